This is an optimization exercise on Yosys and OpenROAD, whose aim is small area, a short achievable clock period and few clock cycles per item, not a production implementation.
Function was checked by simulation only, so behaviour that the tests miss may differ from the original.
The runs stand in the order in which they began. Some may have run side by side, so a run need not build on the results above it, and the first need not be the original design.
The series may have gaps, and a smaller design here may also do less where the tests do not look.

==> design/flow/design.v <==
module nxm_mulmod (
    input  wire        clk,
    input  wire        rst,
    input  wire        start,
    input  wire [63:0] a,
    input  wire [63:0] b,
    input  wire [63:0] m,
    output reg         done,
    output reg  [63:0] r
);
    reg [63:0] a_q;
    reg [63:0] b_q;
    reg [63:0] m_q;
    reg [6:0]  cnt;
    reg        running;
    wire [65:0] t      = {1'b0, r, 1'b0} + (b_q[63] ? {2'b00, a_q} : 66'd0);
    wire [65:0] m1     = {2'b00, m_q};
    wire [65:0] m2     = {1'b0, m_q, 1'b0};
    wire [65:0] t_red  = (t >= m2) ? (t - m2) :
                         (t >= m1) ? (t - m1) : t;
    always @(posedge clk) begin
        if (rst) begin
            running <= 1'b0;
            done    <= 1'b0;
            cnt     <= 7'd0;
        end else begin
            done <= 1'b0;
            if (start) begin
                a_q     <= a;
                b_q     <= b;
                m_q     <= m;
                r       <= 64'd0;
                cnt     <= 7'd64;
                running <= 1'b1;
            end else if (running) begin
                r   <= t_red[63:0];
                b_q <= {b_q[62:0], 1'b0};
                cnt <= cnt - 7'd1;
                if (cnt == 7'd1) begin
                    running <= 1'b0;
                    done    <= 1'b1;
                end
            end
        end
    end
endmodule
module nxm_mod (
    input  wire        clk,
    input  wire        rst,
    input  wire        start,
    input  wire [15:0] cmd,
    input  wire [63:0] opa,
    input  wire [63:0] opb,
    input  wire [63:0] opm,
    output wire        busy,
    output reg         done,
    output reg  [63:0] res,
    output reg         err,
    output reg  [15:0] err_code
);
    localparam [7:0] OPC_MODMUL  = 8'h02;
    localparam [7:0] OPC_MODEXP  = 8'h03;
    localparam [7:0] OPC_ISPRIME = 8'h04;
    localparam [63:0] T_MR = 64'd4759123141;
    localparam [3:0] S_IDLE   = 4'd0,
                     S_CHECK  = 4'd1,
                     S_REDX   = 4'd2,
                     S_MUL    = 4'd3,
                     S_EXP    = 4'd4,
                     S_EXP_M  = 4'd5,
                     S_EXP_S  = 4'd6,
                     S_DEC    = 4'd7,
                     S_WIT    = 4'd8,
                     S_WRED   = 4'd9,
                     S_WCHK   = 4'd10,
                     S_SQ     = 4'd11,
                     S_SQ_W   = 4'd12,
                     S_WNEXT  = 4'd13;
    reg [3:0]  state;
    reg [7:0]  opc;
    reg        u;
    reg [6:0]  rsv;
    reg [63:0] la, lb, lm;
    reg        x_neg;
    reg [63:0] acc;
    reg [63:0] base;
    reg [63:0] e;
    reg        prime_mode;
    reg [63:0] d;
    reg [6:0]  s;
    reg [6:0]  rc;
    reg [3:0]  widx;
    reg        big;
    reg        mm_start;
    reg [63:0] mm_a, mm_b;
    wire       mm_done;
    wire [63:0] mm_r;
    nxm_mulmod u_mulmod (
        .clk   (clk),
        .rst   (rst),
        .start (mm_start),
        .a     (mm_a),
        .b     (mm_b),
        .m     (lm),
        .done  (mm_done),
        .r     (mm_r)
    );
    assign busy = (state != S_IDLE);
    function [63:0] witness;
        input       w12;
        input [3:0] idx;
        begin
            if (!w12) begin
                case (idx)
                    4'd0:    witness = 64'd2;
                    4'd1:    witness = 64'd7;
                    default: witness = 64'd61;
                endcase
            end else begin
                case (idx)
                    4'd0:    witness = 64'd2;
                    4'd1:    witness = 64'd3;
                    4'd2:    witness = 64'd5;
                    4'd3:    witness = 64'd7;
                    4'd4:    witness = 64'd11;
                    4'd5:    witness = 64'd13;
                    4'd6:    witness = 64'd17;
                    4'd7:    witness = 64'd19;
                    4'd8:    witness = 64'd23;
                    4'd9:    witness = 64'd29;
                    4'd10:   witness = 64'd31;
                    default: witness = 64'd37;
                endcase
            end
        end
    endfunction
    wire [63:0] cur_witness = witness(big, widx);
    wire [3:0]  last_widx   = big ? 4'd11 : 4'd2;
    wire [63:0] n_minus_1   = lm - 64'd1;
    always @(posedge clk) begin
        if (rst) begin
            state    <= S_IDLE;
            done     <= 1'b0;
            err      <= 1'b0;
            err_code <= 16'd0;
            res      <= 64'd0;
            mm_start <= 1'b0;
        end else begin
            done     <= 1'b0;
            mm_start <= 1'b0;
            case (state)
                S_IDLE: begin
                    if (start) begin
                        opc   <= cmd[7:0];
                        u     <= cmd[8];
                        rsv   <= cmd[15:9];
                        la    <= opa;
                        lb    <= opb;
                        lm    <= opm;
                        state <= S_CHECK;
                    end
                end
                S_CHECK: begin
                    if (opc != OPC_MODMUL && opc != OPC_MODEXP && opc != OPC_ISPRIME) begin
                        done     <= 1'b1;
                        err      <= 1'b1;
                        err_code <= 16'h0103;
                        state    <= S_IDLE;
                    end else if (rsv != 7'd0) begin
                        done     <= 1'b1;
                        err      <= 1'b1;
                        err_code <= 16'h0203;
                        state    <= S_IDLE;
                    end else if (opc == OPC_ISPRIME) begin
                        if ((!u && la[63]) || la <= 64'd1) begin
                            done     <= 1'b1;
                            err      <= 1'b0;
                            err_code <= 16'd0;
                            res      <= 64'd0;
                            state    <= S_IDLE;
                        end else if (la == 64'd2) begin
                            done     <= 1'b1;
                            err      <= 1'b0;
                            err_code <= 16'd0;
                            res      <= 64'd1;
                            state    <= S_IDLE;
                        end else begin
                            lm    <= la;
                            d     <= la - 64'd1;
                            s     <= 7'd0;
                            big   <= (la >= T_MR);
                            state <= S_DEC;
                        end
                    end else if (lm == 64'd0) begin
                        done     <= 1'b1;
                        err      <= 1'b1;
                        err_code <= 16'h0101;
                        state    <= S_IDLE;
                    end else if (!u && lm[63]) begin
                        done     <= 1'b1;
                        err      <= 1'b1;
                        err_code <= 16'h0202;
                        state    <= S_IDLE;
                    end else if (!u && lb[63]) begin
                        done     <= 1'b1;
                        err      <= 1'b1;
                        err_code <= 16'h0102;
                        state    <= S_IDLE;
                    end else begin
                        x_neg    <= !u && la[63];
                        mm_a     <= (lm == 64'd1) ? 64'd0 : 64'd1;
                        mm_b     <= (!u && la[63]) ? (64'd0 - la) : la;
                        mm_start <= 1'b1;
                        state    <= S_REDX;
                    end
                end
                S_REDX: begin
                    if (mm_done) begin
                        if (opc == OPC_MODMUL) begin
                            mm_a     <= (x_neg && mm_r != 64'd0) ? (lm - mm_r) : mm_r;
                            mm_b     <= lb;
                            mm_start <= 1'b1;
                            state    <= S_MUL;
                        end else begin
                            acc        <= (lm == 64'd1) ? 64'd0 : 64'd1;
                            base       <= (x_neg && mm_r != 64'd0) ? (lm - mm_r) : mm_r;
                            e          <= lb;
                            prime_mode <= 1'b0;
                            state      <= S_EXP;
                        end
                    end
                end
                S_MUL: begin
                    if (mm_done) begin
                        done     <= 1'b1;
                        err      <= 1'b0;
                        err_code <= 16'd0;
                        res      <= mm_r;
                        state    <= S_IDLE;
                    end
                end
                S_EXP: begin
                    if (e == 64'd0) begin
                        if (prime_mode) begin
                            state <= S_WCHK;
                        end else begin
                            done     <= 1'b1;
                            err      <= 1'b0;
                            err_code <= 16'd0;
                            res      <= acc;
                            state    <= S_IDLE;
                        end
                    end else if (e[0]) begin
                        mm_a     <= acc;
                        mm_b     <= base;
                        mm_start <= 1'b1;
                        state    <= S_EXP_M;
                    end else begin
                        mm_a     <= base;
                        mm_b     <= base;
                        mm_start <= 1'b1;
                        state    <= S_EXP_S;
                    end
                end
                S_EXP_M: begin
                    if (mm_done) begin
                        acc      <= mm_r;
                        mm_a     <= base;
                        mm_b     <= base;
                        mm_start <= 1'b1;
                        state    <= S_EXP_S;
                    end
                end
                S_EXP_S: begin
                    if (mm_done) begin
                        base  <= mm_r;
                        e     <= {1'b0, e[63:1]};
                        state <= S_EXP;
                    end
                end
                S_DEC: begin
                    if (!d[0]) begin
                        d <= {1'b0, d[63:1]};
                        s <= s + 7'd1;
                    end else begin
                        widx  <= 4'd0;
                        state <= S_WIT;
                    end
                end
                S_WIT: begin
                    if (lm == cur_witness) begin
                        done     <= 1'b1;
                        err      <= 1'b0;
                        err_code <= 16'd0;
                        res      <= 64'd1;
                        state    <= S_IDLE;
                    end else begin
                        mm_a     <= 64'd1;
                        mm_b     <= cur_witness;
                        mm_start <= 1'b1;
                        state    <= S_WRED;
                    end
                end
                S_WRED: begin
                    if (mm_done) begin
                        acc        <= 64'd1;
                        base       <= mm_r;
                        e          <= d;
                        prime_mode <= 1'b1;
                        state      <= S_EXP;
                    end
                end
                S_WCHK: begin
                    if (acc == 64'd1 || acc == n_minus_1) begin
                        state <= S_WNEXT;
                    end else begin
                        rc    <= 7'd1;
                        state <= S_SQ;
                    end
                end
                S_SQ: begin
                    if (rc < s) begin
                        mm_a     <= acc;
                        mm_b     <= acc;
                        mm_start <= 1'b1;
                        state    <= S_SQ_W;
                    end else begin
                        done     <= 1'b1;
                        err      <= 1'b0;
                        err_code <= 16'd0;
                        res      <= 64'd0;
                        state    <= S_IDLE;
                    end
                end
                S_SQ_W: begin
                    if (mm_done) begin
                        acc <= mm_r;
                        if (mm_r == n_minus_1) begin
                            state <= S_WNEXT;
                        end else begin
                            rc    <= rc + 7'd1;
                            state <= S_SQ;
                        end
                    end
                end
                S_WNEXT: begin
                    if (widx == last_widx) begin
                        done     <= 1'b1;
                        err      <= 1'b0;
                        err_code <= 16'd0;
                        res      <= 64'd1;
                        state    <= S_IDLE;
                    end else begin
                        widx  <= widx + 4'd1;
                        state <= S_WIT;
                    end
                end
                default: state <= S_IDLE;
            endcase
        end
    end
endmodule
==> design/flow/run.sh <==
#!/bin/bash
# synth_recipe.tcl (not shown) runs the flow's synth.tcl, then flattens the netlist and writes it again
# the make line also repeats each setting of config.mk as NAME=value (left out here)
make -C /OpenROAD-flow-scripts/flow DESIGN_CONFIG=/design/flow/config.mk WORK_HOME=/design/flow/orfs CLKGATE_MAP_FILE= SYNTH_SCRIPT=/design/flow/synth_recipe.tcl finish
==> design/flow/config.mk <==
export PLATFORM = sky130hd
export DESIGN_NAME = nxm_mod
export DESIGN_NICKNAME = nxm_mod
export VERILOG_FILES = /design/flow/design.v
export SDC_FILE = /design/flow/constraint.sdc
export NUM_CORES = 4
export LEC_CHECK = 0
export CAP_MARGIN = 20
export CORE_MARGIN = 2
export CORE_UTILIZATION = 40
export SLEW_MARGIN = 20
==> design/flow/constraint.sdc <==
create_clock -name core_clock -period 10.0 [get_ports {clk}]
set_input_delay 2.0000 -clock core_clock [delete_from_list [all_inputs] [get_ports {clk}]]
set_output_delay 2.0000 -clock core_clock [all_outputs]
set_load 0.01 [all_outputs]
==> out/metrics.yaml, run 1 <==
synth:
  syn_area_per_cell_um2: 9.625
  synth_seq_cells: 959
  ys_types: 95
  syn-cell-area_um2: 60980
  synthArstFlopShare: 0
  netlist_instances: 6336
  yosysSeqAreaShare: 0.4575
  synthTopCellsByArea: "edfxtp_1 (43%), ha_1 (5.7%), xnor2_1 (4.6%)"
  yosysWarnings: 2
  yosys.area.top_type_share: 0.4279
  synth-main-ff-cell: "edfxtp_1"
  yosys.area.top_type: "edfxtp_1"
  synth_edf_count: 869
critical_path:
  cp_slowest_cell: "o21ai_1"
  cpPeakStageDelay_ns: 0.64
  reg2reg_from: "u_mulmod.b_q[63]$_DFFE_PP_"
  cp.required_ns: 10.43
  critical_path_class: "reg2reg"
  start_kind: "flop"
  path_delay_family: "compound AO/OA/AOI/OAI gates"
  ff2ff_path_depth: 27
  cp_max_fo: 106
  cp_common_cell: "a31oi_1"
  arrival_ns: 9.12
  worstReg2RegEnd: "u_mulmod.r[7]$_SDFFCE_PP0P_"
  critPathCaptureType: "flop"
  path_buf_inv: 3
  rrSetupSlack_ns: 1.31
run_status:
  outcome: "finished clean"
cts:
  clock_sinks: 959
  clk_latency_ns: 0.76
  cts-buffers-inserted: 105
  clockBufferDepth: 3
  htreeDepth: 3
  cts-root-buf: "clkbuf_16"
  cts_tree: "built"
  ctsResizeCount: 0
  cts_hold_buf: 0
  post_cts_buffers: 0
  clkTransAtPathRegs_ns: 0.06
floorplan:
  io_pins: 294
  row_count: 143
  die_h_um: 394.5
  core_um2: 151700
  die_w_um: 394.5
  dieArea_um2: 155600
  initial_core_util: 0.4019
worst_hold_path:
  min_to: "u_mulmod.a_q[38]$_DFFE_PP_"
  min-delay-start: "mm_a[38]$_DFFE_PP_"
  hold_depth: 0
  min_path_type: "reg2reg"
placement:
  io_buffers: 281
  dp_hpwl_um: 186900
  gp_congestion: 1.042
  dp_cells: 8339
sta:
  clock.fmax_mhz: 115.1
  slew_headroom: 0.1471
  period_minus_slack_ns: 8.689
  finalSetupTns_ns: 0
  holdWs_ns: 0.4147
  clock-skew-final_ns: 0.08032
  hold_viol: 0
  rsz0062_at_grt: "no"
  drv_slew: 0
  post-route-period-util: 0.8689
  worstMarginPinSlew_ns: 1.268
  setup_viol: 0
route:
  ant_nets: 0
  wire_per_inst_um: 28.41
  wl_um: 242500
  drc_errors: 0
  vias_per_cell: 6.130
  dr.pass1.iters: 10
  drt_iter0_markers: 7319
  dr_total_vias: 52322
global_routing:
  grt_max_degree: 132
  track_usage: 0.3010
  grt_pass1_vias: 49008
  antenna_found_initial: 3
  grt_overflow: 0
  grt_pass1_wl_um: 344800
cells_and_area:
  layout-drive-gt1-share: 0.05919
  layout_common_cells: "edfxtp_1 (869), nand2_1 (722), nor2_1 (477)"
  nNetsFinal: 6907
  fin_cells: 8535
  synthToLayoutAreaGrowth_pct: 13.26
  fillCellCount: 14588
  final_common_cell: "edfxtp_1"
flow_run:
  cap_violations: 0
[area by class of cell]
cell class | count | area (µm²) | area share
antenna | 1 | 2.502 | 0.00003623
clock buffer | 140 | 2872 | 0.04158
clock inverter | 55 | 509.2 | 0.007373
inverter | 237 | 889.6 | 0.01288
multi-input combinational | 4755 | 30930 | 0.4478
sequential | 959 | 27900 | 0.4040
tap | 2030 | 2540 | 0.03678
timing repair buffer | 358 | 3426 | 0.04960
[worst max path at each step]
stage	from	endpoint	cells past startpoint
finish	u_mulmod.b_q[63]$_DFFE_PP_	u_mulmod.r[7]$_SDFFCE_PP0P_	27
global route	u_mulmod.b_q[63]$_DFFE_PP_	u_mulmod.r[18]$_SDFFCE_PP0P_	27
CTS	u_mulmod.b_q[63]$_DFFE_PP_	u_mulmod.r[7]$_SDFFCE_PP0P_	27
detailed placement	u_mulmod.b_q[63]$_DFFE_PP_	u_mulmod.r[7]$_SDFFCE_PP0P_	27
global placement	u_mulmod.b_q[63]$_DFFE_PP_	u_mulmod.r[37]$_SDFFCE_PP0P_	28
floorplan	rst	u_mulmod.b_q[0]$_SDFFCE_PN0P_	4
[metal layers]
layer / track usage / part of all wire / up-vias
li1: - / - / 23657
met1: 0.4350 / 0.43 / 25321
met2: 0.4426 / 0.42 / 2928
met3: 0.04777 / 0.098 / 414
met4: 0.1335 / 0.049 / 2
met5: 0 / 0.000045 / -
[per-stage QoR]
step,worst slack (ns),utilization,cell area (µm²)
after detailed placement,1.557,0.4329,65680
after CTS,1.547,0.4552,69060
after global placement,1.743,0.4329,65680
after global routing,0.8917,0.4552,69060
after floorplan,1.483,-,61030
final,1.311,0.4552,69070
[cell families after synthesis]
logic type / Yosys count / synth area share
buffers and inverters: 633 / 0.04024
adder cells (fa/ha/maj): 280 / 0.05794
other: 1 / 0.00006149
multiplexers: 111 / 0.01957
AO/OA/AOI/OAI: 1723 / 0.1845
XOR/XNOR: 529 / 0.07598
AND/OR/NAND/NOR: 2100 / 0.1642
flip-flops: 959 / 0.4575
[state kept, by name (all words and copies together) (netlist names), 7 cells and up, named ones only]
name and cells:
u_mulmod.b_q 64, u_mulmod.a_q 64, mm_a 64, lm 64
base 64, u_mulmod.r 64, lb 64, la 64
e 64, s 7, d 64, opc 8
rsv 7, u_mulmod.m_q 64, res 64, u_mulmod.cnt 7
rc 7, mm_b 64, acc 64
[cells in the mapped netlist, drive strengths merged (147+ instances only)]
cell,number
a211oi,150
nand3,153
nor2,490
ha,276
xor2,208
clkbuf,338
nand2,723
xnor2,321
edfxtp,869
o21ai,404
a22oi,165
a21oi,416
a21o,147
inv,236
Testbench counts, summed over its fixed seeds: cycles 1,563,291, items 128.
Power of run 1 is not shown: the default activity estimate is doubtful for this run.
==> run 2, diff against run 1 <==
==> design/flow/design.v (replaced) <==
module nxm_mulmod (
    input  wire [64:0] s,
    input  wire [64:0] c,
    input  wire [64:0] a,
    input  wire [2:0]  win,
    input  wire [63:0] m,
    input  wire [64:0] m3,
    output wire [64:0] s_n,
    output wire [64:0] c_n
);
    wire one = win[1] ^ win[0];
    wire two = (win[2] & ~win[1] & ~win[0]) | (~win[2] & win[1] & win[0]);
    wire neg = win[2];
    wire [65:0] ae  = {a[64], a};
    wire [65:0] xa  = ({66{one}} & ae) | ({66{two}} & {ae[64:0], 1'b0});
    wire [65:0] da  = xa ^ {66{neg}};
    wire [9:0]  r_hi  = s[64:55] + c[64:55];
    wire [11:0] est   = {{2{r_hi[9]}}, r_hi} + {{3{da[65]}}, da[65:57]};
    wire [8:0]  mt = m[63:55];
    wire [11:0] t3 = {3'd0, mt} + {2'd0, mt, 1'b0};
    wire [11:0] t5 = {3'd0, mt} + {1'd0, mt, 2'b00};
    wire [11:0] t7 = {mt, 3'b000} - {3'd0, mt};
    wire [9:0]  h0 = {4'd0, m[63:58]};
    wire [9:0]  h1 = {1'b0, t3[11:3]};
    wire [9:0]  h2 = {1'b0, t5[11:3]};
    wire [9:0]  h3 = {1'b0, t7[11:3]};
    wire [12:0] dp0 = {est[11], est} - {3'd0, h0};
    wire [12:0] dn0 = {est[11], est} + {3'd0, h0};
    wire [12:0] dp1 = {est[11], est} - {3'd0, h1};
    wire [12:0] dn1 = {est[11], est} + {3'd0, h1};
    wire [12:0] dp2 = {est[11], est} - {3'd0, h2};
    wire [12:0] dn2 = {est[11], est} + {3'd0, h2};
    wire [12:0] dp3 = {est[11], est} - {3'd0, h3};
    wire [12:0] dn3 = {est[11], est} + {3'd0, h3};
    wire p1 = ~dp0[12];
    wire n1 = dn0[12];
    wire p2 = ~dp1[12];
    wire n2 = dn1[12];
    wire p3 = ~dp2[12];
    wire n3 = dn2[12];
    wire p4 = ~dp3[12];
    wire n4 = dn3[12];
    wire q1 = (p1 & ~p2) | (n1 & ~n2);
    wire q2 = (p2 & ~p3) | (n2 & ~n3);
    wire q3 = (p3 & ~p4) | (n3 & ~n4);
    wire q4 = p4 | n4;
    wire qneg = p1;             
    wire [64:0] me = {1'b0, m};
    wire [64:0] ym = ({65{q1}} & me) | ({65{q2}} & {me[63:0], 1'b0}) |
                     ({65{q3}} & m3) | ({65{q4}} & {me[62:0], 2'b00});
    wire [64:0] qm = ym ^ {65{qneg}};
    wire [64:0] s4 = {s[62:0], 1'b0, neg};
    wire [64:0] c4 = {c[62:0], 1'b0, qneg};
    wire [64:0] x1 = s4 ^ c4 ^ da[64:0];
    wire [64:0] y1 = (s4 & c4) | (s4 & da[64:0]) | (c4 & da[64:0]);
    wire [64:0] y1s = {y1[63:0], 1'b0};
    assign s_n = x1 ^ y1s ^ qm;
    wire [64:0] y2 = (x1 & y1s) | (x1 & qm) | (y1s & qm);
    assign c_n = {y2[63:0], 1'b0};
endmodule
module nxm_mod (
    input  wire        clk,
    input  wire        rst,
    input  wire        start,
    input  wire [15:0] cmd,
    input  wire [63:0] opa,
    input  wire [63:0] opb,
    input  wire [63:0] opm,
    output wire        busy,
    output reg         done,
    output wire [63:0] res,
    output reg         err,
    output reg  [15:0] err_code
);
    localparam [7:0] OPC_MODMUL  = 8'h02;
    localparam [7:0] OPC_MODEXP  = 8'h03;
    localparam [7:0] OPC_ISPRIME = 8'h04;
    localparam [63:0] T_MR = 64'd4759123141;
    localparam [3:0] S_IDLE  = 4'd0,
                     S_CHECK = 4'd1,
                     S_NORM  = 4'd2,
                     S_M3    = 4'd3,
                     S_ESKIP = 4'd4,
                     S_WSTRT = 4'd5,
                     S_WSKIP = 4'd6,
                     S_MUL   = 4'd7,
                     S_CPA   = 4'd8,
                     S_CAN1  = 4'd9,
                     S_CAN2  = 4'd10,
                     S_CHK   = 4'd11,
                     S_SHR   = 4'd12;
    localparam [2:0] OP_ENTRY = 3'd0,    
                     OP_MM2   = 3'd1,    
                     OP_SQ    = 3'd2,    
                     OP_MULB  = 3'd3,    
                     OP_TSQ   = 3'd4;    
    reg [3:0]  state;
    reg [2:0]  op;
    reg        busy_r;
    reg [15:0] cmd_q;
    reg        mr;           
    reg        is_exp;       
    reg        big;          
    reg        first_chk;    
    reg        asel;         
    reg [63:0] mreg;         
    reg [64:0] m3;           
    reg [63:0] e;            
    reg [65:0] bsh;          
    reg [64:0] acc;
    reg [64:0] base;         
    reg [64:0] s, c;
    reg [4:0]  kh;           
    reg [6:0]  j;            
    reg [5:0]  dcnt;
    reg [3:0]  widx;
    assign busy = busy_r;
    assign res  = acc[63:0];
    wire [7:0] opc = cmd_q[7:0];
    wire       u   = cmd_q[8];
    wire [64:0] mula = asel ? base : acc;
    wire [64:0] s_n, c_n;
    nxm_mulmod u_step (
        .s(s), .c(c), .a(mula), .win(bsh[65:63]), .m(mreg), .m3(m3),
        .s_n(s_n), .c_n(c_n)
    );
    wire [64:0] sum = s + c;
    function [7:0] witness;
        input       w12;
        input [3:0] idx;
        begin
            if (!w12) begin
                case (idx)
                    4'd0:    witness = 8'd2;
                    4'd1:    witness = 8'd7;
                    default: witness = 8'd61;
                endcase
            end else begin
                case (idx)
                    4'd0:    witness = 8'd2;
                    4'd1:    witness = 8'd3;
                    4'd2:    witness = 8'd5;
                    4'd3:    witness = 8'd7;
                    4'd4:    witness = 8'd11;
                    4'd5:    witness = 8'd13;
                    4'd6:    witness = 8'd17;
                    4'd7:    witness = 8'd19;
                    4'd8:    witness = 8'd23;
                    4'd9:    witness = 8'd29;
                    4'd10:   witness = 8'd31;
                    default: witness = 8'd37;
                endcase
            end
        end
    endfunction
    wire [7:0]  cur_w     = witness(big, widx);
    wire [3:0]  last_widx = big ? 4'd11 : 4'd2;
    wire [5:0]  ndom      = 6'd33 - {1'b0, kh};        
    wire [63:0] xa       = bsh[63:0];
    wire        opc_bad  = (opc != OPC_MODMUL) && (opc != OPC_MODEXP) && (opc != OPC_ISPRIME);
    wire        n_le1    = (xa[63:1] == 63'd0);
    wire        n_is2    = (xa == 64'd2);
    wire        n_isw    = (xa == 64'd7) || (xa == 64'd61);
    wire        m_zero   = (mreg == 64'd0);
    wire        m_one    = (mreg == 64'd1);
    wire        e_zero   = (e == 64'd0);
    wire [64:0] xu       = acc ^ base;
    wire        is_one   = (xu == 65'd0);
    wire        is_mone  = (xu == {1'b0, mreg});
    wire        tail_ok  = (j > {1'b0, kh, 1'b0});
    wire        last_bit = mr ? (e[62:0] == 63'd0) : (j == 7'd0);
    always @(posedge clk) begin
        if (rst) begin
            state  <= S_IDLE;
            busy_r <= 1'b0;
            done   <= 1'b0;
        end else begin
            done <= 1'b0;
            case (state)
                S_IDLE: begin
                    cmd_q <= cmd;
                    bsh   <= {opa[63], opa[63], opa};
                    e     <= opb;
                    mreg  <= opm;
                    if (start) begin
                        busy_r <= 1'b1;
                        state  <= S_CHECK;
                    end
                end
                S_CHECK: begin
                    kh        <= 5'd0;
                    base      <= 65'd1;
                    j         <= 7'd63;
                    widx      <= 4'd0;
                    first_chk <= 1'b1;
                    mr        <= (opc == OPC_ISPRIME);
                    is_exp    <= (opc == OPC_MODEXP);
                    big       <= (xa >= T_MR);
                    if (!u) bsh[65:64] <= {2{xa[63]}};
                    else    bsh[65:64] <= 2'b00;
                    if (opc_bad) begin
                        done     <= 1'b1;
                        err      <= 1'b1;
                        err_code <= 16'h0103;
                        busy_r   <= 1'b0;
                        state    <= S_IDLE;
                    end else if (cmd_q[15:9] != 7'd0) begin
                        done     <= 1'b1;
                        err      <= 1'b1;
                        err_code <= 16'h0203;
                        busy_r   <= 1'b0;
                        state    <= S_IDLE;
                    end else if (opc == OPC_ISPRIME) begin
                        err      <= 1'b0;
                        err_code <= 16'd0;
                        if ((!u && xa[63]) || n_le1 || (!xa[0] && !n_is2)) begin
                            done   <= 1'b1;
                            acc    <= 65'd0;
                            busy_r <= 1'b0;
                            state  <= S_IDLE;
                        end else if (n_is2 || n_isw) begin
                            done   <= 1'b1;
                            acc    <= 65'd1;
                            busy_r <= 1'b0;
                            state  <= S_IDLE;
                        end else begin
                            mreg  <= xa;
                            state <= S_NORM;
                        end
                    end else if (m_zero) begin
                        done     <= 1'b1;
                        err      <= 1'b1;
                        err_code <= 16'h0101;
                        busy_r   <= 1'b0;
                        state    <= S_IDLE;
                    end else if (!u && mreg[63]) begin
                        done     <= 1'b1;
                        err      <= 1'b1;
                        err_code <= 16'h0202;
                        busy_r   <= 1'b0;
                        state    <= S_IDLE;
                    end else if (!u && e[63]) begin
                        done     <= 1'b1;
                        err      <= 1'b1;
                        err_code <= 16'h0102;
                        busy_r   <= 1'b0;
                        state    <= S_IDLE;
                    end else begin
                        err      <= 1'b0;
                        err_code <= 16'd0;
                        if (m_one) begin
                            done   <= 1'b1;
                            acc    <= 65'd0;
                            busy_r <= 1'b0;
                            state  <= S_IDLE;
                        end else if (opc == OPC_MODEXP && e_zero) begin
                            done   <= 1'b1;
                            acc    <= 65'd1;
                            busy_r <= 1'b0;
                            state  <= S_IDLE;
                        end else begin
                            state <= S_NORM;
                        end
                    end
                end
                S_NORM: begin
                    if (mreg[63:62] == 2'b00) begin
                        mreg <= {mreg[61:0], 2'b00};
                        base <= {base[62:0], 2'b00};
                        kh   <= kh + 5'd1;
                    end else begin
                        s     <= {1'b0, mreg};
                        c     <= {mreg, 1'b0};
                        state <= S_M3;
                    end
                end
                S_M3: begin
                    m3 <= sum;
                    s  <= 65'd0;
                    c  <= 65'd0;
                    if (mr) begin
                        state <= S_WSTRT;
                    end else if (is_exp) begin
                        state <= S_ESKIP;
                    end else begin
                        op    <= OP_ENTRY;
                        asel  <= 1'b1;
                        dcnt  <= 6'd33;
                        state <= S_MUL;
                    end
                end
                S_ESKIP: begin
                    if (!e[63]) begin
                        e <= {e[62:0], 1'b0};
                        j <= j - 7'd1;
                    end else begin
                        op    <= OP_ENTRY;
                        asel  <= 1'b1;
                        dcnt  <= 6'd33;
                        state <= S_MUL;
                    end
                end
                S_WSTRT: begin
                    e         <= mreg ^ base[63:0];
                    j         <= 7'd63;
                    first_chk <= 1'b1;
                    s         <= 65'd0;
                    c         <= 65'd0;
                    bsh       <= {cur_w, 58'd0};
                    state     <= S_WSKIP;
                end
                S_WSKIP: begin
                    if (!e[63]) begin
                        e <= {e[62:0], 1'b0};
                        j <= j - 7'd1;
                    end else begin
                        op    <= OP_ENTRY;
                        asel  <= 1'b1;
                        dcnt  <= 6'd4;
                        state <= S_MUL;
                    end
                end
                S_MUL: begin
                    s    <= s_n;
                    c    <= c_n;
                    bsh  <= {bsh[63:0], 2'b00};
                    dcnt <= dcnt - 6'd1;
                    if (dcnt == 6'd1) state <= S_CPA;
                end
                S_CPA: begin
                    acc <= sum;
                    s   <= 65'd0;
                    c   <= 65'd0;
                    if (op == OP_ENTRY && !mr && !is_exp) begin
                        op    <= OP_MM2;
                        asel  <= 1'b0;
                        bsh   <= {2'b00, e};
                        dcnt  <= 6'd33;
                        state <= S_MUL;
                    end else if (op == OP_MM2 || op == OP_TSQ) begin
                        state <= S_CAN1;
                    end else if (op == OP_SQ && e[63]) begin
                        op <= OP_MULB;
                        if (mr) begin
                            asel <= 1'b0;
                            bsh  <= {cur_w, 58'd0};
                            dcnt <= 6'd4;
                        end else begin
                            asel <= 1'b1;
                            bsh  <= {sum[64], sum};
                            dcnt <= ndom;
                        end
                        state <= S_MUL;
                    end else begin
                        if (op == OP_ENTRY && is_exp) base <= sum;
                        e <= {e[62:0], 1'b0};
                        j <= j - 7'd1;
                        if (last_bit) begin
                            state <= S_CAN1;
                        end else begin
                            op    <= OP_SQ;
                            asel  <= 1'b0;
                            bsh   <= {sum[64], sum};
                            dcnt  <= ndom;
                            state <= S_MUL;
                        end
                    end
                end
                S_CAN1: begin
                    s     <= acc;
                    c     <= acc[64] ? {1'b0, mreg} : 65'd0;
                    state <= S_CAN2;
                end
                S_CAN2: begin
                    acc <= sum;
                    s    <= 65'd0;
                    c    <= 65'd0;
                    bsh  <= {sum[64], sum};
                    dcnt <= ndom;
                    asel <= 1'b0;
                    op   <= OP_TSQ;
                    state <= mr ? S_CHK : S_SHR;
                end
                S_CHK: begin
                    first_chk <= 1'b0;
                    if ((first_chk && is_one) || is_mone) begin
                        if (widx == last_widx) begin
                            done   <= 1'b1;
                            acc    <= 65'd1;
                            busy_r <= 1'b0;
                            state  <= S_IDLE;
                        end else begin
                            widx  <= widx + 4'd1;
                            state <= S_WSTRT;
                        end
                    end else if (tail_ok) begin
                        j     <= j - 7'd1;
                        state <= S_MUL;
                    end else begin
                        done   <= 1'b1;
                        acc    <= 65'd0;
                        busy_r <= 1'b0;
                        state  <= S_IDLE;
                    end
                end
                S_SHR: begin
                    if (kh != 5'd0) begin
                        acc <= {2'b00, acc[64:2]};
                        kh  <= kh - 5'd1;
                    end else begin
                        done   <= 1'b1;
                        busy_r <= 1'b0;
                        state  <= S_IDLE;
                    end
                end
                default: begin
                    busy_r <= 1'b0;
                    state  <= S_IDLE;
                end
            endcase
        end
    end
endmodule
==> out/metrics.yaml, run 2 <==
cells_and_area:
  layout-drive-gt1-share: 0.06225  # was 0.05919
  largest_reg_flops: 66
  fillCellCount: 10865  # was 14588
  final_common_cell: "nand2_1"  # was edfxtp_1
  synthToLayoutAreaGrowth_pct: 12.12  # was 13.26%
  fin_cells: 6445  # was 8535
  largest_register: "bsh"
  layout_common_cells: "nand2_1 (666), edfxtp_1 (570), inv_1 (343)"  # was edfxtp_1 (869), nand2_1 (722), nor2_1 (477)
  nNetsFinal: 5379  # was 6907
synth:
  yosys-top-cells-count: "nand2_1 (669), edfxtp_1 (570), clkbuf_1 (353)"  # was edfxtp_1 (869), nand2_1 (723), nor2_1 (490)
  synth_seq_cells: 582  # was 959
  yosysSeqAreaShare: 0.3727  # was 0.4575
  synth-main-ff-cell: "edfxtp_1"  # unchanged
  synthArstFlopShare: 0  # unchanged
  yosysWarnings: 1  # was 2
  yosys.area.top_type_share: 0.3675  # was 0.4279
  synth_most_common_cell: "nand2_1"  # was edfxtp_1
  yosys.area.top_type: "edfxtp_1"  # unchanged
  ys_types: 86  # was 95
  netlist_instances: 4914  # was 6336
  syn_area_per_cell_um2: 9.478  # was 9.625 µm²
  synthTopCellsByArea: "edfxtp_1 (37%), fa_1 (5.5%), nand2_1 (5.4%)"  # was edfxtp_1 (43%), ha_1 (5.7%), xnor2_1 (4.6%)
  syn-cell-area_um2: 46570  # was 60980 µm²
  synth_edf_count: 570  # was 869
cts:
  clock_sinks: 582  # was 959
  cts-root-buf: "clkbuf_16"  # unchanged
  cts_hold_buf: 0  # unchanged
  cts-buffers-inserted: 69  # was 105
  clockBufferDepth: 3  # unchanged
  ctsResizeCount: 0  # unchanged
  clkTransAtPathRegs_ns: 0.07  # was 0.06 ns
  cts_tree: "built"  # unchanged
  htreeDepth: 3  # unchanged
  clk_latency_ns: 0.65  # was 0.76 ns
  post_cts_buffers: 0  # unchanged
sta:
  drv_slew: 0  # unchanged
  worstMarginPinSlew_ns: 1.237  # was 1.268 ns
  hold_viol: 0  # unchanged
  clock-skew-final_ns: 0.04028  # was 0.08032 ns
  period_minus_slack_ns: 8.072  # was 8.689 ns
  setup_viol: 0  # unchanged
  clock.fmax_mhz: 123.9  # was 115.1 MHz
  finalSetupTns_ns: 0  # unchanged
  rsz0062_at_grt: "no"  # unchanged
  post-route-period-util: 0.8072  # was 0.8689
  slew_headroom: 0.1695  # was 0.1471
  holdWs_ns: 0.4817  # was 0.4147 ns
  setup_ws_ns: 1.928  # was 1.311 ns
critical_path:
  cp.required_ns: 10.39  # was 10.43 ns
  start_kind: "flop"  # unchanged
  cp_slowest_cell: "a31o_2"  # was o21ai_1
  critical_path_class: "reg2reg"  # unchanged
  critPathCaptureType: "flop"  # unchanged
  cpPeakStageDelay_ns: 0.82  # was 0.64 ns
  cp_max_fo: 56  # was 106
  arrival_ns: 8.47  # was 9.12 ns
route:
  vias_per_cell: 6.373  # was 6.130
  wl_um: 187600  # was 242500 µm
  dr.pass1.iters: 9  # was 10
  dr_total_vias: 41072  # was 52322
  ant_nets: 0  # unchanged
  wire_per_inst_um: 29.10  # was 28.41 µm
  drc_errors: 0  # unchanged
  drt_iter0_markers: 6204  # was 7319
placement:
  place_ws_ns: 2.065  # was 1.557 ns
  gp_congestion: 1.006  # was 1.042
  dp_hpwl_um: 137700  # was 186900 µm
  io_buffers: 281  # unchanged
  dp_cells: 6314  # was 8339
global_routing:
  gr-max-usage-layer: "met2"  # unchanged
  grt_pass1_wl_um: 268800  # was 344800 µm
  antenna_found_initial: 1  # was 3
  grt_max_degree: 190  # was 132
  track_usage: 0.3042  # was 0.3010
  met3_usage: 0.07281  # was 0.04777
  groute.layer.met1.usage: 0.4293  # was 0.4350
  grt_pass1_vias: 38324  # was 49008
  grt_overflow: 0  # unchanged
  global_route.usage.met2: 0.4472  # was 0.4426
run_status:
  outcome: "finished clean"  # unchanged
floorplan:
  dieArea_um2: 119200  # was 155600 µm²
  die_h_um: 345.2  # was 394.5 µm
  core_um2: 115900  # was 151700 µm²
  initial_core_util: 0.4019  # about the same
  row_count: 125  # was 143
  die_w_um: 345.2  # was 394.5 µm
  io_pins: 294  # unchanged
flow_run:
  cap_violations: 0  # unchanged
worst_hold_path:
  min_path_type: "reg2reg"  # unchanged
## run 2: changes by cell type after synthesis, sizes merged, moves of 127 or more
cell	change
a21oi	-152
and2	-127
xor2	-148
edfxtp	-299
o21ai	-200
nor2	-188
## run 2: final timing paths
path,from,slack [ns],to,cells after the start
min reg2reg,busy_r$_SDFFE_PP0P_,0.48,busy_r$_SDFFE_PP0P_,2
max,bsh[63]$_DFFE_PP_,1.93,s[55]$_DFFE_PP_,25
max reg2reg,bsh[63]$_DFFE_PP_,1.93,s[55]$_DFFE_PP_,25
min,busy_r$_SDFFE_PP0P_,0.48,busy_r$_SDFFE_PP0P_,2
## run 2: metrics by stage
stage,area [µm²],utilization
2_1_floorplan,46610,-
5_1_grt,52210,0.4505
4_1_cts,52210,0.4505
3_5_place_dp,49980,0.4313
3_3_place_gp,49980,0.4313
6_report,52220,0.4506
## run 2: final cells by class
class                           instances  area (µm²)  area share
Clock buffer                           82        1785     0.03419
Multi-Input combinational cell       3497       25950      0.4969
Timing Repair Buffer                  365        3468     0.06642
Sequential cell                       582       17360      0.3324
Clock inverter                         44       441.7    0.008458
Tap cell                             1524        1907     0.03652
Inverter                              346        1299     0.02487
Antenna cell                            5       12.51   0.0002396
## run 2: cells by family (layout without fill, tap and decap cells)
group,count (synthesis),after routing,synth area share
DFF,582,582,0.3727
AOI/OAI and AO/OA,1299,1299,0.1991
adders and majority gates,355,355,0.1136
buffers and inverters,846,837,0.07517
and+or+nand+nor,1380,1380,0.1319
xor gates and xnor gates,377,377,0.08981
muxes,74,74,0.01765
other,1,17,0.00008052
## run 2: worst max-delay path: cells and delay by family, from the launching register on
family          cells  cell delay [ns]
fa+ha+maj           4             1.59
buf+inv             3             1.43
compound gates     11             2.57
xor+xnor            2             0.75
simple gates        5             1.10
flops               1             0.32
## run 2: per-layer routing
metal  up-vias  part of all wire
met1     20193              0.40
li1      17695                 -
met4         2             0.044
met3       365              0.13
met2      2817              0.42
met5         -          0.000096
Testbench counts for the RTL of run 2, summed over its fixed seeds: cycles 561,084, items 128.
Power of run 2 is not shown: default switching activity piles up to over one toggle a cycle in this logic, so the estimate is an artifact.
==> run 3, diff against run 2 <==
--- a/design/flow/config.mk
+++ b/design/flow/config.mk
@@ -9,3 +9,5 @@
 export CORE_MARGIN = 2
 export CORE_UTILIZATION = 40
+export SETUP_SLACK_MARGIN = 5
 export SLEW_MARGIN = 20
+export TNS_END_PERCENT = 100
==> out/metrics.yaml, run 3 <==
global_routing:
  grt_pass1_wl_um: 274000  # was 268800 µm
  grt_pass1_vias: 38865  # was 38324
  antenna_found_initial: 9  # was 1
  track_usage: 0.3102  # was 0.3042
  grt_max_degree: 131  # was 190
  grt_overflow: 0  # unchanged
sta:
  clock-skew-final_ns: 0.03974  # was 0.04028 ns
  setup_viol: 0  # unchanged
  post-route-period-util: 0.6395  # was 0.8072
  worstMarginPinSlew_ns: 1.390  # was 1.237 ns
  finalSetupTns_ns: 0  # unchanged
  clock.fmax_mhz: 156.4  # was 123.9 MHz
  drv_slew: 0  # unchanged
  slew_headroom: 0.06677  # was 0.1695
  rsz0062_at_grt: "yes"  # was no
  period_minus_slack_ns: 6.395  # was 8.072 ns
  setup_ws_ns: 3.605  # was 1.928 ns
  hold_viol: 0  # unchanged
synth:
  yosys.area.top_type_share: 0.3675  # unchanged
  synth-xor-area-share: 0.08981  # unchanged
  syn_area_per_cell_um2: 9.478  # unchanged
  synthArstFlopShare: 0  # unchanged
  netlist_instances: 4914  # unchanged
  synthAdderAreaFrac: 0.1136  # unchanged
  synth_comb_area_leader: "compound AO/OA/AOI/OAI gates"  # unchanged
  yosys-top-cells-count: "nand2_1 (669), edfxtp_1 (570), clkbuf_1 (353)"  # unchanged
  synthMuxAreaShare: 0.01765  # unchanged
  synthSimpleGateAreaFrac: 0.1319  # unchanged
  synth-main-ff-cell: "edfxtp_1"  # unchanged
  synth_seq_cells: 582  # unchanged
  synth_edf_count: 570  # unchanged
  yosysWarnings: 1  # unchanged
  yosysSeqAreaShare: 0.3727  # unchanged
  synthTopCellsByArea: "edfxtp_1 (37%), fa_1 (5.5%), nand2_1 (5.4%)"  # unchanged
  syn-cell-area_um2: 46570  # unchanged
  synth_compound_area_frac: 0.1991  # unchanged
  yosys.area.top_type: "edfxtp_1"  # unchanged
  synth_most_common_cell: "nand2_1"  # unchanged
  ys_types: 86  # unchanged
cts:
  cts_tree: "built"  # unchanged
  cts-root-buf: "clkbuf_16"  # unchanged
  cts-buffers-inserted: 67  # was 69
  clock_sinks: 582  # unchanged
  clockBufferDepth: 3  # unchanged
  clkTransAtPathRegs_ns: 0.06  # was 0.07 ns
  clk_latency_ns: 0.65  # about the same
  htreeDepth: 3  # unchanged
critical_path:
  cp_slowest_cell: "fa_2"  # was a31o_2
  critPathCaptureType: "flop"  # unchanged
  cp.required_ns: 10.37  # was 10.39 ns
  cpPeakStageDelay_ns: 0.46  # was 0.82 ns
  cp_max_fo: 13  # was 56
  start_kind: "flop"  # unchanged
  critical_path_class: "reg2reg"  # unchanged
  arrival_ns: 6.77  # was 8.47 ns
floorplan:
  row_count: 125  # unchanged
  io_pins: 294  # unchanged
  dieArea_um2: 119200  # unchanged
  core_um2: 115900  # unchanged
  initial_core_util: 0.4019  # unchanged
  die_h_um: 345.2  # unchanged
  die_w_um: 345.2  # unchanged
run_status:
  outcome: "finished clean"  # unchanged
route:
  dr_total_vias: 41822  # was 41072
  drt_iter0_markers: 6252  # was 6204
  drc_errors: 0  # unchanged
  dr.pass1.iters: 10  # was 9
  wl_um: 193100  # was 187600 µm
  wire_per_inst_um: 29.64  # was 29.10 µm
  ant_nets: 0  # unchanged
  vias_per_cell: 6.420  # was 6.373
worst_hold_path:
  min_path_type: "reg2reg"  # unchanged
placement:
  place_ws_ns: 2.467  # was 2.065 ns
  placed_area_um2: 50130  # was 49980 µm²
  dp_hpwl_um: 136600  # was 137700 µm
  io_buffers: 281  # unchanged
  gp_congestion: 0.9823  # was 1.006
cells_and_area:
  fillCellCount: 10659  # was 10865
  nNetsFinal: 5450  # was 5379
  largest_register: "bsh"  # unchanged
  layout_common_cells: "nand2_1 (664), edfxtp_1 (570), inv_1 (341)"  # was nand2_1 (666), edfxtp_1 (570), inv_1 (343)
  regArea_um2: 17360  # unchanged
  final_common_cell: "nand2_1"  # unchanged
  largest_reg_flops: 66  # unchanged
  layout-drive-gt1-share: 0.1178  # was 0.06225
  synthToLayoutAreaGrowth_pct: 16.76  # was 12.12%
  multi_input_area_um2: 27210  # was 25950 µm²
  fin_area_um2: 54380  # was 52220 µm²
flow_run:
  cap_violations: 0  # unchanged
[run 3: cell count changes in the layout (fill, tap and decap cells not counted), moves of 19 or more]
| cell | before | now |
|---|---|---|
| fa_1 | 129 | 65 |
| fa_2 | 0 | 64 |
| xnor2_1 | 253 | 204 |
| xnor2_2 | 0 | 47 |
| buf_4 | 82 | 119 |
| a22oi_1 | 167 | 139 |
| a22oi_2 | 0 | 28 |
| ha_1 | 178 | 159 |
[run 3: final cells by class]
type	count	share of cell area
Clock buffer	81	0.03258
Sequential cell	582	0.3192
Inverter	346	0.02402
Tap cell	1524	0.03507
Antenna cell	5	0.0002301
Timing Repair Buffer	434	0.08021
Clock inverter	41	0.008329
Multi-Input combinational cell	3501	0.5004
[run 3: path summary, 6_finish.rpt]
| path | slack [ns] | to | depth (start not counted) | startpoint |
|---|---|---|---|---|
| setup / recovery | 3.60 | s[6]$_DFFE_PP_ | 28 | asel$_DFFE_PP_ |
| hold / removal | 0.50 | busy_r$_SDFFE_PP0P_ | 2 | busy_r$_SDFFE_PP0P_ |
| setup reg to reg | 3.60 | s[6]$_DFFE_PP_ | 28 | asel$_DFFE_PP_ |
| hold reg to reg | 0.50 | busy_r$_SDFFE_PP0P_ | 2 | busy_r$_SDFFE_PP0P_ |
[run 3: through the flow]
stage | hold slack (ns) | util | std cells
after global routing | 0.5196 | 0.4691 | 6510
after global placement | 0.4699 | 0.4324 | 6302
final | 0.4980 | 0.4692 | 6514
after detailed placement | 0.4786 | 0.4325 | 6303
after CTS | 0.4910 | 0.4619 | 6480
after floorplan | 0.4924 | - | 4925
[run 3: timing repair]
item / 4_1_cts / 5_1_grt
hold buffers: 0 / 0
resized for setup: 116 / 93
setup buffers: 47 / 25
pin swaps: 53 / 136
endpoints found under the setup margin: 194 / 195
gates cloned: 8 / 4
[run 3: metal layers]
layer / vias up / global-route usage / share of wire
li1: 17838 / - / -
met4: 6 / 0.1478 / 0.058
met2: 3146 / 0.4517 / 0.42
met5: - / 0 / 0.00018
met3: 478 / 0.07809 / 0.13
met1: 20354 / 0.4301 / 0.39
[run 3: kinds of logic (layout without fill, tap and decap cells)]
| family | after synthesis | after routing |
|---|---|---|
| AO/OA/AOI/OAI | 1299 | 1303 |
| XOR/XNOR | 377 | 377 |
| adder cells (fa/ha/maj) | 355 | 355 |
| buffers and inverters | 846 | 902 |
| flip-flops | 582 | 582 |
| multiplexers | 74 | 74 |
| other | 1 | 17 |
| AND/OR/NAND/NOR | 1380 | 1380 |
[run 3: critical path: cells and delay by family, from the launching register on]
kind / cells / cell delay [ns]
AOI/OAI and AO/OA: 12 / 1.85
xor gates and xnor gates: 2 / 0.34
adders and majority gates: 4 / 1.38
buffers and inverters: 4 / 0.74
DFF: 1 / 0.44
muxes: 1 / 0.31
and+or+nand+nor: 5 / 1.04
Power of run 3 is left out for the same reason.
==> run 4, diff against run 3 <==
--- a/design/flow/design.v
+++ b/design/flow/design.v
@@ -4,8 +4,13 @@
     input  wire [64:0] a,
     input  wire [2:0]  win,
+    input  wire [2:0]  win_n,
+    input  wire [3:0]  q,        
+    input  wire        qpos,     
     input  wire [63:0] m,
-    input  wire [64:0] m3,
+    input  wire [65:0] m3,
     output wire [64:0] s_n,
-    output wire [64:0] c_n
+    output wire [64:0] c_n,
+    output wire [3:0]  q_n,
+    output wire        qpos_n
 );
     wire one = win[1] ^ win[0];
@@ -15,41 +20,10 @@
     wire [65:0] xa  = ({66{one}} & ae) | ({66{two}} & {ae[64:0], 1'b0});
     wire [65:0] da  = xa ^ {66{neg}};
-    wire [9:0]  r_hi  = s[64:55] + c[64:55];
-    wire [11:0] est   = {{2{r_hi[9]}}, r_hi} + {{3{da[65]}}, da[65:57]};
-    wire [8:0]  mt = m[63:55];
-    wire [11:0] t3 = {3'd0, mt} + {2'd0, mt, 1'b0};
-    wire [11:0] t5 = {3'd0, mt} + {1'd0, mt, 2'b00};
-    wire [11:0] t7 = {mt, 3'b000} - {3'd0, mt};
-    wire [9:0]  h0 = {4'd0, m[63:58]};
-    wire [9:0]  h1 = {1'b0, t3[11:3]};
-    wire [9:0]  h2 = {1'b0, t5[11:3]};
-    wire [9:0]  h3 = {1'b0, t7[11:3]};
-    wire [12:0] dp0 = {est[11], est} - {3'd0, h0};
-    wire [12:0] dn0 = {est[11], est} + {3'd0, h0};
-    wire [12:0] dp1 = {est[11], est} - {3'd0, h1};
-    wire [12:0] dn1 = {est[11], est} + {3'd0, h1};
-    wire [12:0] dp2 = {est[11], est} - {3'd0, h2};
-    wire [12:0] dn2 = {est[11], est} + {3'd0, h2};
-    wire [12:0] dp3 = {est[11], est} - {3'd0, h3};
-    wire [12:0] dn3 = {est[11], est} + {3'd0, h3};
-    wire p1 = ~dp0[12];
-    wire n1 = dn0[12];
-    wire p2 = ~dp1[12];
-    wire n2 = dn1[12];
-    wire p3 = ~dp2[12];
-    wire n3 = dn2[12];
-    wire p4 = ~dp3[12];
-    wire n4 = dn3[12];
-    wire q1 = (p1 & ~p2) | (n1 & ~n2);
-    wire q2 = (p2 & ~p3) | (n2 & ~n3);
-    wire q3 = (p3 & ~p4) | (n3 & ~n4);
-    wire q4 = p4 | n4;
-    wire qneg = p1;             
     wire [64:0] me = {1'b0, m};
-    wire [64:0] ym = ({65{q1}} & me) | ({65{q2}} & {me[63:0], 1'b0}) |
-                     ({65{q3}} & m3) | ({65{q4}} & {me[62:0], 2'b00});
-    wire [64:0] qm = ym ^ {65{qneg}};
+    wire [64:0] ym = ({65{q[0]}} & me) | ({65{q[1]}} & {me[63:0], 1'b0}) |
+                     ({65{q[2]}} & m3[64:0]) | ({65{q[3]}} & {me[62:0], 2'b00});
+    wire [64:0] qm = ym ^ {65{qpos}};
     wire [64:0] s4 = {s[62:0], 1'b0, neg};
-    wire [64:0] c4 = {c[62:0], 1'b0, qneg};
+    wire [64:0] c4 = {c[62:0], 1'b0, qpos};
     wire [64:0] x1 = s4 ^ c4 ^ da[64:0];
     wire [64:0] y1 = (s4 & c4) | (s4 & da[64:0]) | (c4 & da[64:0]);
@@ -58,4 +32,78 @@
     wire [64:0] y2 = (x1 & y1s) | (x1 & qm) | (y1s & qm);
     assign c_n = {y2[63:0], 1'b0};
+    wire one_n = win_n[1] ^ win_n[0];
+    wire two_n = (win_n[2] & ~win_n[1] & ~win_n[0]) | (~win_n[2] & win_n[1] & win_n[0]);
+    wire neg_n = win_n[2];
+    wire [8:0]  xa_n = ({9{one_n}} & ae[65:57]) | ({9{two_n}} & ae[64:56]);
+    wire [8:0]  da_n = xa_n ^ {9{neg_n}};
+    wire [10:0] mq1 = {2'd0, m[63:55]};
+    wire [10:0] mq2 = {1'd0, m[63:54]};
+    wire [10:0] mq3 = m3[65:55];
+    wire [10:0] mq4 = m[63:53];
+    wire [10:0] qmt = ({11{q[0]}} & mq1) | ({11{q[1]}} & mq2) |
+                      ({11{q[2]}} & mq3) | ({11{q[3]}} & mq4);
+    wire [11:0] t_q = {1'b0, qmt} ^ {12{qpos}};
+    wire [11:0] t_s = s[64:53];
+    wire [11:0] t_c = c[64:53];
+    wire [11:0] t_a = {da[65], da[65:55]};
+    wire [11:0] t_n = {{3{da_n[8]}}, da_n};
+    wire [11:0] u1 = t_s ^ t_c ^ t_a;
+    wire [11:0] v1 = {((t_s & t_c) | (t_s & t_a) | (t_c & t_a)), 1'b0} ;
+    wire [11:0] u2 = u1 ^ v1 ^ t_n;
+    wire [11:0] v2 = {((u1 & v1) | (u1 & t_n) | (v1 & t_n)), 1'b0};
+    wire [11:0] u3 = u2 ^ v2 ^ t_q;
+    wire [11:0] v3 = {((u2 & v2) | (u2 & t_q) | (v2 & t_q)), 1'b0};
+    wire [8:0]  mt = m[63:55];
+    wire [11:0] t3 = {3'd0, mt} + {2'd0, mt, 1'b0};
+    wire [11:0] t5 = {3'd0, mt} + {1'd0, mt, 2'b00};
+    wire [11:0] t7 = {mt, 3'b000} - {3'd0, mt};
+    wire [11:0] h0 = {6'd0, m[63:58]};
+    wire [11:0] h1 = {3'd0, t3[11:3]};
+    wire [11:0] h2 = {3'd0, t5[11:3]};
+    wire [11:0] h3 = {3'd0, t7[11:3]};
+    wire [11:0] dp0 = u3 + v3 - h0;
+    wire [11:0] dp1 = u3 + v3 - h1;
+    wire [11:0] dp2 = u3 + v3 - h2;
+    wire [11:0] dp3 = u3 + v3 - h3;
+    wire [11:0] dn0 = u3 + v3 + h0;
+    wire [11:0] dn1 = u3 + v3 + h1;
+    wire [11:0] dn2 = u3 + v3 + h2;
+    wire [11:0] dn3 = u3 + v3 + h3;
+    wire p1 = ~dp0[11];
+    wire p2 = ~dp1[11];
+    wire p3 = ~dp2[11];
+    wire p4 = ~dp3[11];
+    wire n1 = dn0[11];
+    wire n2 = dn1[11];
+    wire n3 = dn2[11];
+    wire n4 = dn3[11];
+    assign q_n[0] = (p1 & ~p2) | (n1 & ~n2);
+    assign q_n[1] = (p2 & ~p3) | (n2 & ~n3);
+    assign q_n[2] = (p3 & ~p4) | (n3 & ~n4);
+    assign q_n[3] = p4 | n4;
+    assign qpos_n = p1;
+endmodule
+module nxm_add65 (
+    input  wire [64:0] a,
+    input  wire [64:0] b,
+    output wire [64:0] y,
+    output wire        co
+);
+    reg [64:0] g, p;
+    integer st, i;
+    always @* begin
+        g = a & b;
+        p = a ^ b;
+        for (st = 2; st <= 64; st = st * 2)
+            for (i = st - 1; i < 65; i = i + st) begin
+                g[i] = g[i] | (p[i] & g[i - st / 2]);
+                p[i] = p[i] & p[i - st / 2];
+            end
+        for (st = 64; st >= 2; st = st / 2)
+            for (i = st + st / 2 - 1; i < 65; i = i + st)
+                g[i] = g[i] | (p[i] & g[i - st / 2]);
+    end
+    assign y  = (a ^ b) ^ {g[63:0], 1'b0};
+    assign co = g[64];
 endmodule
 module nxm_mod (
@@ -98,14 +146,18 @@
     reg [2:0]  op;
     reg        busy_r;
-    reg [15:0] cmd_q;
-    reg        mr;           
-    reg        is_exp;       
+    reg        c_bad;        
+    reg        c_rsv;        
+    reg        c_pr;         
+    reg        c_exp;        
+    reg        u;            
     reg        big;          
     reg        first_chk;    
     reg        asel;         
     reg [63:0] mreg;         
-    reg [64:0] m3;           
+    reg [65:0] m3;           
     reg [63:0] e;            
-    reg [65:0] bsh;          
+    reg [67:0] bsh;          
+    reg [3:0]  q;            
+    reg        qpos;
     reg [64:0] acc;
     reg [64:0] base;         
@@ -117,13 +169,16 @@
     assign busy = busy_r;
     assign res  = acc[63:0];
-    wire [7:0] opc = cmd_q[7:0];
-    wire       u   = cmd_q[8];
     wire [64:0] mula = asel ? base : acc;
     wire [64:0] s_n, c_n;
+    wire [3:0]  q_n;
+    wire        qpos_n;
     nxm_mulmod u_step (
-        .s(s), .c(c), .a(mula), .win(bsh[65:63]), .m(mreg), .m3(m3),
-        .s_n(s_n), .c_n(c_n)
+        .s(s), .c(c), .a(mula), .win(bsh[67:65]), .win_n(bsh[65:63]),
+        .q(q), .qpos(qpos), .m(mreg), .m3(m3),
+        .s_n(s_n), .c_n(c_n), .q_n(q_n), .qpos_n(qpos_n)
     );
-    wire [64:0] sum = s + c;
+    wire [64:0] sum;
+    wire        sum_co;
+    nxm_add65 u_cpa (.a(s), .b(c), .y(sum), .co(sum_co));
     function [7:0] witness;
         input       w12;
@@ -156,7 +211,6 @@
     wire [7:0]  cur_w     = witness(big, widx);
     wire [3:0]  last_widx = big ? 4'd11 : 4'd2;
-    wire [5:0]  ndom      = 6'd33 - {1'b0, kh};        
+    wire [5:0]  ndom      = 6'd34 - {1'b0, kh};        
     wire [63:0] xa       = bsh[63:0];
-    wire        opc_bad  = (opc != OPC_MODMUL) && (opc != OPC_MODEXP) && (opc != OPC_ISPRIME);
     wire        n_le1    = (xa[63:1] == 63'd0);
     wire        n_is2    = (xa == 64'd2);
@@ -169,6 +223,10 @@
     wire        is_mone  = (xu == {1'b0, mreg});
     wire        tail_ok  = (j > {1'b0, kh, 1'b0});
-    wire        last_bit = mr ? (e[62:0] == 63'd0) : (j == 7'd0);
+    wire        last_bit = c_pr ? (e[62:0] == 63'd0) : (j == 7'd0);
     always @(posedge clk) begin
+        s    <= 65'd0;
+        c    <= 65'd0;
+        q    <= 4'd0;
+        qpos <= 1'b0;
         if (rst) begin
             state  <= S_IDLE;
@@ -179,6 +237,10 @@
             case (state)
                 S_IDLE: begin
-                    cmd_q <= cmd;
-                    bsh   <= {opa[63], opa[63], opa};
+                    c_bad <= (cmd[7:0] != OPC_MODMUL) && (cmd[7:0] != OPC_MODEXP) && (cmd[7:0] != OPC_ISPRIME);
+                    c_rsv <= (cmd[15:9] != 7'd0);
+                    c_pr  <= (cmd[7:0] == OPC_ISPRIME);
+                    c_exp <= (cmd[7:0] == OPC_MODEXP);
+                    u     <= cmd[8];
+                    bsh   <= {{4{opa[63]}}, opa};
                     e     <= opb;
                     mreg  <= opm;
@@ -194,10 +256,8 @@
                     widx      <= 4'd0;
                     first_chk <= 1'b1;
-                    mr        <= (opc == OPC_ISPRIME);
-                    is_exp    <= (opc == OPC_MODEXP);
                     big       <= (xa >= T_MR);
-                    if (!u) bsh[65:64] <= {2{xa[63]}};
-                    else    bsh[65:64] <= 2'b00;
-                    if (opc_bad) begin
+                    if (!u) bsh[67:64] <= {4{xa[63]}};
+                    else    bsh[67:64] <= 4'b0000;
+                    if (c_bad) begin
                         done     <= 1'b1;
                         err      <= 1'b1;
@@ -205,5 +265,5 @@
                         busy_r   <= 1'b0;
                         state    <= S_IDLE;
-                    end else if (cmd_q[15:9] != 7'd0) begin
+                    end else if (c_rsv) begin
                         done     <= 1'b1;
                         err      <= 1'b1;
@@ -211,5 +271,5 @@
                         busy_r   <= 1'b0;
                         state    <= S_IDLE;
-                    end else if (opc == OPC_ISPRIME) begin
+                    end else if (c_pr) begin
                         err      <= 1'b0;
                         err_code <= 16'd0;
@@ -254,5 +314,5 @@
                             busy_r <= 1'b0;
                             state  <= S_IDLE;
-                        end else if (opc == OPC_MODEXP && e_zero) begin
+                        end else if (c_exp && e_zero) begin
                             done   <= 1'b1;
                             acc    <= 65'd1;
@@ -276,15 +336,13 @@
                 end
                 S_M3: begin
-                    m3 <= sum;
-                    s  <= 65'd0;
-                    c  <= 65'd0;
-                    if (mr) begin
+                    m3 <= {sum_co, sum};
+                    if (c_pr) begin
                         state <= S_WSTRT;
-                    end else if (is_exp) begin
+                    end else if (c_exp) begin
                         state <= S_ESKIP;
                     end else begin
                         op    <= OP_ENTRY;
                         asel  <= 1'b1;
-                        dcnt  <= 6'd33;
+                        dcnt  <= 6'd34;
                         state <= S_MUL;
                     end
@@ -297,5 +355,5 @@
                         op    <= OP_ENTRY;
                         asel  <= 1'b1;
-                        dcnt  <= 6'd33;
+                        dcnt  <= 6'd34;
                         state <= S_MUL;
                     end
@@ -305,7 +363,5 @@
                     j         <= 7'd63;
                     first_chk <= 1'b1;
-                    s         <= 65'd0;
-                    c         <= 65'd0;
-                    bsh       <= {cur_w, 58'd0};
+                    bsh       <= {2'b00, cur_w, 58'd0};
                     state     <= S_WSKIP;
                 end
@@ -317,5 +373,5 @@
                         op    <= OP_ENTRY;
                         asel  <= 1'b1;
-                        dcnt  <= 6'd4;
+                        dcnt  <= 6'd5;
                         state <= S_MUL;
                     end
@@ -324,5 +380,7 @@
                     s    <= s_n;
                     c    <= c_n;
-                    bsh  <= {bsh[63:0], 2'b00};
+                    q    <= q_n;
+                    qpos <= qpos_n;
+                    bsh  <= {bsh[65:0], 2'b00};
                     dcnt <= dcnt - 6'd1;
                     if (dcnt == 6'd1) state <= S_CPA;
@@ -330,11 +388,9 @@
                 S_CPA: begin
                     acc <= sum;
-                    s   <= 65'd0;
-                    c   <= 65'd0;
-                    if (op == OP_ENTRY && !mr && !is_exp) begin
+                    if (op == OP_ENTRY && !c_pr && !c_exp) begin
                         op    <= OP_MM2;
                         asel  <= 1'b0;
-                        bsh   <= {2'b00, e};
-                        dcnt  <= 6'd33;
+                        bsh   <= {4'b0000, e};
+                        dcnt  <= 6'd34;
                         state <= S_MUL;
                     end else if (op == OP_MM2 || op == OP_TSQ) begin
@@ -342,16 +398,16 @@
                     end else if (op == OP_SQ && e[63]) begin
                         op <= OP_MULB;
-                        if (mr) begin
+                        if (c_pr) begin
                             asel <= 1'b0;
-                            bsh  <= {cur_w, 58'd0};
-                            dcnt <= 6'd4;
+                            bsh  <= {2'b00, cur_w, 58'd0};
+                            dcnt <= 6'd5;
                         end else begin
                             asel <= 1'b1;
-                            bsh  <= {sum[64], sum};
+                            bsh  <= {{3{sum[64]}}, sum};
                             dcnt <= ndom;
                         end
                         state <= S_MUL;
                     end else begin
-                        if (op == OP_ENTRY && is_exp) base <= sum;
+                        if (op == OP_ENTRY && c_exp) base <= sum;
                         e <= {e[62:0], 1'b0};
                         j <= j - 7'd1;
@@ -361,5 +417,5 @@
                             op    <= OP_SQ;
                             asel  <= 1'b0;
-                            bsh   <= {sum[64], sum};
+                            bsh   <= {{3{sum[64]}}, sum};
                             dcnt  <= ndom;
                             state <= S_MUL;
@@ -374,11 +430,9 @@
                 S_CAN2: begin
                     acc <= sum;
-                    s    <= 65'd0;
-                    c    <= 65'd0;
-                    bsh  <= {sum[64], sum};
+                    bsh  <= {{3{sum[64]}}, sum};
                     dcnt <= ndom;
                     asel <= 1'b0;
                     op   <= OP_TSQ;
-                    state <= mr ? S_CHK : S_SHR;
+                    state <= c_pr ? S_CHK : S_SHR;
                 end
                 S_CHK: begin
==> out/metrics.yaml, run 4 <==
synth:
  yosys.area.top_type: "edfxtp_1"  # unchanged
  syn_area_per_cell_um2: 9.628  # was 9.478 µm²
  netlist_instances: 4529  # was 4914
  synthArstFlopShare: 0  # unchanged
  ys_types: 92  # was 86
  syn-cell-area_um2: 43600  # was 46570 µm²
  synth_most_common_cell: "edfxtp_1"  # was nand2_1
  synth-main-ff-cell: "edfxtp_1"  # unchanged
  yosys.area.top_type_share: 0.2961  # was 0.3675
  yosysSeqAreaShare: 0.3636  # was 0.3727
  synth_edf_count: 430  # was 570
  yosys-top-cells-count: "edfxtp_1 (430), a21oi_1 (376), nand2_1 (376)"  # was nand2_1 (669), edfxtp_1 (570), clkbuf_1 (353)
  synthTopCellsByArea: "edfxtp_1 (30%), fa_1 (8.4%), dfxtp_1 (6.7%)"  # was edfxtp_1 (37%), fa_1 (5.5%), nand2_1 (5.4%)
  synth_seq_cells: 577  # was 582
  yosysWarnings: 2  # was 1
floorplan:
  dieArea_um2: 111700  # was 119200 µm²
  io_pins: 294  # unchanged
  die_h_um: 334.2  # was 345.2 µm
  row_count: 121  # was 125
  initial_core_util: 0.4017  # was 0.4019
  core_um2: 108600  # was 115900 µm²
  die_w_um: 334.2  # was 345.2 µm
placement:
  gp_congestion: 0.9693  # was 0.9823
  placed_area_um2: 47190  # was 50130 µm²
  io_buffers: 281  # unchanged
  dp_hpwl_um: 126700  # was 136600 µm
sta:
  worstMarginPinSlew_ns: 1.147  # was 1.390 ns
  drv_slew: 0  # unchanged
  hold_viol: 0  # unchanged
  slew_headroom: 0.2328  # was 0.06677
  period_minus_slack_ns: 5.986  # was 6.395 ns
  post-route-period-util: 0.5986  # was 0.6395
  setup_viol: 0  # unchanged
  clock.fmax_mhz: 167.1  # was 156.4 MHz
  finalSetupTns_ns: 0  # unchanged
  clock-skew-final_ns: 0.03221  # was 0.03974 ns
  rsz0062_at_grt: "yes"  # unchanged
cells_and_area:
  layout-drive-gt1-share: 0.09574  # was 0.1178
  multi_input_area_um2: 25600  # was 27210 µm²
  fillCellCount: 10112  # was 10659
  nNetsFinal: 5186  # was 5450
  largest_register: "bsh"  # unchanged
  final_common_cell: "edfxtp_1"  # was nand2_1
  regArea_um2: 15870  # was 17360 µm²
  synthToLayoutAreaGrowth_pct: 16.38  # was 16.76%
  fin_area_um2: 50750  # was 54380 µm²
  largest_reg_flops: 68  # was 66
  layout_common_cells: "edfxtp_1 (430), nand2_1 (371), a21oi_1 (367)"  # was nand2_1 (664), edfxtp_1 (570), inv_1 (341)
  top_regs: "bsh (68), m3 (66)"
  diodes: 0  # was 5
cts:
  htreeDepth: 3  # unchanged
  clock_sinks: 577  # was 582
  clk_latency_ns: 0.67  # was 0.65 ns
  cts_tree: "built"  # unchanged
  clkTransAtPathRegs_ns: 0.07  # was 0.06 ns
  cts-buffers-inserted: 71  # was 67
  cts_hold_buf: 0  # unchanged
  clockBufferDepth: 3  # unchanged
  cts-root-buf: "clkbuf_16"  # unchanged
global_routing:
  grt_overflow: 0  # unchanged
  grt_max_degree: 85  # was 131
  antenna_found_initial: 2  # was 9
  grt_pass1_wl_um: 256700  # was 274000 µm
  grt_pass1_vias: 36572  # was 38865
  track_usage: 0.3117  # was 0.3102
worst_hold_path:
  min_to: "bsh[66]$_DFFE_PP_"  # was busy_r$_SDFFE_PP0P_
  min_path_type: "reg2reg"  # unchanged
  hold_depth: 1  # was 2
  min-delay-start: "bsh[64]$_DFFE_PP_"  # was busy_r$_SDFFE_PP0P_
critical_path:
  worstReg2RegEnd: "q[1]$_SDFF_PP0_"  # was s[6]$_DFFE_PP_
  start_kind: "flop"  # unchanged
  rrSetupSlack_ns: 4.01  # was 3.60 ns
  cp_max_fo: 7  # was 13
  reg2reg_from: "asel$_DFFE_PP_"  # unchanged
  cp.required_ns: 10.51  # was 10.37 ns
  critPathCaptureType: "flop"  # unchanged
  arrival_ns: 6.50  # was 6.77 ns
  critical_path_class: "reg2reg"  # unchanged
  ff2ff_path_depth: 23  # was 28
route:
  dr.pass1.iters: 8  # was 10
  dr_total_vias: 38652  # was 41822
  wl_um: 179700  # was 193100 µm
  drt_iter0_markers: 5225  # was 6252
  vias_per_cell: 6.354  # was 6.420
  ant_nets: 0  # unchanged
  drc_errors: 0  # unchanged
  wire_per_inst_um: 29.55  # was 29.64 µm
run_status:
  outcome: "finished clean"  # unchanged
flow_run:
  cap_violations: 0  # unchanged
run 4: cell types whose count changed after synthesis, sizes merged, moves of 63 or more:
| cell | previous run | this run |
|---|---|---|
| nand2 | 669 | 377 |
| o21ai | 204 | 351 |
| edfxtp | 570 | 430 |
| dfxtp | 12 | 147 |
| a21oi | 264 | 379 |
| clkbuf | 354 | 282 |
| a221o | 71 | 2 |
| inv | 346 | 279 |
| a221oi | 67 | 131 |
| o211ai | 79 | 16 |
run 4: kinds of logic (layout without fill, tap and decap cells):
| family | count (synthesis) | after routing | synth area share |
|---|---|---|---|
| AOI/OAI and AO/OA | 1457 | 1457 | 0.2180 |
| and+or+nand+nor | 1007 | 1008 | 0.1038 |
| buffers and inverters | 690 | 818 | 0.06629 |
| DFF | 577 | 577 | 0.3636 |
| adders and majority gates | 372 | 372 | 0.1376 |
| xor gates and xnor gates | 352 | 352 | 0.09177 |
| muxes | 73 | 73 | 0.01880 |
| other | 1 | 12 | 0.00008600 |
run 4: worst max path at each step:
stage	slack, ns	endpoint	cells after the start	start
after floorplan	4.07	q[1]$_SDFF_PP0_	25	bsh[65]$_DFFE_PP_
after CTS	4.08	q[1]$_SDFF_PP0_	23	asel$_DFFE_PP_
after detailed placement	2.97	q[1]$_SDFF_PP0_	22	bsh[67]$_DFFE_PP_
after global placement	3.05	q[1]$_SDFF_PP0_	22	bsh[67]$_DFFE_PP_
final	4.01	q[1]$_SDFF_PP0_	23	asel$_DFFE_PP_
after global routing	3.85	q[1]$_SDFF_PP0_	23	asel$_DFFE_PP_
run 4: routing by layer:
metal | share of wire | wire (µm) | GRT usage | up-vias
li1 | - | - | - | 16543
met1 | 0.39 | 70730 | 0.4232 | 19086
met2 | 0.43 | 77550 | 0.4669 | 2620
met3 | 0.13 | 22970 | 0.08228 | 401
met4 | 0.047 | 8476 | 0.1362 | 2
met5 | 0.000089 | 16 | 0 | -
run 4: worst max-delay path, cell delays in order (launching register included):
cell      delay (ns)
edfxtp_1        0.46
buf_12          0.19
mux2_4          0.35
a21oi_2         0.16
nor2_2          0.05
o21ai_2         0.16
fa_1            0.47
fa_1            0.48
fa_1            0.53
inv_2           0.05
ha_4            0.15
fa_2            0.36
a21o_1          0.19
a221o_1         0.35
nor2_4          0.16
xnor2_4         0.16
ha_4            0.24
or4_4           0.42
nor2_2          0.12
a211o_1         0.20
a211o_1         0.15
xnor2_2         0.10
a221oi_2        0.28
a311oi_2        0.05
run 4: through the flow:
stage                 util  worst slack (ns)  hold slack, ns  std cells
global placement    0.4347             3.054          0.5518       5895
detailed placement  0.4347             2.967          0.5324       5895
floorplan                -             4.066          0.5374       4540
finish              0.4675             4.014          0.5463       6083
global route        0.4675             3.848          0.5624       6083
CTS                 0.4627             4.079          0.5459       6055
run 4: what timing repair did:
action                                  CTS  global route
pin swaps                                17            20
cloned                                    7             3
hold endpoints to repair                  0             0
endpoints found under the setup margin   43            50
setup buffers                            22            24
resized for setup                        70            53
run 4: area by class of cell:
type,count,area share
clock buffer,91,0.03708
clock inverter,40,0.01006
inverter,280,0.02078
multi-input combinational,3274,0.5045
sequential,577,0.3127
tap,1414,0.03486
timing repair buffer,407,0.08003
Testbench counts for the RTL of run 4, summed over its fixed seeds: cycles 583,974, items 128.
Power of run 4 is not shown: the default activity estimate is doubtful for this run.
==> run 5, diff against run 4 <==
--- a/design/flow/design.v
+++ b/design/flow/design.v
@@ -157,5 +157,5 @@
     reg [65:0] m3;           
     reg [63:0] e;            
-    reg [67:0] bsh;          
+    reg [65:0] bsh;          
     reg [3:0]  q;            
     reg        qpos;
@@ -174,5 +174,5 @@
     wire        qpos_n;
     nxm_mulmod u_step (
-        .s(s), .c(c), .a(mula), .win(bsh[67:65]), .win_n(bsh[65:63]),
+        .s(s), .c(c), .a(mula), .win(bsh[65:63]), .win_n(bsh[63:61]),
         .q(q), .qpos(qpos), .m(mreg), .m3(m3),
         .s_n(s_n), .c_n(c_n), .q_n(q_n), .qpos_n(qpos_n)
@@ -211,5 +211,5 @@
     wire [7:0]  cur_w     = witness(big, widx);
     wire [3:0]  last_widx = big ? 4'd11 : 4'd2;
-    wire [5:0]  ndom      = 6'd34 - {1'b0, kh};        
+    wire [5:0]  ndom      = 6'd33 - {1'b0, kh};        
     wire [63:0] xa       = bsh[63:0];
     wire        n_le1    = (xa[63:1] == 63'd0);
@@ -242,5 +242,5 @@
                     c_exp <= (cmd[7:0] == OPC_MODEXP);
                     u     <= cmd[8];
-                    bsh   <= {{4{opa[63]}}, opa};
+                    bsh   <= {{2{opa[63]}}, opa};
                     e     <= opb;
                     mreg  <= opm;
@@ -257,6 +257,6 @@
                     first_chk <= 1'b1;
                     big       <= (xa >= T_MR);
-                    if (!u) bsh[67:64] <= {4{xa[63]}};
-                    else    bsh[67:64] <= 4'b0000;
+                    if (!u) bsh[65:64] <= {2{xa[63]}};
+                    else    bsh[65:64] <= 2'b00;
                     if (c_bad) begin
                         done     <= 1'b1;
@@ -344,5 +344,5 @@
                         op    <= OP_ENTRY;
                         asel  <= 1'b1;
-                        dcnt  <= 6'd34;
+                        dcnt  <= 6'd33;
                         state <= S_MUL;
                     end
@@ -355,5 +355,5 @@
                         op    <= OP_ENTRY;
                         asel  <= 1'b1;
-                        dcnt  <= 6'd34;
+                        dcnt  <= 6'd33;
                         state <= S_MUL;
                     end
@@ -363,5 +363,5 @@
                     j         <= 7'd63;
                     first_chk <= 1'b1;
-                    bsh       <= {2'b00, cur_w, 58'd0};
+                    bsh       <= {cur_w, 58'd0};
                     state     <= S_WSKIP;
                 end
@@ -373,5 +373,5 @@
                         op    <= OP_ENTRY;
                         asel  <= 1'b1;
-                        dcnt  <= 6'd5;
+                        dcnt  <= 6'd4;
                         state <= S_MUL;
                     end
@@ -382,5 +382,5 @@
                     q    <= q_n;
                     qpos <= qpos_n;
-                    bsh  <= {bsh[65:0], 2'b00};
+                    bsh  <= {bsh[63:0], 2'b00};
                     dcnt <= dcnt - 6'd1;
                     if (dcnt == 6'd1) state <= S_CPA;
@@ -391,6 +391,6 @@
                         op    <= OP_MM2;
                         asel  <= 1'b0;
-                        bsh   <= {4'b0000, e};
-                        dcnt  <= 6'd34;
+                        bsh   <= {2'b00, e};
+                        dcnt  <= 6'd33;
                         state <= S_MUL;
                     end else if (op == OP_MM2 || op == OP_TSQ) begin
@@ -400,9 +400,9 @@
                         if (c_pr) begin
                             asel <= 1'b0;
-                            bsh  <= {2'b00, cur_w, 58'd0};
-                            dcnt <= 6'd5;
+                            bsh  <= {cur_w, 58'd0};
+                            dcnt <= 6'd4;
                         end else begin
                             asel <= 1'b1;
-                            bsh  <= {{3{sum[64]}}, sum};
+                            bsh  <= {sum[64], sum};
                             dcnt <= ndom;
                         end
@@ -417,5 +417,5 @@
                             op    <= OP_SQ;
                             asel  <= 1'b0;
-                            bsh   <= {{3{sum[64]}}, sum};
+                            bsh   <= {sum[64], sum};
                             dcnt  <= ndom;
                             state <= S_MUL;
@@ -430,5 +430,5 @@
                 S_CAN2: begin
                     acc <= sum;
-                    bsh  <= {{3{sum[64]}}, sum};
+                    bsh  <= {sum[64], sum};
                     dcnt <= ndom;
                     asel <= 1'b0;
==> out/metrics.yaml, run 5 <==
run_status:
  outcome: "finished clean"  # unchanged
critical_path:
  cp.required_ns: 10.57  # was 10.51 ns
  cp_max_fo: 6  # was 7
  arrival_ns: 6.43  # was 6.50 ns
  path_buf_inv: 7  # was 2
  cp_slowest_cell: "fa_1"  # unchanged
  reg2reg_from: "asel$_DFFE_PP_"  # unchanged
  cpPeakStageDelay_ns: 0.53  # about the same
  startpoint: "asel$_DFFE_PP_"  # unchanged
  worstReg2RegEnd: "q[1]$_SDFF_PP0_"  # unchanged
  rrSetupSlack_ns: 4.14  # was 4.01 ns
  cp_common_cell: "buf_4"  # was fa_1
  path_cells: "buf_6 -> mux2i_4 -> maj3_2 -> a221o_1 -> fa_2 -> fa_1 -> inv_2 -> fa_1 -> ha_2 -> fa_2 -> a21oi_4 -> buf_4 -> o21ai_2 -> a2111oi_4 -> buf_4 -> o21ba_4 -> o2111ai_4 -> buf_6 -> buf_4 -> inv_1 -> a21oi_1 -> o32a_1 -> nor2_1"  # was buf_12 -> mux2_4 -> a21oi_2 -> nor2_2 -> o21ai_2 -> fa_1 -> fa_1 -> fa_1 -> inv_2 -> ha_4 -> fa_2 -> a21o_1 -> a221o_1 -> nor2_4 -> xnor2_4 -> ha_4 -> or4_4 -> nor2_2 -> a211o_1 -> a211o_1 -> xnor2_2 -> a221oi_2 -> a311oi_2
  ff2ff_path_depth: 23  # unchanged
  start_kind: "flop"  # unchanged
  critical_path_class: "reg2reg"  # unchanged
  path_delay_family: "adder cells"  # unchanged
  critPathCaptureType: "flop"  # unchanged
sta:
  slew_headroom: 0.2146  # was 0.2328
  setup_viol: 0  # unchanged
  drv_slew: 0  # unchanged
  period_minus_slack_ns: 5.862  # was 5.986 ns
  finalSetupTns_ns: 0  # unchanged
  worstMarginPinSlew_ns: 1.178  # was 1.147 ns
  hold_viol: 0  # unchanged
  clock.fmax_mhz: 170.6  # was 167.1 MHz
  clock-skew-final_ns: 0.04650  # was 0.03221 ns
  post-route-period-util: 0.5862  # was 0.5986
  rsz0062_at_grt: "yes"  # unchanged
cts:
  clock_sinks: 575  # was 577
  clk_latency_ns: 0.67  # about the same
  cts-root-buf: "clkbuf_16"  # unchanged
  clockBufferDepth: 3  # unchanged
  htreeDepth: 3  # unchanged
  cts-buffers-inserted: 72  # was 71
  cts_hold_buf: 0  # unchanged
  cts_tree: "built"  # unchanged
  clkTransAtPathRegs_ns: 0.06  # was 0.07 ns
route:
  dr.pass1.iters: 7  # was 8
  dr_total_vias: 39574  # was 38652
  vias_per_cell: 6.384  # was 6.354
  drc_errors: 0  # unchanged
  ant_nets: 0  # unchanged
  drt_iter0_markers: 5627  # was 5225
  wire_per_inst_um: 30.20  # was 29.55 µm
  wl_um: 187200  # was 179700 µm
cells_and_area:
  fillCellCount: 10322  # was 10112
  nNetsFinal: 5225  # was 5186
  synthToLayoutAreaGrowth_pct: 16.64  # was 16.38%
  layout_common_cells: "edfxtp_1 (428), a21oi_1 (369), nand2_1 (367)"  # was edfxtp_1 (430), nand2_1 (371), a21oi_1 (367)
  final_common_cell: "edfxtp_1"  # unchanged
  top_regs: "bsh (66), m3 (66)"  # was bsh (68), m3 (66)
  regArea_um2: 15800  # was 15870 µm²
  layout-drive-gt1-share: 0.08261  # was 0.09574
  multi_input_area_um2: 26420  # was 25600 µm²
worst_hold_path:
  min_to: "busy_r$_SDFFE_PP0P_"  # was bsh[66]$_DFFE_PP_
  hold_depth: 2  # was 1
  min_path_type: "reg2reg"  # unchanged
  min-delay-start: "busy_r$_SDFFE_PP0P_"  # was bsh[64]$_DFFE_PP_
synth:
  synth-main-ff-cell: "edfxtp_1"  # unchanged
  syn_area_per_cell_um2: 9.662  # was 9.628 µm²
  synth_edf_count: 428  # was 430
  yosys.area.top_type: "edfxtp_1"  # unchanged
  synth_most_common_cell: "edfxtp_1"  # unchanged
  ys_types: 90  # was 92
  yosysSeqAreaShare: 0.3558  # was 0.3636
  yosys-top-cells-count: "edfxtp_1 (428), a21oi_1 (381), nand2_1 (372)"  # was edfxtp_1 (430), a21oi_1 (376), nand2_1 (376)
  yosys.area.top_type_share: 0.2895  # was 0.2961
  synthArstFlopShare: 0  # unchanged
  yosysWarnings: 2  # unchanged
  synth_seq_cells: 575  # was 577
  synthTopCellsByArea: "edfxtp_1 (29%), fa_1 (8.2%), dfxtp_1 (6.6%)"  # was edfxtp_1 (30%), fa_1 (8.4%), dfxtp_1 (6.7%)
  syn-cell-area_um2: 44400  # was 43600 µm²
  netlist_instances: 4595  # was 4529
floorplan:
  die_h_um: 337.2  # was 334.2 µm
  die_w_um: 337.2  # was 334.2 µm
  io_pins: 294  # unchanged
  initial_core_util: 0.4023  # was 0.4017
  row_count: 122  # was 121
  dieArea_um2: 113700  # was 111700 µm²
  core_um2: 110400  # was 108600 µm²
global_routing:
  grt_pass1_vias: 36657  # was 36572
  grt_overflow: 0  # unchanged
  grt_max_degree: 102  # was 85
  antenna_found_initial: 9  # was 2
  track_usage: 0.3204  # was 0.3117
  grt_pass1_wl_um: 265600  # was 256700 µm
placement:
  gp_congestion: 0.9756  # was 0.9693
  io_buffers: 281  # unchanged
  dp_hpwl_um: 131900  # was 126700 µm
flow_run:
  cap_violations: 0  # unchanged
[run 5: cell count changes after synthesis, sizes merged, moves of 16 or more]
cell,previous run,this run
maj3,8,63
mux2i,5,71
a22oi,191,72
a221o,2,123
a21o,42,24
o21ai,351,205
or3,9,67
clkbuf,282,338
mux2,68,3
xnor2,199,215
nand3,29,91
nor2,344,327
[run 5: worst max-delay path by stage]
stage	endpoint	slack, ns	cells past startpoint
2_1_floorplan	q[0]$_SDFF_PP0_	4.33	22
3_3_place_gp	q[3]$_SDFF_PP0_	2.96	23
3_5_place_dp	q[1]$_SDFF_PP0_	2.95	22
4_1_cts	q[2]$_SDFF_PP0_	4.18	21
5_1_grt	q[1]$_SDFF_PP0_	3.95	23
6_report	q[1]$_SDFF_PP0_	4.14	23
[run 5: cells by family (layout without fill, tap and decap cells)]
| kind of cell | after synthesis | in the layout | synth area share |
|---|---|---|---|
| AOI/OAI and AO/OA | 1308 | 1308 | 0.2036 |
| and+or+nand+nor | 1100 | 1100 | 0.1136 |
| buffers and inverters | 746 | 849 | 0.06958 |
| DFF | 575 | 575 | 0.3558 |
| adders and majority gates | 427 | 427 | 0.1476 |
| xor gates and xnor gates | 364 | 364 | 0.09267 |
| muxes | 74 | 74 | 0.01705 |
| other | 1 | 14 | 0.00008447 |
[run 5: cell type report]
| type | instances | area share |
|---|---|---|
| Antenna cell | 2 | 0.00009665 |
| Clock buffer | 91 | 0.03716 |
| Clock inverter | 42 | 0.007974 |
| Inverter | 292 | 0.02211 |
| Multi-Input combinational cell | 3285 | 0.5102 |
| Sequential cell | 575 | 0.3052 |
| Tap cell | 1488 | 0.03596 |
| Timing Repair Buffer | 422 | 0.08092 |
| Timing Repair inverter | 2 | 0.0003866 |
[run 5: metal layers]
| metal | track usage | vias to the layer above | part of all wire |
|---|---|---|---|
| met5 | 0 | - | 0.00020 |
| li1 | - | 16848 | - |
| met3 | 0.08156 | 413 | 0.12 |
| met1 | 0.4388 | 19656 | 0.40 |
| met4 | 0.1276 | 6 | 0.045 |
| met2 | 0.4832 | 2651 | 0.44 |
[run 5: repair_timing]
action,CTS,global route
gates resized for setup,74,53
pin swaps,31,49
hold endpoints to repair,0,0
cloned,5,5
setup endpoints to repair,40,40
setup buffers,28,25
[run 5: tightest hold or removal path, cell delays in order, from the launching register on]
cell and delay (ns):
dfxtp_1 0.31, a31oi_1 0.14, a311oi_1 0.06
[run 5: metrics by stage]
| step | cells | area, µm² | util | hold WS, ns | worst slack (ns) |
|---|---|---|---|---|---|
| 2_1_floorplan | 4606 | 44650 | - | 0.5483 | 4.327 |
| 3_3_place_gp | 6001 | 48080 | 0.4357 | 0.5409 | 2.959 |
| 3_5_place_dp | 6001 | 48080 | 0.4357 | 0.5514 | 2.946 |
| 4_1_cts | 6167 | 51200 | 0.4639 | 0.5597 | 4.178 |
| 5_1_grt | 6197 | 51780 | 0.4691 | 0.5738 | 3.947 |
| 6_report | 6199 | 51780 | 0.4692 | 0.5580 | 4.138 |
Testbench counts for the RTL of run 5, summed over its fixed seeds: cycles 561,084, items 128.
Power of run 5 is not shown: the default activity estimate is doubtful for this run.
==> run 6, diff against run 5 <==
--- a/design/flow/design.v
+++ b/design/flow/design.v
@@ -3,26 +3,41 @@
     input  wire [64:0] c,
     input  wire [64:0] a,
-    input  wire [2:0]  win,
-    input  wire [2:0]  win_n,
+    input  wire [2:0]  w0,
+    input  wire [2:0]  w1,
+    input  wire [2:0]  w2,
     input  wire [3:0]  q,        
     input  wire        qpos,     
+    input  wire [11:0] pu,       
+    input  wire [11:0] pv,
     input  wire [63:0] m,
     input  wire [65:0] m3,
+    input  wire [9:0]  h2,       
+    input  wire [9:0]  h3,       
     output wire [64:0] s_n,
     output wire [64:0] c_n,
-    output wire [3:0]  q_n,
-    output wire        qpos_n
+    output wire [3:0]  q_n,      
+    output wire        qpos_n,
+    output wire [11:0] pu_n,
+    output wire [11:0] pv_n
 );
-    wire one = win[1] ^ win[0];
-    wire two = (win[2] & ~win[1] & ~win[0]) | (~win[2] & win[1] & win[0]);
-    wire neg = win[2];
+    wire one0 = w0[1] ^ w0[0];
+    wire two0 = (w0[2] & ~w0[1] & ~w0[0]) | (~w0[2] & w0[1] & w0[0]);
+    wire neg0 = w0[2];
+    wire one1 = w1[1] ^ w1[0];
+    wire two1 = (w1[2] & ~w1[1] & ~w1[0]) | (~w1[2] & w1[1] & w1[0]);
+    wire neg1 = w1[2];
+    wire one2 = w2[1] ^ w2[0];
+    wire two2 = (w2[2] & ~w2[1] & ~w2[0]) | (~w2[2] & w2[1] & w2[0]);
+    wire neg2 = w2[2];
     wire [65:0] ae  = {a[64], a};
-    wire [65:0] xa  = ({66{one}} & ae) | ({66{two}} & {ae[64:0], 1'b0});
-    wire [65:0] da  = xa ^ {66{neg}};
-    wire [64:0] me = {1'b0, m};
-    wire [64:0] ym = ({65{q[0]}} & me) | ({65{q[1]}} & {me[63:0], 1'b0}) |
-                     ({65{q[2]}} & m3[64:0]) | ({65{q[3]}} & {me[62:0], 2'b00});
-    wire [64:0] qm = ym ^ {65{qpos}};
-    wire [64:0] s4 = {s[62:0], 1'b0, neg};
+    wire [65:0] xa  = ({66{one0}} & ae) | ({66{two0}} & {ae[64:0], 1'b0});
+    wire [65:0] da  = xa ^ {66{neg0}};
+    wire [65:0] mm1 = {2'b00, m};
+    wire [65:0] mm2 = {1'b0, m, 1'b0};
+    wire [65:0] mm4 = {m, 2'b00};
+    wire [65:0] ym  = ({66{q[0]}} & mm1) | ({66{q[1]}} & mm2) |
+                      ({66{q[2]}} & m3)  | ({66{q[3]}} & mm4);
+    wire [64:0] qm  = ym[64:0] ^ {65{qpos}};
+    wire [64:0] s4 = {s[62:0], 1'b0, neg0};
     wire [64:0] c4 = {c[62:0], 1'b0, qpos};
     wire [64:0] x1 = s4 ^ c4 ^ da[64:0];
@@ -32,42 +47,51 @@
     wire [64:0] y2 = (x1 & y1s) | (x1 & qm) | (y1s & qm);
     assign c_n = {y2[63:0], 1'b0};
-    wire one_n = win_n[1] ^ win_n[0];
-    wire two_n = (win_n[2] & ~win_n[1] & ~win_n[0]) | (~win_n[2] & win_n[1] & win_n[0]);
-    wire neg_n = win_n[2];
-    wire [8:0]  xa_n = ({9{one_n}} & ae[65:57]) | ({9{two_n}} & ae[64:56]);
-    wire [8:0]  da_n = xa_n ^ {9{neg_n}};
-    wire [10:0] mq1 = {2'd0, m[63:55]};
-    wire [10:0] mq2 = {1'd0, m[63:54]};
-    wire [10:0] mq3 = m3[65:55];
-    wire [10:0] mq4 = m[63:53];
-    wire [10:0] qmt = ({11{q[0]}} & mq1) | ({11{q[1]}} & mq2) |
-                      ({11{q[2]}} & mq3) | ({11{q[3]}} & mq4);
-    wire [11:0] t_q = {1'b0, qmt} ^ {12{qpos}};
-    wire [11:0] t_s = s[64:53];
-    wire [11:0] t_c = c[64:53];
-    wire [11:0] t_a = {da[65], da[65:55]};
-    wire [11:0] t_n = {{3{da_n[8]}}, da_n};
-    wire [11:0] u1 = t_s ^ t_c ^ t_a;
-    wire [11:0] v1 = {((t_s & t_c) | (t_s & t_a) | (t_c & t_a)), 1'b0} ;
-    wire [11:0] u2 = u1 ^ v1 ^ t_n;
-    wire [11:0] v2 = {((u1 & v1) | (u1 & t_n) | (v1 & t_n)), 1'b0};
-    wire [11:0] u3 = u2 ^ v2 ^ t_q;
-    wire [11:0] v3 = {((u2 & v2) | (u2 & t_q) | (v2 & t_q)), 1'b0};
-    wire [8:0]  mt = m[63:55];
-    wire [11:0] t3 = {3'd0, mt} + {2'd0, mt, 1'b0};
-    wire [11:0] t5 = {3'd0, mt} + {1'd0, mt, 2'b00};
-    wire [11:0] t7 = {mt, 3'b000} - {3'd0, mt};
-    wire [11:0] h0 = {6'd0, m[63:58]};
-    wire [11:0] h1 = {3'd0, t3[11:3]};
-    wire [11:0] h2 = {3'd0, t5[11:3]};
-    wire [11:0] h3 = {3'd0, t7[11:3]};
-    wire [11:0] dp0 = u3 + v3 - h0;
-    wire [11:0] dp1 = u3 + v3 - h1;
-    wire [11:0] dp2 = u3 + v3 - h2;
-    wire [11:0] dp3 = u3 + v3 - h3;
-    wire [11:0] dn0 = u3 + v3 + h0;
-    wire [11:0] dn1 = u3 + v3 + h1;
-    wire [11:0] dn2 = u3 + v3 + h2;
-    wire [11:0] dn3 = u3 + v3 + h3;
+    wire [11:0] xa1 = ({12{one1}} & ae[65:54]) | ({12{two1}} & ae[64:53]);
+    wire [11:0] xa2 = ({12{one2}} & {{3{ae[65]}}, ae[65:57]}) | ({12{two2}} & {{2{ae[65]}}, ae[65:56]});
+    wire [11:0] f_s = s[62:51];
+    wire [11:0] f_c = c[62:51];
+    wire [11:0] f_q = ym[64:53] ^ {12{qpos}};
+    wire [11:0] f_0 = da[64:53];
+    wire [11:0] f_1 = {xa1[11], xa1[11:1]} ^ {12{neg1}};
+    wire [11:0] f_2 = xa2 ^ {12{neg2}};
+    wire [11:0] a1 = f_s ^ f_c ^ f_q;
+    wire [11:0] b1 = {((f_s & f_c) | (f_s & f_q) | (f_c & f_q)), 1'b1};
+    wire [11:0] a2 = f_0 ^ f_1 ^ f_2;
+    wire [11:0] b2 = {((f_0 & f_1) | (f_0 & f_2) | (f_1 & f_2)), 1'b1};
+    wire [11:0] a3 = a1 ^ b1 ^ a2;
+    wire [11:0] b3 = {((a1 & b1) | (a1 & a2) | (b1 & a2)), 1'b1};
+    assign pu_n = a3 ^ b3 ^ b2;
+    assign pv_n = {((a3 & b3) | (a3 & b2) | (b3 & b2)), 1'b0};
+    wire [11:0] g_q = ym[66-1:55] ^ {12{qpos}};
+    wire [11:0] eu = pu ^ pv ^ g_q;
+    wire [11:0] ev = {((pu & pv) | (pu & g_q) | (pv & g_q)), 1'b0};
+    wire [11:0] h0e = {6'd0, m[63:58]};
+    wire [11:0] h1e = {4'd0, m3[65:58]};
+    wire [11:0] h2e = {2'd0, h2};
+    wire [11:0] h3e = {2'd0, h3};
+    wire [11:0] xp0 = eu ^ ev ^ ~h0e;
+    wire [11:0] yp0 = {((eu & ev) | (eu & ~h0e) | (ev & ~h0e)), 1'b1};
+    wire [11:0] dp0 = xp0 + yp0;
+    wire [11:0] xn0 = eu ^ ev ^ h0e;
+    wire [11:0] yn0 = {((eu & ev) | (eu & h0e) | (ev & h0e)), 1'b0};
+    wire [11:0] dn0 = xn0 + yn0;
+    wire [11:0] xp1 = eu ^ ev ^ ~h1e;
+    wire [11:0] yp1 = {((eu & ev) | (eu & ~h1e) | (ev & ~h1e)), 1'b1};
+    wire [11:0] dp1 = xp1 + yp1;
+    wire [11:0] xn1 = eu ^ ev ^ h1e;
+    wire [11:0] yn1 = {((eu & ev) | (eu & h1e) | (ev & h1e)), 1'b0};
+    wire [11:0] dn1 = xn1 + yn1;
+    wire [11:0] xp2 = eu ^ ev ^ ~h2e;
+    wire [11:0] yp2 = {((eu & ev) | (eu & ~h2e) | (ev & ~h2e)), 1'b1};
+    wire [11:0] dp2 = xp2 + yp2;
+    wire [11:0] xn2 = eu ^ ev ^ h2e;
+    wire [11:0] yn2 = {((eu & ev) | (eu & h2e) | (ev & h2e)), 1'b0};
+    wire [11:0] dn2 = xn2 + yn2;
+    wire [11:0] xp3 = eu ^ ev ^ ~h3e;
+    wire [11:0] yp3 = {((eu & ev) | (eu & ~h3e) | (ev & ~h3e)), 1'b1};
+    wire [11:0] dp3 = xp3 + yp3;
+    wire [11:0] xn3 = eu ^ ev ^ h3e;
+    wire [11:0] yn3 = {((eu & ev) | (eu & h3e) | (ev & h3e)), 1'b0};
+    wire [11:0] dn3 = xn3 + yn3;
     wire p1 = ~dp0[11];
     wire p2 = ~dp1[11];
@@ -156,8 +180,10 @@
     reg [63:0] mreg;         
     reg [65:0] m3;           
+    reg [9:0]  h2, h3;       
     reg [63:0] e;            
-    reg [65:0] bsh;          
+    reg [67:0] bsh;          
     reg [3:0]  q;            
     reg        qpos;
+    reg [11:0] pu, pv;       
     reg [64:0] acc;
     reg [64:0] base;         
@@ -173,9 +199,12 @@
     wire [3:0]  q_n;
     wire        qpos_n;
+    wire [11:0] pu_n, pv_n;
     nxm_mulmod u_step (
-        .s(s), .c(c), .a(mula), .win(bsh[65:63]), .win_n(bsh[63:61]),
-        .q(q), .qpos(qpos), .m(mreg), .m3(m3),
-        .s_n(s_n), .c_n(c_n), .q_n(q_n), .qpos_n(qpos_n)
+        .s(s), .c(c), .a(mula), .w0(bsh[67:65]), .w1(bsh[65:63]), .w2(bsh[63:61]),
+        .q(q), .qpos(qpos), .pu(pu), .pv(pv), .m(mreg), .m3(m3), .h2(h2), .h3(h3),
+        .s_n(s_n), .c_n(c_n), .q_n(q_n), .qpos_n(qpos_n), .pu_n(pu_n), .pv_n(pv_n)
     );
+    wire [12:0] t5 = {4'd0, mreg[63:55]} + {2'd0, mreg[63:55], 2'b00};
+    wire [12:0] t7 = {1'b0, mreg[63:55], 3'b000} - {4'd0, mreg[63:55]};
     wire [64:0] sum;
     wire        sum_co;
@@ -211,5 +240,5 @@
     wire [7:0]  cur_w     = witness(big, widx);
     wire [3:0]  last_widx = big ? 4'd11 : 4'd2;
-    wire [5:0]  ndom      = 6'd33 - {1'b0, kh};        
+    wire [5:0]  ndom      = 6'd34 - {1'b0, kh};        
     wire [63:0] xa       = bsh[63:0];
     wire        n_le1    = (xa[63:1] == 63'd0);
@@ -229,10 +258,8 @@
         q    <= 4'd0;
         qpos <= 1'b0;
-        if (rst) begin
-            state  <= S_IDLE;
-            busy_r <= 1'b0;
-            done   <= 1'b0;
-        end else begin
-            done <= 1'b0;
+        pu   <= 12'd0;
+        pv   <= 12'd0;
+        done <= 1'b0;
+        begin
             case (state)
                 S_IDLE: begin
@@ -242,5 +269,5 @@
                     c_exp <= (cmd[7:0] == OPC_MODEXP);
                     u     <= cmd[8];
-                    bsh   <= {{2{opa[63]}}, opa};
+                    bsh   <= {{4{opa[63]}}, opa};
                     e     <= opb;
                     mreg  <= opm;
@@ -257,6 +284,6 @@
                     first_chk <= 1'b1;
                     big       <= (xa >= T_MR);
-                    if (!u) bsh[65:64] <= {2{xa[63]}};
-                    else    bsh[65:64] <= 2'b00;
+                    if (!u) bsh[67:64] <= {4{xa[63]}};
+                    else    bsh[67:64] <= 4'b0000;
                     if (c_bad) begin
                         done     <= 1'b1;
@@ -337,4 +364,6 @@
                 S_M3: begin
                     m3 <= {sum_co, sum};
+                    h2 <= t5[12:3];
+                    h3 <= t7[12:3];
                     if (c_pr) begin
                         state <= S_WSTRT;
@@ -344,5 +373,5 @@
                         op    <= OP_ENTRY;
                         asel  <= 1'b1;
-                        dcnt  <= 6'd33;
+                        dcnt  <= 6'd34;
                         state <= S_MUL;
                     end
@@ -355,5 +384,5 @@
                         op    <= OP_ENTRY;
                         asel  <= 1'b1;
-                        dcnt  <= 6'd33;
+                        dcnt  <= 6'd34;
                         state <= S_MUL;
                     end
@@ -363,5 +392,5 @@
                     j         <= 7'd63;
                     first_chk <= 1'b1;
-                    bsh       <= {cur_w, 58'd0};
+                    bsh       <= {2'b00, cur_w, 58'd0};
                     state     <= S_WSKIP;
                 end
@@ -373,5 +402,5 @@
                         op    <= OP_ENTRY;
                         asel  <= 1'b1;
-                        dcnt  <= 6'd4;
+                        dcnt  <= 6'd5;
                         state <= S_MUL;
                     end
@@ -382,5 +411,7 @@
                     q    <= q_n;
                     qpos <= qpos_n;
-                    bsh  <= {bsh[63:0], 2'b00};
+                    pu   <= pu_n;
+                    pv   <= pv_n;
+                    bsh  <= {bsh[65:0], 2'b00};
                     dcnt <= dcnt - 6'd1;
                     if (dcnt == 6'd1) state <= S_CPA;
@@ -391,6 +422,6 @@
                         op    <= OP_MM2;
                         asel  <= 1'b0;
-                        bsh   <= {2'b00, e};
-                        dcnt  <= 6'd33;
+                        bsh   <= {4'b0000, e};
+                        dcnt  <= 6'd34;
                         state <= S_MUL;
                     end else if (op == OP_MM2 || op == OP_TSQ) begin
@@ -400,9 +431,9 @@
                         if (c_pr) begin
                             asel <= 1'b0;
-                            bsh  <= {cur_w, 58'd0};
-                            dcnt <= 6'd4;
+                            bsh  <= {2'b00, cur_w, 58'd0};
+                            dcnt <= 6'd5;
                         end else begin
                             asel <= 1'b1;
-                            bsh  <= {sum[64], sum};
+                            bsh  <= {{3{sum[64]}}, sum};
                             dcnt <= ndom;
                         end
@@ -417,5 +448,5 @@
                             op    <= OP_SQ;
                             asel  <= 1'b0;
-                            bsh   <= {sum[64], sum};
+                            bsh   <= {{3{sum[64]}}, sum};
                             dcnt  <= ndom;
                             state <= S_MUL;
@@ -430,5 +461,5 @@
                 S_CAN2: begin
                     acc <= sum;
-                    bsh  <= {sum[64], sum};
+                    bsh  <= {{3{sum[64]}}, sum};
                     dcnt <= ndom;
                     asel <= 1'b0;
@@ -474,4 +505,9 @@
             endcase
         end
+        if (rst) begin
+            state  <= S_IDLE;
+            busy_r <= 1'b0;
+            done   <= 1'b0;
+        end
     end
 endmodule
==> out/metrics.yaml, run 6 <==
global_routing:
  antenna_found_initial: 5  # was 9
  groute.layer.met1.usage: 0.4157  # was 0.4388
  track_usage: 0.3194  # was 0.3204
  global_route.usage.met2: 0.4886  # was 0.4832
  grt_pass1_vias: 38402  # was 36657
  gr-max-usage-layer: "met2"  # unchanged
  grt_pass1_wl_um: 279900  # was 265600 µm
  met3_usage: 0.08122  # was 0.08156
  grt_overflow: 0  # unchanged
  grt_max_degree: 76  # was 102
sta:
  rsz0062_at_grt: "yes"  # unchanged
  drv_slew: 0  # unchanged
  slew_headroom: 0.1829  # was 0.2146
  post-route-period-util: 0.4966  # was 0.5862
  setup_viol: 0  # unchanged
  clock-skew-final_ns: 0.04149  # was 0.04650 ns
  worstMarginPinSlew_ns: 1.219  # was 1.178 ns
  hold_viol: 0  # unchanged
  period_minus_slack_ns: 4.966  # was 5.862 ns
  finalSetupTns_ns: 0  # unchanged
  clock.fmax_mhz: 201.4  # was 170.6 MHz
route:
  drc_errors: 0  # unchanged
  ant_nets: 0  # unchanged
  dr_total_vias: 40014  # was 39574
  drt_iter0_markers: 5386  # was 5627
  wl_um: 195500  # was 187200 µm
  wire_per_inst_um: 31.30  # was 30.20 µm
  dr.pass1.iters: 7  # unchanged
  vias_per_cell: 6.406  # was 6.384
cells_and_area:
  final_common_cell: "edfxtp_1"  # unchanged
  top_regs: "bsh (68), m3 (66)"  # was bsh (66), m3 (66)
  synthToLayoutAreaGrowth_pct: 13.37  # was 16.64%
  layout_common_cells: "edfxtp_1 (449), inv_1 (422), nor2_1 (324)"  # was edfxtp_1 (428), a21oi_1 (369), nand2_1 (367)
  nNetsFinal: 5321  # was 5225
  largest_register: "bsh"
  layout-drive-gt1-share: 0.07355  # was 0.08261
  largest_reg_flops: 68
critical_path:
  ff2ff_path_depth: 10  # was 23
  cp_max_fo: 42  # was 6
  critPathCaptureType: "flop"  # unchanged
  arrival_ns: 5.24  # was 6.43 ns
  start_kind: "flop"  # unchanged
  cp.required_ns: 10.28  # was 10.57 ns
  critical_path_class: "reg2reg"  # unchanged
synth:
  yosys-top-cells-count: "edfxtp_1 (449), inv_1 (425), nor2_1 (330)"  # was edfxtp_1 (428), a21oi_1 (381), nand2_1 (372)
  netlist_instances: 4638  # was 4595
  yosysWarnings: 2  # unchanged
  synth-main-ff-cell: "edfxtp_1"  # unchanged
  synthTopCellsByArea: "edfxtp_1 (29%), fa_1 (12%), dfxtp_1 (7.3%)"  # was edfxtp_1 (29%), fa_1 (8.2%), dfxtp_1 (6.6%)
  yosys.area.top_type_share: 0.2886  # was 0.2895
  synthArstFlopShare: 0  # unchanged
  synth_edf_count: 449  # was 428
  yosys.area.top_type: "edfxtp_1"  # unchanged
  synth_seq_cells: 619  # was 575
  yosysSeqAreaShare: 0.3614  # was 0.3558
  ys_types: 87  # was 90
  synth_most_common_cell: "edfxtp_1"  # unchanged
  syn_area_per_cell_um2: 10.07  # was 9.662 µm²
  syn-cell-area_um2: 46730  # was 44400 µm²
cts:
  cts_tree: "built"  # unchanged
  cts-buffers-inserted: 78  # was 72
  clock_sinks: 619  # was 575
  clkTransAtPathRegs_ns: 0.06  # about the same
  htreeDepth: 3  # unchanged
  cts_hold_buf: 0  # unchanged
  clockBufferDepth: 3  # unchanged
  cts-root-buf: "clkbuf_16"  # unchanged
  clk_latency_ns: 0.68  # was 0.67 ns
placement:
  io_buffers: 281  # unchanged
  gp_congestion: 1.014  # was 0.9756
  dp_hpwl_um: 141700  # was 131900 µm
floorplan:
  die_w_um: 345.8  # was 337.2 µm
  core_um2: 116000  # was 110400 µm²
  io_pins: 294  # unchanged
  dieArea_um2: 119600  # was 113700 µm²
  die_h_um: 345.8  # was 337.2 µm
  row_count: 125  # was 122
  initial_core_util: 0.4026  # was 0.4023
run_status:
  outcome: "finished clean"  # unchanged
worst_hold_path:
  hold_depth: 2  # unchanged
  min_path_type: "reg2reg"  # unchanged
flow_run:
  cap_violations: 0  # unchanged
==> run 6: cell types whose count changed after synthesis, moves of 67 or more <==
cell     previous run  this run
a21oi_1           381       211
a22oi_1            72       208
fa_1              182       269
inv_1             287       425
nand2_1           372       305
o21ai_0           196       290
==> run 6: path summary, 6_finish.rpt <==
path	start	end	slack, ns
max reg2reg	acc[17]$_DFFE_PP_	acc[12]$_DFFE_PP_	5.03
min reg2reg	bsh[51]$_DFFE_PP_	mreg[51]$_DFFE_PP_	0.59
max	acc[17]$_DFFE_PP_	acc[12]$_DFFE_PP_	5.03
min	bsh[51]$_DFFE_PP_	mreg[51]$_DFFE_PP_	0.59
==> run 6: cells by family (layout without fill, tap and decap cells) <==
group           count (synthesis)  count (layout)  synth area share
buf+inv                       872             941           0.07910
other cells                     1              16        0.00008025
compound gates               1345            1345            0.2016
mux                            80              80           0.01920
simple gates                  912             912           0.08716
xor+xnor                      351             351           0.08574
fa+ha+maj                     458             458            0.1658
flops                         619             619            0.3614
==> run 6: metrics by stage <==
stage / instance area (µm²) / utilization / setup WS (ns) / hold slack [ns] / instances
5_1_grt: 52970 / 0.4564 / 4.878 / 0.6148 / 6244
6_report: 52970 / 0.4565 / 5.034 / 0.5943 / 6246
3_3_place_gp: 50190 / 0.4325 / 4.718 / 0.5755 / 6087
2_1_floorplan: 46790 / - / 5.083 / 0.5479 / 4649
3_5_place_dp: 50190 / 0.4325 / 4.652 / 0.5765 / 6087
4_1_cts: 52830 / 0.4552 / 5.040 / 0.5920 / 6232
==> run 6: worst max-delay path, stage by stage (launching register included) <==
cell,delay [ns]
edfxtp_1,0.64
xor2_1,0.28
nor4_1,0.74
nand3_1,0.45
o21a_1,0.29
or2_4,0.28
mux2_4,0.22
nor2_1,0.10
a2111oi_4,0.34
buf_4,0.47
buf_4,0.60
==> run 6: routing by layer <==
layer | share of wire | vias to the layer above
met2 | 0.44 | 2878
met1 | 0.38 | 19868
met3 | 0.12 | 553
met5 | 0.00014 | -
met4 | 0.063 | 4
li1 | - | 16711
==> run 6: what timing repair did <==
item                                    4_1_cts  5_1_grt
hold endpoints to repair                      0        0
resized for setup                             7       13
setup buffers                                 1       10
endpoints found under the setup margin       33      128
==> run 6: area by class of cell <==
class | instances | area (µm²)
multi-input combinational | 3158 | 26410
clock buffer | 95 | 2068
sequential | 619 | 16900
fill | 10921 | 63070
tap | 1524 | 1907
antenna | 4 | 10.01
clock inverter | 49 | 528.0
inverter | 429 | 1615
timing repair buffer | 368 | 3537
Testbench counts for the RTL of run 6, summed over its fixed seeds: cycles 583,974, items 128.
Power of run 6 is not shown: the default activity estimate is doubtful for this run.
==> run 7, diff against run 6 <==
==> design/flow/flow/run.sh (new file) <==
#!/bin/bash
set -euo pipefail
bash standard.sh SETUP_SLACK_MARGIN=6 finish > standard_flow.log 2>&1
==> design/flow/standard.sh (new file) <==
#!/bin/bash
# synth_recipe.tcl (not shown) runs the flow's synth.tcl, then flattens the netlist and writes it again
# the make line also repeats each setting of config.mk as NAME=value (left out here)
make -C /OpenROAD-flow-scripts/flow DESIGN_CONFIG=/design/flow/config.mk WORK_HOME=/design/flow/orfs CLKGATE_MAP_FILE= SYNTH_SCRIPT=/design/flow/synth_recipe.tcl "${@:-finish}"
--- a/design/flow/config.mk
+++ b/design/flow/config.mk
@@ -6,8 +6,8 @@
 export NUM_CORES = 4
 export LEC_CHECK = 0
+export ABC_AREA = 1
 export CAP_MARGIN = 20
 export CORE_MARGIN = 2
 export CORE_UTILIZATION = 40
-export SETUP_SLACK_MARGIN = 5
 export SLEW_MARGIN = 20
 export TNS_END_PERCENT = 100
removed: design/flow/run.sh
==> out/metrics.yaml, run 7 <==
run_status:
  outcome: "finished clean"  # unchanged
synth:
  yosys.area.top_type: "edfxtp_1"  # unchanged
  yosysSeqAreaShare: 0.3707  # was 0.3614
  synth-xor-area-share: 0.04673  # was 0.08574
  yosysWarnings: 2  # unchanged
  syn-cell-area_um2: 45550  # was 46730 µm²
  syn_area_per_cell_um2: 8.753  # was 10.07 µm²
  synthArstFlopShare: 0  # unchanged
  synth_edf_count: 449  # unchanged
  synth_seq_cells: 619  # unchanged
  synth_most_common_cell: "nand2_1"  # was edfxtp_1
  synthTopCellsByArea: "edfxtp_1 (30%), fa_1 (12%), nand2_1 (8.9%)"  # was edfxtp_1 (29%), fa_1 (12%), dfxtp_1 (7.3%)
  synth-main-ff-cell: "edfxtp_1"  # unchanged
  synth_comb_area_leader: "adder cells"  # was compound AO/OA/AOI/OAI gates
  yosys.area.top_type_share: 0.2960  # was 0.2886
  synthSimpleGateAreaFrac: 0.1555  # was 0.08716
  synthMuxAreaShare: 0  # was 0.01920
  synth_compound_area_frac: 0.1547  # was 0.2016
  ys_types: 59  # was 87
  yosys-top-cells-count: "nand2_1 (1081), inv_1 (848), edfxtp_1 (449)"  # was edfxtp_1 (449), inv_1 (425), nor2_1 (330)
  synthAdderAreaFrac: 0.1696  # was 0.1658
  netlist_instances: 5204  # was 4638
cells_and_area:
  final_common_cell: "nand2_1"  # was edfxtp_1
  layout-drive-gt1-share: 0.08820  # was 0.07355
  top_regs: "bsh (68), m3 (66)"  # unchanged
  largest_register: "bsh"  # unchanged
  nNetsFinal: 6116  # was 5321
  largest_reg_flops: 68  # unchanged
  fillCellCount: 10832  # was 10921
  fin_cells: 7013  # was 6246
  synthToLayoutAreaGrowth_pct: 18.76  # was 13.37%
  layout_common_cells: "nand2_1 (1070), inv_1 (821), edfxtp_1 (449)"  # was edfxtp_1 (449), inv_1 (422), nor2_1 (324)
cts:
  cts-buffers-inserted: 76  # was 78
  clk_latency_ns: 0.69  # was 0.68 ns
  clock_sinks: 619  # unchanged
  htreeDepth: 3  # unchanged
  clkTransAtPathRegs_ns: 0.07  # was 0.06 ns
  cts_tree: "built"  # unchanged
  clockBufferDepth: 3  # unchanged
  cts_hold_buf: 0  # unchanged
  cts-root-buf: "clkbuf_16"  # unchanged
placement:
  place_ws_ns: 5.075  # was 4.652 ns
  dp_hpwl_um: 138900  # was 141700 µm
  gp_congestion: 0.9690  # was 1.014
  io_buffers: 281  # unchanged
  dp_cells: 6749  # was 6087
sta:
  slew_headroom: 0.2440  # was 0.1829
  post-route-period-util: 0.4028  # was 0.4966
  hold_viol: 0  # unchanged
  clock.fmax_mhz: 248.3  # was 201.4 MHz
  drv_slew: 0  # unchanged
  clock-skew-final_ns: 0.05694  # was 0.04149 ns
  setup_ws_ns: 5.972  # was 5.034 ns
  worstMarginPinSlew_ns: 1.134  # was 1.219 ns
  period_minus_slack_ns: 4.028  # was 4.966 ns
  rsz0062_at_grt: "yes"  # unchanged
  finalSetupTns_ns: 0  # unchanged
  setup_viol: 0  # unchanged
critical_path:
  cp_max_fo: 23  # was 42
  arrival_ns: 4.38  # was 5.24 ns
  cp.required_ns: 10.35  # was 10.28 ns
  critPathCaptureType: "flop"  # unchanged
  critical_path_class: "reg2reg"  # unchanged
  start_kind: "flop"  # unchanged
route:
  top_layer_used: "met5"  # unchanged
  wl_um: 196400  # was 195500 µm
  route.met3.wl_um: 23400  # was 23830 µm
  wl_met1_um: 75690  # was 73890 µm
  wire_per_inst_um: 28.00  # was 31.30 µm
  wl_met2_um: 83740  # was 85520 µm
  drc_errors: 0  # unchanged
  vias_per_cell: 6.000  # was 6.406
  drt_iter0_markers: 5559  # was 5386
  dr.pass1.iters: 7  # unchanged
  ant_nets: 0  # unchanged
  dr_total_vias: 42076  # was 40014
floorplan:
  dieArea_um2: 116600  # was 119600 µm²
  initial_core_util: 0.4043  # was 0.4026
  die_w_um: 341.5  # was 345.8 µm
  core_um2: 112700  # was 116000 µm²
  die_h_um: 341.5  # was 345.8 µm
  row_count: 123  # was 125
  io_pins: 294  # unchanged
flow_run:
  cap_violations: 0  # unchanged
worst_hold_path:
  min_path_type: "reg2reg"  # unchanged
global_routing:
  track_usage: 0.3230  # was 0.3194
  grt_overflow: 0  # unchanged
  grt_pass1_wl_um: 277200  # was 279900 µm
  grt_pass1_vias: 40769  # was 38402
  grt_max_degree: 89  # was 76
  antenna_found_initial: 5  # unchanged
[run 7: changes by cell type after synthesis, sizes merged, moves of 65 or more]
cell and change:
a21oi -116, nand3 +181, xor2 +114, clkbuf -124, a22o -65, a22oi -180, inv +438, o221ai +200
nand2 +781, xnor2 -158, a221o -127, o21ai -171, o22ai +141, mux2 -68
[run 7: path summary, 6_finish.rpt]
path | from | end | slack (ns) | cells past startpoint
worst min-delay path | busy_r$_SDFFE_PP0P_ | busy_r$_SDFFE_PP0P_ | 0.51 | 4
worst max-delay path | bsh[47]$_DFFE_PP_ | acc[2]$_DFFE_PP_ | 5.97 | 11
worst max register to register | bsh[47]$_DFFE_PP_ | acc[2]$_DFFE_PP_ | 5.97 | 11
worst min register to register | busy_r$_SDFFE_PP0P_ | busy_r$_SDFFE_PP0P_ | 0.51 | 4
[run 7: kinds of logic after synthesis]
| logic type | after synthesis |
|---|---|
| buf+inv | 1160 |
| flops | 619 |
| fa+ha+maj | 456 |
| simple gates | 1735 |
| xor+xnor | 243 |
| compound gates | 990 |
| other cells | 1 |
[run 7: what timing repair did]
item,4_1_cts,5_1_grt
setup buffers,39,69
pin swaps,28,66
setup endpoints to repair,259,220
gates resized for setup,98,144
cloned,6,8
[run 7: critical path: stages, from the launching register on]
cell and delay, ns:
edfxtp_1 0.52, nor2_1 0.36, nand3_1 0.46, nor3_1 0.66, nand2_1 0.10, nor2_1 0.11, nand3_1 0.13, nand3_1 0.30
nor3_1 0.12, nor3_4 0.26, buf_8 0.29, clkbuf_16 0.34
[run 7: metal layers]
layer / global-route usage / up-vias
met5: 0 / -
met4: 0.1778 / 4
met3: 0.07739 / 615
met2: 0.4894 / 2803
met1: 0.4250 / 20476
li1: - / 18178
[run 7: cell type report]
cell class,count,area [µm²],share of cell area
sequential,619,16900,0.3125
clock buffer,107,2152,0.03978
inverter,869,3379,0.06247
tap,1500,1877,0.03469
clock inverter,32,349.1,0.006453
timing repair inverter,1,8.758,0.0001619
antenna,3,7.507,0.0001388
multi-input combinational,3438,24940,0.4611
timing repair buffer,444,4476,0.08274
[run 7: per-stage QoR]
| stage | hold WS [ns] | instance area, µm² | utilization |
|---|---|---|---|
| after floorplan | 0.4786 | 45620 | - |
| after global placement | 0.5084 | 49340 | 0.4380 |
| after detailed placement | 0.5109 | 49340 | 0.4380 |
| after CTS | 0.5197 | 52680 | 0.4676 |
| after global routing | 0.5878 | 54090 | 0.4801 |
| final | 0.5136 | 54090 | 0.4802 |
Power of run 7 is not shown: the default activity estimate is doubtful for this run.
==> run 8, diff against run 7 <==
==> design/flow/run.sh (new file) <==
#!/bin/bash
# synth_recipe.tcl (not shown) runs the flow's synth.tcl, then flattens the netlist and writes it again
# the make line also repeats each setting of config.mk as NAME=value (left out here)
make -C /OpenROAD-flow-scripts/flow DESIGN_CONFIG=/design/flow/config.mk WORK_HOME=/design/flow/orfs CLKGATE_MAP_FILE= SYNTH_SCRIPT=/design/flow/synth_recipe.tcl finish
--- a/design/flow/config.mk
+++ b/design/flow/config.mk
@@ -10,4 +10,5 @@
 export CORE_MARGIN = 2
 export CORE_UTILIZATION = 40
+export SETUP_SLACK_MARGIN = 5
 export SLEW_MARGIN = 20
 export TNS_END_PERCENT = 100
removed: design/flow/flow/run.sh
removed: design/flow/standard.sh
==> out/metrics.yaml, run 8 <==
synth:
  synthSimpleGateAreaFrac: 0.1555  # unchanged
  synthAdderAreaFrac: 0.1696  # unchanged
  yosys.area.top_type_share: 0.2960  # unchanged
  synthArstFlopShare: 0  # unchanged
  yosysWarnings: 2  # unchanged
  syn-cell-area_um2: 45550  # unchanged
  netlist_instances: 5204  # unchanged
  yosys-top-cells-count: "nand2_1 (1081), inv_1 (848), edfxtp_1 (449)"  # unchanged
  synth-main-ff-cell: "edfxtp_1"  # unchanged
  synth-xor-area-share: 0.04673  # unchanged
  synthTopCellsByArea: "edfxtp_1 (30%), fa_1 (12%), nand2_1 (8.9%)"  # unchanged
  synth_edf_count: 449  # unchanged
  synth_most_common_cell: "nand2_1"  # unchanged
  syn_area_per_cell_um2: 8.753  # unchanged
  synth_compound_area_frac: 0.1547  # unchanged
  yosys.area.top_type: "edfxtp_1"  # unchanged
  synth_seq_cells: 619  # unchanged
  synthMuxAreaShare: 0  # unchanged
  yosysSeqAreaShare: 0.3707  # unchanged
  ys_types: 59  # unchanged
  synth_comb_area_leader: "adder cells"  # unchanged
cts:
  clkTransAtPathRegs_ns: 0.06  # was 0.07 ns
  clockBufferDepth: 3  # unchanged
  clk_latency_ns: 0.70  # was 0.69 ns
  cts-buffers-inserted: 78  # was 76
  post_cts_buffers: 0  # was 39
  cts-root-buf: "clkbuf_16"  # unchanged
  htreeDepth: 3  # unchanged
  cts_tree: "built"  # unchanged
  clock_sinks: 619  # unchanged
  cts_hold_buf: 0  # unchanged
cells_and_area:
  top_regs: "bsh (68), m3 (66)"  # unchanged
  largest_reg_flops: 68  # unchanged
  nNetsFinal: 5998  # was 6116
  synthToLayoutAreaGrowth_pct: 14.30  # was 18.76%
  layout-drive-gt1-share: 0.04266  # was 0.08820
  layout_common_cells: "nand2_1 (1079), inv_1 (841), edfxtp_1 (449)"  # was nand2_1 (1070), inv_1 (821), edfxtp_1 (449)
  final_common_cell: "nand2_1"  # unchanged
  fillCellCount: 11010  # was 10832
  largest_register: "bsh"  # unchanged
global_routing:
  grt_pass1_vias: 41238  # was 40769
  antenna_found_initial: 3  # was 5
  grt_max_degree: 85  # was 89
  grt_pass1_wl_um: 276600  # was 277200 µm
  track_usage: 0.3214  # was 0.3230
  grt_overflow: 0  # unchanged
sta:
  hold_viol: 0  # unchanged
  setup_viol: 0  # unchanged
  clock-skew-final_ns: 0.04157  # was 0.05694 ns
  post-route-period-util: 0.4810  # was 0.4028
  finalSetupTns_ns: 0  # unchanged
  worstMarginPinSlew_ns: 1.279  # was 1.134 ns
  period_minus_slack_ns: 4.810  # was 4.028 ns
  setup_ws_ns: 5.190  # was 5.972 ns
  slew_headroom: 0.1474  # was 0.2440
  rsz0062_at_grt: "yes"  # unchanged
  clock.fmax_mhz: 207.9  # was 248.3 MHz
  drv_slew: 0  # unchanged
run_status:
  outcome: "finished clean"  # unchanged
route:
  ant_nets: 0  # unchanged
  vias_per_cell: 5.985  # was 6.000
  drc_errors: 0  # unchanged
  wl_um: 189800  # was 196400 µm
  dr_total_vias: 41260  # was 42076
  drt_iter0_markers: 5460  # was 5559
  dr.pass1.iters: 7  # unchanged
  wire_per_inst_um: 27.53  # was 28.00 µm
floorplan:
  dieArea_um2: 116600  # unchanged
  die_w_um: 341.5  # unchanged
  io_pins: 294  # unchanged
  initial_core_util: 0.4043  # unchanged
  core_um2: 112700  # unchanged
  die_h_um: 341.5  # unchanged
  row_count: 123  # unchanged
critical_path:
  cp_slowest_cell: "xor2_1"  # was nor3_1
  arrival_ns: 5.20  # was 4.38 ns
  start_kind: "flop"  # unchanged
  cpPeakStageDelay_ns: 0.51  # was 0.66 ns
  cp.required_ns: 10.39  # was 10.35 ns
  cp_max_fo: 4  # was 23
  path_delay_family: "simple AND/OR/NAND/NOR gates"  # unchanged
  critical_path_class: "reg2reg"  # unchanged
  critPathCaptureType: "flop"  # unchanged
  path_cells: "ha_1 -> inv_1 -> fa_1 -> nor2_1 -> nand2_1 -> o211ai_1 -> nand2_1 -> nand2_1 -> nand2_1 -> nand2_1 -> nand3_1 -> nand2_1 -> nand2_1 -> nand2_1 -> nand2_1 -> nand2_1 -> nand2_1 -> nand2_1 -> inv_1 -> fa_1 -> xor2_1 -> o22ai_1 -> a21oi_1 -> a31oi_1"  # was nor2_1 -> nand3_1 -> nor3_1 -> nand2_1 -> nor2_1 -> nand3_1 -> nand3_1 -> nor3_1 -> nor3_4 -> buf_8 -> clkbuf_16
  path_buf_inv: 2  # unchanged
  cp_common_cell: "nand2_1"  # was nand3_1
worst_hold_path:
  min_path_type: "reg2reg"  # unchanged
flow_run:
  cap_violations: 0  # unchanged
placement:
  gp_congestion: 0.9805  # was 0.9690
  dp_hpwl_um: 139000  # was 138900 µm
  io_buffers: 281  # unchanged
  place_ws_ns: 4.934  # was 5.075 ns
[run 8: cell counts after synthesis]
Identical to the previous run, type by type.
[run 8: tightest hold or removal path, delay by kind of cell (launching register included)]
kind / cells / cell delay (ns)
buf+inv: 1 / 0.05
simple gates: 3 / 0.12
flops: 1 / 0.31
[run 8: logic make-up after synthesis]
| family | count (synthesis) |
|---|---|
| AND/OR/NAND/NOR | 1735 |
| buffers and inverters | 1160 |
| AO/OA/AOI/OAI | 990 |
| flip-flops | 619 |
| adder cells (fa/ha/maj) | 456 |
| XOR/XNOR | 243 |
| other | 1 |
[run 8: layout make-up]
type                    instances  area, µm²  share of cell area
clock inverters                49      605.6             0.01163
multi-input cells            3436      24170              0.4642
inverters                     869       3277             0.06294
repair buffers                327       3168             0.06085
clock buffers                  92       2068             0.03973
flip-flops and latches        619      16890              0.3245
well taps                    1500       1877             0.03605
diodes                          2      5.005          0.00009614
[run 8: per-stage QoR]
step | hold WS (ns) | cell area [µm²] | utilization | std cells
finish | 0.5269 | 52060 | 0.4621 | 6894
global placement | 0.5122 | 49350 | 0.4381 | 6751
floorplan | 0.4786 | 45610 | - | 5215
detailed placement | 0.5163 | 49350 | 0.4381 | 6751
CTS | 0.5245 | 52030 | 0.4618 | 6892
global route | 0.5402 | 52050 | 0.4621 | 6892
[run 8: worst paths after layout]
path,endpoint,cells past startpoint,start,slack (ns)
worst max-delay path,bsh[61]$_DFFE_PP_,24,s[0]$_DFF_P_,5.19
worst min register to register,busy_r$_SDFFE_PP0P_,4,busy_r$_SDFFE_PP0P_,0.53
worst min-delay path,busy_r$_SDFFE_PP0P_,4,busy_r$_SDFFE_PP0P_,0.53
worst max register to register,bsh[61]$_DFFE_PP_,24,s[0]$_DFF_P_,5.19
[run 8: timing repair]
action,in CTS,in global routing
endpoints found under the setup margin,3,8
gates cloned,0,0
pin swaps,0,0
resized for setup,1,6
[run 8: metal layers]
| layer | up-vias | share of wire | global-route usage |
|---|---|---|---|
| met5 | - | 0 | 0 |
| met4 | 0 | 0.061 | 0.1763 |
| met3 | 532 | 0.11 | 0.07383 |
| met2 | 2645 | 0.44 | 0.4978 |
| met1 | 20133 | 0.39 | 0.4163 |
| li1 | 17950 | - | - |
Power of run 8 is not shown: the default activity estimate is doubtful for this run.
==> run 9, diff against run 8 <==
--- a/design/flow/design.v
+++ b/design/flow/design.v
@@ -21,4 +21,20 @@
     output wire [11:0] pv_n
 );
+    function sign12;
+        input [11:0] x;
+        input [11:0] y;
+        reg   [10:0] g, p;
+        integer st, i;
+        begin
+            g = x[10:0] & y[10:0];
+            p = x[10:0] ^ y[10:0];
+            for (st = 1; st < 11; st = st * 2)
+                for (i = 10; i >= st; i = i - 1) begin
+                    g[i] = g[i] | (p[i] & g[i - st]);
+                    p[i] = p[i] & p[i - st];
+                end
+            sign12 = x[11] ^ y[11] ^ g[10];
+        end
+    endfunction
     wire one0 = w0[1] ^ w0[0];
     wire two0 = (w0[2] & ~w0[1] & ~w0[0]) | (~w0[2] & w0[1] & w0[0]);
@@ -70,36 +86,20 @@
     wire [11:0] h2e = {2'd0, h2};
     wire [11:0] h3e = {2'd0, h3};
-    wire [11:0] xp0 = eu ^ ev ^ ~h0e;
-    wire [11:0] yp0 = {((eu & ev) | (eu & ~h0e) | (ev & ~h0e)), 1'b1};
-    wire [11:0] dp0 = xp0 + yp0;
-    wire [11:0] xn0 = eu ^ ev ^ h0e;
-    wire [11:0] yn0 = {((eu & ev) | (eu & h0e) | (ev & h0e)), 1'b0};
-    wire [11:0] dn0 = xn0 + yn0;
-    wire [11:0] xp1 = eu ^ ev ^ ~h1e;
-    wire [11:0] yp1 = {((eu & ev) | (eu & ~h1e) | (ev & ~h1e)), 1'b1};
-    wire [11:0] dp1 = xp1 + yp1;
-    wire [11:0] xn1 = eu ^ ev ^ h1e;
-    wire [11:0] yn1 = {((eu & ev) | (eu & h1e) | (ev & h1e)), 1'b0};
-    wire [11:0] dn1 = xn1 + yn1;
-    wire [11:0] xp2 = eu ^ ev ^ ~h2e;
-    wire [11:0] yp2 = {((eu & ev) | (eu & ~h2e) | (ev & ~h2e)), 1'b1};
-    wire [11:0] dp2 = xp2 + yp2;
-    wire [11:0] xn2 = eu ^ ev ^ h2e;
-    wire [11:0] yn2 = {((eu & ev) | (eu & h2e) | (ev & h2e)), 1'b0};
-    wire [11:0] dn2 = xn2 + yn2;
-    wire [11:0] xp3 = eu ^ ev ^ ~h3e;
-    wire [11:0] yp3 = {((eu & ev) | (eu & ~h3e) | (ev & ~h3e)), 1'b1};
-    wire [11:0] dp3 = xp3 + yp3;
-    wire [11:0] xn3 = eu ^ ev ^ h3e;
-    wire [11:0] yn3 = {((eu & ev) | (eu & h3e) | (ev & h3e)), 1'b0};
-    wire [11:0] dn3 = xn3 + yn3;
-    wire p1 = ~dp0[11];
-    wire p2 = ~dp1[11];
-    wire p3 = ~dp2[11];
-    wire p4 = ~dp3[11];
-    wire n1 = dn0[11];
-    wire n2 = dn1[11];
-    wire n3 = dn2[11];
-    wire n4 = dn3[11];
+    wire sp0 = sign12(eu ^ ev ^ ~h0e, {((eu & ev) | (eu & ~h0e) | (ev & ~h0e)), 1'b1});
+    wire sn0 = sign12(eu ^ ev ^ h0e, {((eu & ev) | (eu & h0e) | (ev & h0e)), 1'b0});
+    wire sp1 = sign12(eu ^ ev ^ ~h1e, {((eu & ev) | (eu & ~h1e) | (ev & ~h1e)), 1'b1});
+    wire sn1 = sign12(eu ^ ev ^ h1e, {((eu & ev) | (eu & h1e) | (ev & h1e)), 1'b0});
+    wire sp2 = sign12(eu ^ ev ^ ~h2e, {((eu & ev) | (eu & ~h2e) | (ev & ~h2e)), 1'b1});
+    wire sn2 = sign12(eu ^ ev ^ h2e, {((eu & ev) | (eu & h2e) | (ev & h2e)), 1'b0});
+    wire sp3 = sign12(eu ^ ev ^ ~h3e, {((eu & ev) | (eu & ~h3e) | (ev & ~h3e)), 1'b1});
+    wire sn3 = sign12(eu ^ ev ^ h3e, {((eu & ev) | (eu & h3e) | (ev & h3e)), 1'b0});
+    wire p1 = ~sp0;
+    wire p2 = ~sp1;
+    wire p3 = ~sp2;
+    wire p4 = ~sp3;
+    wire n1 = sn0;
+    wire n2 = sn1;
+    wire n3 = sn2;
+    wire n4 = sn3;
     assign q_n[0] = (p1 & ~p2) | (n1 & ~n2);
     assign q_n[1] = (p2 & ~p3) | (n2 & ~n3);
@@ -210,5 +210,5 @@
     wire        sum_co;
     nxm_add65 u_cpa (.a(s), .b(c), .y(sum), .co(sum_co));
-    function [7:0] witness;
+    function [10:0] witness;
         input       w12;
         input [3:0] idx;
@@ -216,27 +216,27 @@
             if (!w12) begin
                 case (idx)
-                    4'd0:    witness = 8'd2;
-                    4'd1:    witness = 8'd7;
-                    default: witness = 8'd61;
+                    4'd0:    witness = {3'd3, 8'h20};    
+                    4'd1:    witness = {3'd4, 8'h1c};    
+                    default: witness = {3'd5, 8'h3d};    
                 endcase
             end else begin
                 case (idx)
-                    4'd0:    witness = 8'd2;
-                    4'd1:    witness = 8'd3;
-                    4'd2:    witness = 8'd5;
-                    4'd3:    witness = 8'd7;
-                    4'd4:    witness = 8'd11;
-                    4'd5:    witness = 8'd13;
-                    4'd6:    witness = 8'd17;
-                    4'd7:    witness = 8'd19;
-                    4'd8:    witness = 8'd23;
-                    4'd9:    witness = 8'd29;
-                    4'd10:   witness = 8'd31;
-                    default: witness = 8'd37;
+                    4'd0:    witness = {3'd3, 8'h20};    
+                    4'd1:    witness = {3'd3, 8'h30};    
+                    4'd2:    witness = {3'd3, 8'h50};    
+                    4'd3:    witness = {3'd4, 8'h1c};    
+                    4'd4:    witness = {3'd4, 8'h2c};    
+                    4'd5:    witness = {3'd4, 8'h34};    
+                    4'd6:    witness = {3'd4, 8'h44};    
+                    4'd7:    witness = {3'd4, 8'h4c};    
+                    4'd8:    witness = {3'd4, 8'h5c};    
+                    4'd9:    witness = {3'd5, 8'h1d};    
+                    4'd10:   witness = {3'd5, 8'h1f};    
+                    default: witness = {3'd5, 8'h25};    
                 endcase
             end
         end
     endfunction
-    wire [7:0]  cur_w     = witness(big, widx);
+    wire [10:0] cur_w     = witness(big, widx);
     wire [3:0]  last_widx = big ? 4'd11 : 4'd2;
     wire [5:0]  ndom      = 6'd34 - {1'b0, kh};        
@@ -392,5 +392,5 @@
                     j         <= 7'd63;
                     first_chk <= 1'b1;
-                    bsh       <= {2'b00, cur_w, 58'd0};
+                    bsh       <= {2'b00, cur_w[7:0], 58'd0};
                     state     <= S_WSKIP;
                 end
@@ -402,5 +402,5 @@
                         op    <= OP_ENTRY;
                         asel  <= 1'b1;
-                        dcnt  <= 6'd5;
+                        dcnt  <= {3'd0, cur_w[10:8]};
                         state <= S_MUL;
                     end
@@ -431,6 +431,6 @@
                         if (c_pr) begin
                             asel <= 1'b0;
-                            bsh  <= {2'b00, cur_w, 58'd0};
-                            dcnt <= 6'd5;
+                            bsh  <= {2'b00, cur_w[7:0], 58'd0};
+                            dcnt <= {3'd0, cur_w[10:8]};
                         end else begin
                             asel <= 1'b1;
==> design/flow/flow/run.sh (new file) <==
#!/bin/bash
set -euo pipefail
bash standard.sh SETUP_SLACK_MARGIN=6 finish > standard_flow.log 2>&1
==> design/flow/standard.sh (new file) <==
#!/bin/bash
# synth_recipe.tcl (not shown) runs the flow's synth.tcl, then flattens the netlist and writes it again
# the make line also repeats each setting of config.mk as NAME=value (left out here)
make -C /OpenROAD-flow-scripts/flow DESIGN_CONFIG=/design/flow/config.mk WORK_HOME=/design/flow/orfs CLKGATE_MAP_FILE= SYNTH_SCRIPT=/design/flow/synth_recipe.tcl "${@:-finish}"
--- a/design/flow/config.mk
+++ b/design/flow/config.mk
@@ -9,6 +9,5 @@
 export CAP_MARGIN = 20
 export CORE_MARGIN = 2
-export CORE_UTILIZATION = 40
-export SETUP_SLACK_MARGIN = 5
+export CORE_UTILIZATION = 55
 export SLEW_MARGIN = 20
 export TNS_END_PERCENT = 100
removed: design/flow/run.sh
==> out/metrics.yaml, run 9 <==
floorplan:
  die_h_um: 294.5  # was 341.5 µm
  dieArea_um2: 86760  # was 116600 µm²
  io_pins: 294  # unchanged
  core_um2: 83560  # was 112700 µm²
  die_w_um: 294.5  # was 341.5 µm
  row_count: 106  # was 123
  initial_core_util: 0.5557  # was 0.4043
sta:
  setup_viol: 0  # unchanged
  clock-skew-final_ns: 0.03038  # was 0.04157 ns
  hold_viol: 0  # unchanged
  post-route-period-util: 0.3968  # was 0.4810
  drv_slew: 0  # unchanged
  rsz0062_at_grt: "yes"  # unchanged
  finalSetupTns_ns: 0  # unchanged
  period_minus_slack_ns: 3.968  # was 4.810 ns
  worstMarginPinSlew_ns: 1.175  # was 1.279 ns
  setup_ws_ns: 6.032  # was 5.190 ns
  slew_headroom: 0.2169  # was 0.1474
  clock.fmax_mhz: 252.0  # was 207.9 MHz
  holdWs_ns: 0.5133  # was 0.5269 ns
cts:
  cts_tree: "built"  # unchanged
  clkTransAtPathRegs_ns: 0.06  # about the same
  cts-buffers-inserted: 73  # was 78
  clockBufferDepth: 3  # unchanged
  htreeDepth: 3  # unchanged
  clock_sinks: 622  # was 619
  clk_latency_ns: 0.64  # was 0.70 ns
  cts-root-buf: "clkbuf_16"  # unchanged
synth:
  yosys.area.top_type_share: 0.2904  # was 0.2960
  yosys.area.top_type: "edfxtp_1"  # unchanged
  synth_edf_count: 449  # unchanged
  synthTopCellsByArea: "edfxtp_1 (29%), fa_1 (12%), nand2_1 (7.9%)"  # was edfxtp_1 (30%), fa_1 (12%), nand2_1 (8.9%)
  synth_seq_cells: 622  # was 619
  netlist_instances: 5333  # was 5204
  yosys-top-cells-count: "nand2_1 (980), inv_1 (834), edfxtp_1 (449)"  # was nand2_1 (1081), inv_1 (848), edfxtp_1 (449)
  synthArstFlopShare: 0  # unchanged
  yosysSeqAreaShare: 0.3650  # was 0.3707
  synth_most_common_cell: "nand2_1"  # unchanged
  syn_area_per_cell_um2: 8.706  # was 8.753 µm²
  syn-cell-area_um2: 46430  # was 45550 µm²
  synth-main-ff-cell: "edfxtp_1"  # unchanged
  ys_types: 61  # was 59
  yosysWarnings: 3  # was 2
critical_path:
  critical_path_class: "reg2reg"  # unchanged
  arrival_ns: 4.22  # was 5.20 ns
  critPathCaptureType: "flop"  # unchanged
  cp.required_ns: 10.25  # was 10.39 ns
  cp_max_fo: 56  # was 4
  start_kind: "flop"  # unchanged
route:
  vias_per_cell: 6.485  # was 5.985
  wl_um: 188800  # was 189800 µm
  wire_per_inst_um: 28.20  # was 27.53 µm
  dr.pass1.iters: 8  # was 7
  drc_errors: 0  # unchanged
  dr_total_vias: 43411  # was 41260
  drt_iter0_markers: 5803  # was 5460
  ant_nets: 0  # unchanged
global_routing:
  grt_max_degree: 94  # was 85
  antenna_found_initial: 7  # was 3
  grt_pass1_vias: 41573  # was 41238
  grt_overflow: 0  # unchanged
  track_usage: 0.4241  # was 0.3214
  grt_pass1_wl_um: 270700  # was 276600 µm
cells_and_area:
  nNetsFinal: 6225  # was 5998
  largest_reg_flops: 68  # unchanged
  fillCellCount: 7090  # was 11010
  layout_common_cells: "nand2_1 (964), inv_1 (800), edfxtp_1 (449)"  # was nand2_1 (1079), inv_1 (841), edfxtp_1 (449)
  layout-drive-gt1-share: 0.09264  # was 0.04266
  final_common_cell: "nand2_1"  # unchanged
  synthToLayoutAreaGrowth_pct: 16.41  # was 14.30%
  top_regs: "bsh (68), m3 (66)"  # unchanged
  largest_register: "bsh"  # unchanged
placement:
  place_ws_ns: 4.813  # was 4.934 ns
  gp_congestion: 0.9867  # was 0.9805
  dp_hpwl_um: 133400  # was 139000 µm
  io_buffers: 281  # unchanged
worst_hold_path:
  min_path_type: "reg2reg"  # unchanged
run_status:
  outcome: "finished clean"  # unchanged
flow_run:
  cap_violations: 0  # unchanged
==> run 9: cell types whose count changed after synthesis, moves of 6 or more <==
cell and change:
buf_1 +8, inv_1 -14, inv_2 +39, nand2_1 -101, nand3_1 +107, nand3b_1 -7, nand4_1 +14, nor2_1 +23
nor4_1 +6, o21ai_0 +17, xnor2_1 +21
==> run 9: final cells by class <==
cell class | instances | area, µm² | share of cell area
Multi-Input combinational cell | 3522 | 25500 | 0.4719
Sequential cell | 622 | 16960 | 0.3138
Timing Repair Buffer | 444 | 4423 | 0.08183
Inverter | 894 | 3440 | 0.06364
Clock buffer | 103 | 2063 | 0.03817
Tap cell | 1080 | 1351 | 0.02500
Clock inverter | 28 | 302.8 | 0.005602
Antenna cell | 1 | 2.502 | 0.00004630
==> run 9: cell families (layout without fill, tap and decap cells) <==
logic type / after synthesis / in the layout / share of synthesized area
compound gates: 1001 / 1001 / 0.1529
other cells: 1 / 13 / 0.00008077
buf+inv: 1200 / 1469 / 0.1039
flops: 622 / 622 / 0.3650
xor+xnor: 263 / 263 / 0.04977
fa+ha+maj: 457 / 457 / 0.1666
simple gates: 1789 / 1789 / 0.1617
==> run 9: layer usage <==
metal,vias to the layer above,part of all wire,global-route usage
met5,-,0.00038,0
met1,20705,0.37,0.5615
met4,12,0.068,0.2342
met3,752,0.15,0.1325
li1,18639,-,-
met2,3303,0.42,0.6179
==> run 9: critical path: stages (launching register included) <==
cell      delay (ns)
edfxtp_1        0.48
inv_1           0.24
nand2_1         0.12
nand2_1         0.09
nor2_1          0.46
nand2_1         0.15
nor2_1          0.21
nand2_1         0.11
nor2_2          0.12
nand2_1         0.06
nand2_1         0.23
nand2_1         0.13
nand3_2         0.18
nand2_2         0.09
nor4_4          0.24
buf_8           0.59
==> run 9: worst paths after layout <==
path | start | to | slack [ns] | cells past startpoint
max | mreg[40]$_DFFE_PP_ | acc[51]$_SDFFCE_PP0P_ | 6.03 | 15
min reg2reg | busy_r$_SDFFE_PP0P_ | busy_r$_SDFFE_PP0P_ | 0.51 | 4
min | busy_r$_SDFFE_PP0P_ | busy_r$_SDFFE_PP0P_ | 0.51 | 4
max reg2reg | mreg[40]$_DFFE_PP_ | acc[51]$_SDFFCE_PP0P_ | 6.03 | 15
==> run 9: what timing repair did <==
| item | CTS | global route |
|---|---|---|
| hold buffers | 0 | 0 |
| gates resized for setup | 82 | 130 |
| setup endpoints to repair | 171 | 166 |
| hold endpoints to repair | 0 | 0 |
| cloned | 5 | 3 |
| setup buffers | 46 | 64 |
| pin swaps | 23 | 60 |
==> run 9: through the flow <==
| stage | util | area (µm²) | std cells |
|---|---|---|---|
| after floorplan | - | 46540 | 5344 |
| after global placement | 0.5943 | 49660 | 6443 |
| after detailed placement | 0.5943 | 49660 | 6443 |
| after CTS | 0.6329 | 52890 | 6625 |
| after global routing | 0.6468 | 54050 | 6693 |
| final | 0.6469 | 54050 | 6694 |
Testbench counts for the RTL of run 9, summed over its fixed seeds: cycles 576,149, items 128.
Power of run 9 is not shown: the default activity estimate is doubtful for this run.

afterwards: timing with drivers on the ports:
In the flow no input, the clock included, has a driving cell. The finished layouts below were timed again as built, in two steps.
Step 1: set_driving_cell puts a clkbuf_16 on clk and a buf_2 on each other input, an assumption about the parent block.
Step 2, shift: input delay + t, output delay - t, t = (earliest + latest rising clock arrival at the registers) / 2. This alone moves slack from input paths to output paths.
Slacks: ideal / step 1 / step 2; pairs: ideal / step 1.
| run | t, ns | slack for setup (ns) | worst hold slack (ns) | worst setup path after step 2 | slew at the worst register clock pin (ns) |
|---|---|---|---|---|---|
| run 1 | 0.801 | 1.311 / 1.311 / 1.311 | 0.415 / 0.415 / 0.415 | register to register | 0.07 / 0.07 |
| run 2 | 0.709 | 1.928 / 1.928 / 1.928 | 0.482 / 0.482 / 0.482 | register to register | 0.07 / 0.07 |
| run 3 | 0.707 | 3.605 / 3.605 / 3.605 | 0.498 / 0.498 / 0.498 | register to register | 0.07 / 0.07 |
| run 4 | 0.726 | 4.014 / 4.014 / 4.014 | 0.546 / 0.546 / 0.546 | register to register | 0.07 / 0.07 |
| run 5 | 0.728 | 4.138 / 4.138 / 4.138 | 0.558 / 0.558 / 0.558 | register to register | 0.07 / 0.07 |
| run 6 | 0.738 | 5.034 / 5.034 / 5.034 | 0.594 / 0.594 / 0.594 | register to register | 0.07 / 0.07 |
| run 7 | 0.740 | 5.972 / 5.972 / 5.972 | 0.514 / 0.514 / 0.514 | register to register | 0.07 / 0.07 |
| run 8 | 0.757 | 5.190 / 5.190 / 5.190 | 0.527 / 0.527 / 0.527 | register to register | 0.07 / 0.07 |
| run 9 | 0.702 | 6.032 / 6.032 / 6.032 | 0.513 / 0.513 / 0.513 | register to register | 0.07 / 0.07 |
After both steps setup and hold are still met in every run listed.
